Context: an optimization exercise on an open-source flow, tuned for small area, a short achievable clock period and few clock cycles. The choices shown serve that exercise and are no tape-out recipe. At most, simulation tests tie the RTL to the original design; equivalence was not proved. The runs stand in the order in which they began. Some may have run side by side, so a run need not build on the results above it, and the first need not be the original design. The series may have gaps, and a smaller design here may also do less where the tests do not look. Only the layout flow was run in run 1; the RTL was not checked for function there. Power and IR drop assume default switching activity.

<file path="flow/design.v">
module hbd_field_unit (
    input  wire         clk,
    input  wire         rst_n,
    input  wire         start,
    input  wire [2:0]   op,
    input  wire         sel,
    input  wire [127:0] a,
    input  wire [127:0] b,
    input  wire [127:0] p,
    output reg          busy,
    output reg          done,
    output reg  [1:0]   err,
    output reg  [127:0] result
);
    localparam [2:0] OP_FADD = 3'd0,
                     OP_FSUB = 3'd1,
                     OP_FMUL = 3'd2,
                     OP_FNEG = 3'd3,
                     OP_FINV = 3'd4,
                     OP_FSEL = 3'd5;
    localparam [1:0] ERR_NONE    = 2'd0,
                     ERR_RANGE   = 2'd1,
                     ERR_ILLEGAL = 2'd2;
    localparam [3:0] S_IDLE = 4'd0,
                     S_CHKA = 4'd1,    
                     S_CHKB = 4'd2,    
                     S_NEG  = 4'd3,    
                     S_LDA  = 4'd4,    
                     S_ADD  = 4'd5,    
                     S_FIX  = 4'd6,    
                     S_FWD  = 4'd7,    
                     S_MM   = 4'd8;    
    localparam integer NSTEP = 33;     
    reg [3:0]   state;
    reg [2:0]   op_q;
    reg         sel_q;
    reg         a_bad;
    reg         sub1;                  
    reg [127:0] v;
    reg [128:0] r;
    reg [127:0] p_q;
    reg [3:0]   pinv;                  
    reg [129:0] S;
    reg [129:0] C;
    reg         ci;
    reg [3:0]   d_q;
    reg [7:0]   cnt;
    reg [6:0]   ecnt;
    reg         ph_ml;                 
    reg         fin;                   
    reg         r_one;                 
    reg         ysel;                  
    reg         ebit;
    reg  [128:0] Z;
    reg  [1:0]   zsel;
    always @(*) begin
        case (zsel)
            2'd0:    Z = {v, 1'b0};
            2'd1:    Z = {1'b0, v};
            default: Z = r;
        endcase
    end
    wire [129:0] D    = {1'b0, Z} - {2'b00, p_q};
    wire         Dneg = D[129];
    wire [127:0] Zred = Dneg ? Z[127:0] : D[127:0];
    wire [129:0] T = S + C + {129'd0, ci};
    wire [128:0] y = ysel ? r : {1'b0, v};
    wire [7:0]   dy_lo = d_q * y[3:0];
    wire [3:0]   lo = S[3:0] + C[3:0] + {3'd0, ci} + dy_lo[3:0];
    wire [7:0]   q_full = lo * pinv;
    wire [3:0]   q = q_full[3:0];
    wire [133:0] rS  = {4'd0, S};
    wire [133:0] rC  = {4'd0, C};
    wire [133:0] y0  = d_q[0] ? {5'd0, y}       : 134'd0;
    wire [133:0] y1  = d_q[1] ? {4'd0, y, 1'b0} : 134'd0;
    wire [133:0] y2  = d_q[2] ? {3'd0, y, 2'b0} : 134'd0;
    wire [133:0] y3  = d_q[3] ? {2'd0, y, 3'b0} : 134'd0;
    wire [133:0] p0  = q[0] ? {6'd0, p_q}       : 134'd0;
    wire [133:0] p1  = q[1] ? {5'd0, p_q, 1'b0} : 134'd0;
    wire [133:0] p2  = q[2] ? {4'd0, p_q, 2'b0} : 134'd0;
    wire [133:0] p3  = q[3] ? {3'd0, p_q, 3'b0} : 134'd0;
    wire [133:0] s1a = rS ^ rC ^ y0;
    wire [133:0] c1a = {((rS & rC) | (rS & y0) | (rC & y0)), ci};
    wire [133:0] s1b = y1 ^ y2 ^ y3;
    wire [133:0] c1b = {((y1 & y2) | (y1 & y3) | (y2 & y3)), 1'b0};
    wire [133:0] s2a = s1a ^ c1a ^ s1b;
    wire [133:0] c2a = {((s1a & c1a) | (s1a & s1b) | (c1a & s1b)), 1'b0};
    wire [133:0] s3a = s2a ^ c2a ^ c1b;
    wire [133:0] c3a = {((s2a & c2a) | (s2a & c1b) | (c2a & c1b)), 1'b0};
    wire [133:0] s1q = p0 ^ p1 ^ p2;
    wire [133:0] c1q = {((p0 & p1) | (p0 & p2) | (p1 & p2)), 1'b0};
    wire [133:0] s4a = s3a ^ c3a ^ p3;
    wire [133:0] c4a = {((s3a & c3a) | (s3a & p3) | (c3a & p3)), 1'b0};
    wire [133:0] s4b = s4a ^ c4a ^ s1q;
    wire [133:0] c4b = {((s4a & c4a) | (s4a & s1q) | (c4a & s1q)), 1'b0};
    wire [133:0] s5  = s4b ^ c4b ^ c1q;
    wire [133:0] c5  = {((s4b & c4b) | (s4b & c1q) | (c4b & c1q)), 1'b0};
    wire [129:0] S_mm  = s5[133:4];
    wire [129:0] C_mm  = c5[133:4];
    wire         ci_mm = |s5[3:0];
    wire         mm_last = (cnt == NSTEP - 1);
    wire [131:0] r_pad = {3'd0, r};
    wire [7:0]   cnt_n = cnt + 8'd1;
    wire [3:0]   d_nxt = r_pad[{cnt_n[5:0], 2'b00} +: 4];
    wire [127:0] e_val = p_q - 128'd2;
    wire [3:0]   pl  = p_q[3:0];
    wire [7:0]   pl2 = pl * pl;
    wire [3:0]   t2  = 4'd2 - pl2[3:0];
    wire [7:0]   inv8 = pl * t2;
    wire [3:0]   pinv_c = 4'd0 - inv8[3:0];
    wire uses_b  = (op_q == OP_FADD) || (op_q == OP_FSUB) ||
                   (op_q == OP_FMUL) || (op_q == OP_FSEL);
    wire illegal = (op_q == 3'd6) || (op_q == 3'd7);
    reg [128:0] r_add;
    reg         r_we;
    always @(*) begin
        r_add = T[128:0];
        r_we  = 1'b1;
        if (op_q == OP_FINV && !fin) begin
            if (!ph_ml) begin
                r_we = !r_one;
            end else begin
                r_we = ebit;
                if (r_one) r_add = {1'b0, v};
            end
        end
    end
    always @(*) begin
        case (state)
            S_CHKA:  zsel = 2'd1;
            S_FWD:   zsel = 2'd0;
            default: zsel = 2'd2;
        endcase
    end
    always @(posedge clk) begin
        ebit <= e_val[~ecnt];
        if (!rst_n) begin
            state  <= S_IDLE;
            busy   <= 1'b0;
            done   <= 1'b0;
            err    <= ERR_NONE;
            result <= 128'd0;
        end else begin
            done <= 1'b0;
            case (state)
                S_IDLE: begin
                    if (start) begin
                        op_q  <= op;
                        sel_q <= sel;
                        v     <= a;
                        r     <= {1'b0, b};
                        p_q   <= p;
                        busy  <= 1'b1;
                        state <= S_CHKA;
                    end
                end
                S_CHKA: begin
                    a_bad <= !Dneg;
                    pinv  <= pinv_c;
                    if (illegal) begin
                        err   <= ERR_ILLEGAL;
                        done  <= 1'b1;
                        busy  <= 1'b0;
                        state <= S_IDLE;
                    end else begin
                        state <= S_CHKB;
                    end
                end
                S_CHKB: begin
                    cnt   <= 8'd0;
                    sub1  <= (op_q == OP_FSUB);
                    if (a_bad || (uses_b && !Dneg)) begin
                        err   <= ERR_RANGE;
                        done  <= 1'b1;
                        busy  <= 1'b0;
                        state <= S_IDLE;
                    end else begin
                        case (op_q)
                            OP_FADD: state <= S_LDA;
                            OP_FSUB: state <= S_NEG;
                            OP_FNEG: begin
                                r     <= {1'b0, v};
                                state <= S_NEG;
                            end
                            OP_FSEL: begin
                                if (!sel_q) r <= {1'b0, v};
                                state <= S_FIX;
                            end
                            default: state <= S_FWD;   
                        endcase
                    end
                end
                S_NEG: begin
                    S     <= {2'b00, p_q};
                    C     <= ~{1'b0, r};
                    ci    <= 1'b1;
                    state <= S_ADD;
                end
                S_LDA: begin
                    S     <= {2'b00, v};
                    C     <= {1'b0, r};
                    ci    <= 1'b0;
                    state <= S_ADD;
                end
                S_FWD: begin
                    v   <= Zred;
                    cnt <= cnt_n;
                    if (cnt == 8'd131) begin
                        S     <= 130'd0;
                        C     <= 130'd0;
                        ci    <= 1'b0;
                        cnt   <= 8'd0;
                        d_q   <= r[3:0];
                        ecnt  <= 7'd0;
                        ph_ml <= 1'b0;
                        r_one <= 1'b1;
                        fin   <= (op_q == OP_FMUL);
                        ysel  <= (op_q == OP_FINV);
                        state <= S_MM;
                    end
                end
                S_MM: begin
                    S   <= S_mm;
                    C   <= C_mm;
                    ci  <= ci_mm;
                    d_q <= d_nxt;
                    cnt <= cnt_n;
                    if (mm_last) state <= S_ADD;
                end
                S_ADD: begin
                    if (r_we) r <= r_add;
                    if (op_q == OP_FINV && !fin) begin
                        S     <= 130'd0;
                        C     <= 130'd0;
                        ci    <= 1'b0;
                        cnt   <= 8'd0;
                        d_q   <= r_we ? r_add[3:0] : r[3:0];
                        state <= S_MM;
                        if (!ph_ml) begin
                            if (!r_one) begin end
                            ph_ml <= 1'b1;
                            ysel  <= 1'b0;
                        end else begin
                            ph_ml <= 1'b0;
                            if (ebit) r_one <= 1'b0;
                            ecnt  <= ecnt + 7'd1;
                            if (ecnt == 7'd127) begin
                                fin  <= 1'b1;
                                v    <= 128'd1;
                                ysel <= 1'b0;
                            end else begin
                                ysel <= 1'b1;
                            end
                        end
                    end else if (sub1) begin
                        sub1  <= 1'b0;
                        state <= S_LDA;
                    end else begin
                        state <= S_FIX;
                    end
                end
                S_FIX: begin
                    result <= Zred;
                    err    <= ERR_NONE;
                    done   <= 1'b1;
                    busy   <= 1'b0;
                    state  <= S_IDLE;
                end
                default: begin
                    busy  <= 1'b0;
                    state <= S_IDLE;
                end
            endcase
        end
    end
endmodule
</file>
<file path="flow/config.mk">
export PLATFORM = sky130hd
export DESIGN_NAME = hbd_field_unit
export DESIGN_NICKNAME = hbd_field_unit
export VERILOG_FILES = /design/flow/design.v
export SDC_FILE = /design/flow/constraint.sdc
export NUM_CORES = 4
export LEC_CHECK = 0
export CAP_MARGIN = 20
export CORE_MARGIN = 2
export CORE_UTILIZATION = 40
export PLACE_DENSITY = 0.6
export SLEW_MARGIN = 20
</file>
<file path="flow/run.sh">
#!/bin/bash
# synth_recipe.tcl (not shown) runs the flow's synth.tcl, then flattens the netlist and writes it again
# the make line also repeats each setting of config.mk as NAME=value (left out here)
make -C /OpenROAD-flow-scripts/flow DESIGN_CONFIG=/design/flow/config.mk WORK_HOME=/design/flow/orfs CLKGATE_MAP_FILE= SYNTH_SCRIPT=/design/flow/synth_recipe.tcl finish
</file>
<file path="flow/constraint.sdc">
create_clock -name core_clock -period 12.0 [get_ports {clk}]
set_input_delay 2.4000 -clock core_clock [delete_from_list [all_inputs] [get_ports {clk}]]
set_output_delay 2.4000 -clock core_clock [all_outputs]
set_load 0.01 [all_outputs]
</file>
==> results of run 1 <==
## state kept, by name (all words and copies together), names as in the netlist, 2 cells and up
signal	count
C	130
S	130
cnt	8
d_q	4
ecnt	7
err	2
op_q	3
p_q	128
pinv	4
r	129
result	128
state	4
v	128
## through the flow
stage	power, uW	utilization
2_1_floorplan	9720	-
3_3_place_gp	12800	0.437
3_5_place_dp	12900	0.437
4_1_cts	16700	0.454
5_1_grt	18000	0.454
6_report	16900	0.454
## report_power, final
part | internal (uW) | leakage, uW | total (uW) | switching (uW)
Combinational | 3630 | 0.0326 | 9600 | 5970
Sequential | 3270 | 0.00734 | 3620 | 343
Clock | 2100 | 0.00183 | 3660 | 1560
## metal layers
metal  vias to the layer above  GRT usage  share of wire
met2                      6173      0.487           0.38
met1                     42400      0.532           0.41
met5                         -          0        0.00015
met4                        10      0.133          0.040
met3                       769      0.183           0.17
li1                      34900          -              -
## layout make-up
class	instances	share of cell area
repair buffers	679	0.0634
inverters	1312	0.0478
clock inverters	75	0.00831
diodes	11	0.000267
well taps	3009	0.0365
multi-input cells	7324	0.591
flip-flops and latches	816	0.224
clock buffers	133	0.0286
## critical path: cells and delay by family, from the launching register on
family | cells | cell delay, ns
simple gates | 7 | 2.19
buf+inv | 4 | 1.28
compound gates | 10 | 3.14
flops | 1 | 0.67
fa+ha+maj | 1 | 0.23
## how the worst max path moves through the flow
stage	cells past startpoint	endpoint	slack, ns
after floorplan	24	r[0]	0.23
after global placement	24	S[65]	3.78
after detailed placement	24	S[65]	3.73
after CTS	24	S[65]	3.72
after global routing	22	r[40]	3.26
final	22	r[40]	3.34
## cell usage after synthesis (all sizes together), types with 14 or more instances
master	count	area, sq um
inv	1310	4920
nand2	1094	4110
fa	1029	20600
edfxtp	679	20400
o21ai	654	3270
a21oi	593	2970
clkbuf	567	2130
nor2b	478	2990
nor2	364	1370
and2	338	2110
ha	289	3620
o221ai	247	2160
a22oi	243	1820
xnor2	192	1680
and3	191	1190
mux2i	159	1590
a21o	152	1140
nand4	138	863
dfxtp	137	2740
xor2	125	1090
nor3	108	588
nand3	97	498
nand2b	92	576
buf	85	463
o21bai	69	518
a31oi	68	425
nor4	51	355
mux4	43	968
o21a	38	285
o211ai	35	263
or3	35	224
a211oi	33	248
o31ai	31	238
or4	23	191
a222oi	21	210
a21boi	20	150
a2111oi	18	201
or2	18	113
a221oi	17	149
a211o	16	140
o2111ai	16	140
and4	15	131
a22o	14	123
## cells by family after synthesis
kind of cell             count (synthesis)
buffers and inverters                 1964
AO/OA/AOI/OAI                         2411
AND/OR/NAND/NOR                       3073
multiplexers                           204
adder cells (fa/ha/maj)               1318
XOR/XNOR                               318
flip-flops                             816
==> results.cfg, run 1 <==
[power_and_ir_drop]
ir_drop_mv = 0.229
powerDensity_mw_per_mm2 = 163
p_leak_uw = 0.0418

[place]
place_area_sq_mm = 0.0994
post-place-ws_ns = 3.73
placedCellCount = 13100
place_hpwl_um = 341000
port_buffers = 522
place_congestion = 1.06

[timing]
timing.fmax_mhz = 116
max_slew_margin = -0.000943
hold_viol = 0
period_share = 0.721
slew_violations = 7
rsz0062_at_grt = false
hold_slack_ns = 0.472
setup_viol = 0
worst_slack_ns = 3.34
period_minus_slack_ns = 8.66
timing.setup.tns_ns = 0
clock-skew-final_ns = 0.0571
worst_slew_pin_slew_ns = 1.50

[worst_setup_path]
arrival_ns = 9.04
r2r-start = state[0]
rr_worst_depth = 22
critPathSlowestCell = o311ai_0
cp-end-kind = flop
cp.required_ns = 12.38
start_kind = flop
reg2reg_setup_slack_ns = 3.34
path_class = flop to flop
cp-startpoint = state[0]
cp_cell_sequence = nor2b_1 -> nand2_4 -> nor2_4 -> buf_12 -> a22oi_1 -> nand2_1 -> ha_1 -> nor2b_1 -> o31a_1 -> o311ai_0 -> a2111oi_0 -> buf_4 -> o211ai_1 -> o211a_1 -> a2111oi_2 -> o21ai_1 -> and2_2 -> inv_8 -> or4b_1 -> a211o_1 -> a21oi_4 -> buf_12
slowest_delay_ns = 0.77
path_max_fanout = 135
rr_endpoint = r[40]

[clock_tree]
clkTransAtPathRegs_ns = 0.06
cts_resized = 0
clock_latency_ns = 0.83
htree_levels = 3
clock-sinks = 816
cts-buffers-inserted = 111
ctsLongestPathBuffers = 3
clockRootBuffer = clkbuf_16
cts_hold_buf = 0
post_cts.repair.setup_buffers = 0
cts_tree = built

[drt]
drc = 0
dr.first_iter.drc_count = 12300
post_drt_via_cell_ratio = 6.30
wire_per_inst_um = 33.3
postRouteAntennaNets = 0
vias = 84200
drt_wl_total_um = 445000
drt_pre_antenna_iters = 8

[logic_synthesis]
synth_nets = 11800
synth.area.mux_share = 0.0282
yosysWarnings = 1
netlist_area_sq_mm = 0.0915
ys_types = 103
postSynthAreaPerCell_sq_um = 9.05
async_flop_share = 0
synth_compound_area_frac = 0.171
synth-simple-area-share = 0.171
synth_seq_cells = 816
synth_comb_area_leader = adder cells
syn_inst = 10100
synth_fa_ha_area_frac = 0.265
synthXorXnorAreaFrac = 0.0306
ys_seq_area_frac = 0.253
synthFlopType = edfxtp_1
synth-edff-count = 679

[layout]
final.fill_count = 21900
final_cell_mix = inv_1, nand2_1, fa_1, edfxtp_1, o21ai_0
drive_gt1_frac = 0.0457
stdcell_area_sq_mm = 0.103
instances_no_fill = 13400
multiInputGateArea_sq_mm = 0.0610
synthToLayoutAreaGrowth_pct = 12.9
final_common_cell = inv_1
seq_area_sq_mm = 0.0231
final_nets = 12000

[floorplan]
core_area_sq_mm = 0.227
start_util = 0.402
dieArea_sq_mm = 0.233
ios = 523
die_h_um = 482
fp.dieW_um = 482
num_rows = 175

[worst_hold_path]
worstHoldPathCells = 2
hold_end = result[0]
hp-class = flop to flop
hold_path.startpoint = result[0]

[outcome]
so_faults = max-slew violations
status = complete, but fails checks

[grt]
grt_max_degree = 142
grt_overflow = 0
grt_pass1_vias = 82800
grt.total_usage = 0.376
grt_antenna_before_repair = 41
grt_first_pass_wirelength_um = 622000

[run]
maxCapViolCount = 0
==> run 2: changes to the inputs <==
==> flow/design.v (replaced) <==
module hbd_field_unit (
    input  wire         clk,
    input  wire         rst_n,
    input  wire         start,
    input  wire [2:0]   op,
    input  wire         sel,
    input  wire [127:0] a,
    input  wire [127:0] b,
    input  wire [127:0] p,
    output reg          busy,
    output reg          done,
    output reg  [1:0]   err,
    output reg  [127:0] result
);
    localparam [2:0] OP_FADD = 3'd0,
                     OP_FSUB = 3'd1,
                     OP_FMUL = 3'd2,
                     OP_FNEG = 3'd3,
                     OP_FINV = 3'd4,
                     OP_FSEL = 3'd5;
    localparam [1:0] ERR_NONE    = 2'd0,
                     ERR_RANGE   = 2'd1,
                     ERR_ILLEGAL = 2'd2;
    localparam [3:0] S_IDLE = 4'd0,
                     S_CHKA = 4'd1,    
                     S_CHKB = 4'd2,    
                     S_NEG  = 4'd3,    
                     S_LDA  = 4'd4,    
                     S_ADD  = 4'd5,    
                     S_FIX  = 4'd6,    
                     S_FWD  = 4'd7,    
                     S_MM   = 4'd8,    
                     S_CPY  = 4'd9;    
    localparam [2:0] F_PRE2 = 3'd0,    
                     F_PRE3 = 3'd1,    
                     F_SQ1  = 3'd2,    
                     F_SQ2  = 3'd3,    
                     F_ML   = 3'd4,    
                     F_FIN  = 3'd5;    
    localparam [1:0] Y_R = 2'd0, Y_V = 2'd1, Y_T3 = 2'd2;
    reg [3:0]   state;
    reg [2:0]   op_q;
    reg         sel_q;
    reg         a_bad;
    reg         sub1;                  
    reg [127:0] v;
    reg [128:0] r;
    reg [128:0] t3;
    reg [127:0] p_q;
    reg [3:0]   pinv;                  
    reg [129:0] S;
    reg [129:0] C;
    reg         ci;
    reg [3:0]   d_q;                   
    reg [3:0]   dn_q;                  
    reg [3:0]   yp_q;                  
    reg [3:0]   dyp_q;                 
    reg [5:0]   cnt;
    reg [7:0]   fcnt;
    reg [5:0]   wcnt;
    reg [2:0]   fph;
    reg         r_one;                 
    reg [1:0]   ysel;
    reg [1:0]   wq;                    
    reg [128:0] y;
    always @(*) begin
        case (ysel)
            Y_R:     y = r;
            Y_V:     y = {1'b0, v};
            default: y = t3;
        endcase
    end
    reg  [129:0] Z;
    reg  [1:0]   zsel;
    wire         add_sc = (state == S_ADD);
    always @(*) begin
        case (zsel)
            2'd0:    Z = {1'b0, v, 1'b0};
            2'd1:    Z = {2'b00, v};
            default: Z = {1'b0, r};
        endcase
    end
    wire [129:0] ax   = add_sc ? S : Z;
    wire [129:0] ay   = add_sc ? C : ~{2'b00, p_q};
    wire         acin = add_sc ? ci : 1'b1;
    wire [130:0] asum = {1'b0, ax} + {1'b0, ay} + {130'd0, acin};
    wire [128:0] T    = asum[128:0];
    wire         Dneg = !asum[130];
    wire [127:0] Zred = Dneg ? Z[127:0] : asum[127:0];
    wire [3:0]   lo  = S[3:0] + C[3:0] + {3'd0, ci};
    wire [7:0]   lp  = lo * pinv;
    wire [3:0]   q   = lp[3:0] + dyp_q;
    wire [133:0] rS  = {4'd0, S};
    wire [133:0] rC  = {4'd0, C};
    wire [133:0] y0  = d_q[0] ? {5'd0, y}       : 134'd0;
    wire [133:0] y1  = d_q[1] ? {4'd0, y, 1'b0} : 134'd0;
    wire [133:0] y2  = d_q[2] ? {3'd0, y, 2'b0} : 134'd0;
    wire [133:0] y3  = d_q[3] ? {2'd0, y, 3'b0} : 134'd0;
    wire [133:0] p0  = q[0] ? {6'd0, p_q}       : 134'd0;
    wire [133:0] p1  = q[1] ? {5'd0, p_q, 1'b0} : 134'd0;
    wire [133:0] p2  = q[2] ? {4'd0, p_q, 2'b0} : 134'd0;
    wire [133:0] p3  = q[3] ? {3'd0, p_q, 3'b0} : 134'd0;
    wire [133:0] s1a = rS ^ rC ^ y0;
    wire [133:0] c1a = {((rS & rC) | (rS & y0) | (rC & y0)), ci};
    wire [133:0] s1b = y1 ^ y2 ^ y3;
    wire [133:0] c1b = {((y1 & y2) | (y1 & y3) | (y2 & y3)), 1'b0};
    wire [133:0] s2a = s1a ^ c1a ^ s1b;
    wire [133:0] c2a = {((s1a & c1a) | (s1a & s1b) | (c1a & s1b)), 1'b0};
    wire [133:0] s3a = s2a ^ c2a ^ c1b;
    wire [133:0] c3a = {((s2a & c2a) | (s2a & c1b) | (c2a & c1b)), 1'b0};
    wire [133:0] s1q = p0 ^ p1 ^ p2;
    wire [133:0] c1q = {((p0 & p1) | (p0 & p2) | (p1 & p2)), 1'b0};
    wire [133:0] s4a = s3a ^ c3a ^ p3;
    wire [133:0] c4a = {((s3a & c3a) | (s3a & p3) | (c3a & p3)), 1'b0};
    wire [133:0] s4b = s4a ^ c4a ^ s1q;
    wire [133:0] c4b = {((s4a & c4a) | (s4a & s1q) | (c4a & s1q)), 1'b0};
    wire [133:0] s5  = s4b ^ c4b ^ c1q;
    wire [133:0] c5  = {((s4b & c4b) | (s4b & c1q) | (c4b & c1q)), 1'b0};
    wire [129:0] S_mm  = s5[133:4];
    wire [129:0] C_mm  = c5[133:4];
    wire         ci_mm = |s5[3:0];
    wire [131:0] r_pad = {3'd0, r};
    wire [5:0]   cnt2  = cnt + 6'd2;
    wire [3:0]   d_far = r_pad[{cnt2, 2'b00} +: 4];
    wire [7:0]   dyp_n = dn_q * yp_q;
    wire [127:0] e_val = p_q - 128'd2;
    wire [1:0]   w_nx  = e_val[{~wcnt, 1'b0} +: 2];
    wire [3:0]   pl   = p_q[3:0];
    wire [7:0]   pl2  = pl * pl;
    wire [3:0]   t2c  = 4'd2 - pl2[3:0];
    wire [7:0]   inv8 = pl * t2c;
    wire [3:0]   pinv_c = 4'd0 - inv8[3:0];
    wire uses_b  = (op_q == OP_FADD) || (op_q == OP_FSUB) ||
                   (op_q == OP_FMUL) || (op_q == OP_FSEL);
    wire illegal = (op_q == 3'd6) || (op_q == 3'd7);
    wire is_inv  = (op_q == OP_FINV);
    reg [3:0]   state_nx;
    reg [128:0] r_nx;
    reg [127:0] v_nx;
    reg         t3_we;
    reg [1:0]   ysel_nx;
    reg         mm_go;                 
    reg [2:0]   fph_nx;
    reg         r_one_nx;
    reg [5:0]   wcnt_nx;
    always @(*) begin
        case (state)
            S_CHKA:  zsel = 2'd1;
            S_FWD:   zsel = 2'd0;
            default: zsel = 2'd2;
        endcase
    end
    always @(*) begin
        state_nx = state;
        r_nx     = r;
        v_nx     = v;
        t3_we    = 1'b0;
        ysel_nx  = ysel;
        mm_go    = 1'b0;
        fph_nx   = fph;
        r_one_nx = r_one;
        wcnt_nx  = wcnt;
        case (state)
            S_IDLE: begin
                r_nx    = {1'b0, b};
                v_nx    = a;
                ysel_nx = Y_V;
                if (start) state_nx = S_CHKA;
            end
            S_CHKA: begin
                state_nx = illegal ? S_IDLE : S_CHKB;
            end
            S_CHKB: begin
                if (a_bad || (uses_b && Dneg == 1'b0)) begin
                    state_nx = S_IDLE;
                end else begin
                    case (op_q)
                        OP_FADD: state_nx = S_LDA;
                        OP_FSUB: state_nx = S_NEG;
                        OP_FNEG: begin
                            r_nx     = y;          
                            state_nx = S_NEG;
                        end
                        OP_FSEL: begin
                            if (!sel_q) r_nx = y;  
                            state_nx = S_FIX;
                        end
                        default: state_nx = S_FWD;
                    endcase
                end
            end
            S_NEG, S_LDA: state_nx = S_ADD;
            S_FWD: begin
                v_nx = Zred;
                if (fcnt == 8'd131) begin
                    if (is_inv) begin
                        state_nx = S_CPY;
                    end else begin
                        ysel_nx = Y_V;
                        mm_go   = 1'b1;
                    end
                end
            end
            S_CPY: begin
                r_nx    = y;                       
                ysel_nx = Y_V;
                fph_nx  = F_PRE2;
                mm_go   = 1'b1;
            end
            S_MM: begin
                if (cnt == 6'd32) state_nx = S_ADD;
            end
            S_ADD: begin
                if (is_inv) begin
                    case (fph)
                        F_PRE2: begin                  
                            r_nx    = T;
                            ysel_nx = Y_V;
                            fph_nx  = F_PRE3;
                            mm_go   = 1'b1;
                        end
                        F_PRE3: begin                  
                            t3_we    = 1'b1;
                            ysel_nx  = Y_R;
                            fph_nx   = F_SQ1;
                            r_one_nx = 1'b1;
                            wcnt_nx  = 6'd0;
                            mm_go    = 1'b1;
                        end
                        F_SQ1: begin                   
                            if (!r_one) r_nx = T;
                            ysel_nx = (wq == 2'd2) ? Y_V : Y_R;
                            fph_nx  = F_SQ2;
                            mm_go   = 1'b1;
                        end
                        F_SQ2: begin                   
                            if (wq == 2'd2) begin
                                r_nx     = r_one ? y : T;
                                r_one_nx = 1'b0;
                                ysel_nx  = Y_R;
                            end else begin
                                if (!r_one) r_nx = T;
                                ysel_nx = (wq == 2'd3) ? Y_T3 : Y_V;
                            end
                            fph_nx = F_ML;
                            mm_go  = 1'b1;
                        end
                        F_ML: begin                    
                            if (wq == 2'd2) begin
                                r_nx = T;
                            end else if (wq != 2'd0) begin
                                r_nx     = r_one ? y : T;
                                r_one_nx = 1'b0;
                            end
                            wcnt_nx = wcnt + 6'd1;
                            mm_go   = 1'b1;
                            if (wcnt == 6'd63) begin
                                v_nx    = 128'd1;
                                ysel_nx = Y_V;
                                fph_nx  = F_FIN;
                            end else begin
                                ysel_nx = Y_R;
                                fph_nx  = F_SQ1;
                            end
                        end
                        default: begin             
                            r_nx     = T;
                            state_nx = S_FIX;
                        end
                    endcase
                end else begin
                    r_nx     = T;
                    state_nx = sub1 ? S_LDA : S_FIX;
                end
            end
            S_FIX: state_nx = S_IDLE;
            default: state_nx = S_IDLE;
        endcase
        if (mm_go) state_nx = S_MM;
    end
    reg [3:0] ylo_nx;
    always @(*) begin
        case (ysel_nx)
            Y_R:     ylo_nx = r_nx[3:0];
            Y_V:     ylo_nx = v_nx[3:0];
            default: ylo_nx = t3[3:0];
        endcase
    end
    wire [7:0] yp_nx  = ylo_nx * pinv;
    wire [7:0] dyp_0  = r_nx[3:0] * yp_nx[3:0];
    always @(posedge clk) begin
        r    <= r_nx;
        v    <= v_nx;
        ysel <= ysel_nx;
        fph  <= fph_nx;
        r_one <= r_one_nx;
        wcnt <= wcnt_nx;
        wq   <= w_nx;
        if (t3_we) t3 <= T;
        if (state == S_IDLE) begin
            op_q  <= op;
            sel_q <= sel;
            p_q   <= p;
        end
        if (state == S_CHKA) begin
            a_bad <= !Dneg;
            pinv  <= pinv_c;
        end
        if (state == S_CHKB) begin
            sub1 <= (op_q == OP_FSUB);
            fcnt <= 8'd0;
        end
        if (state == S_FWD) fcnt <= fcnt + 8'd1;
        if (state == S_ADD) sub1 <= 1'b0;
        if (mm_go) begin
            S     <= 130'd0;
            C     <= 130'd0;
            ci    <= 1'b0;
            cnt   <= 6'd0;
            d_q   <= r_nx[3:0];
            dn_q  <= r_nx[7:4];
            yp_q  <= yp_nx[3:0];
            dyp_q <= dyp_0[3:0];
        end else if (state == S_MM) begin
            S     <= S_mm;
            C     <= C_mm;
            ci    <= ci_mm;
            cnt   <= cnt + 6'd1;
            d_q   <= dn_q;
            dn_q  <= d_far;
            dyp_q <= dyp_n[3:0];
        end else if (state == S_NEG) begin
            S  <= {2'b00, p_q};
            C  <= ~{1'b0, r};
            ci <= 1'b1;
        end else if (state == S_LDA) begin
            S  <= {2'b00, v};
            C  <= {1'b0, r};
            ci <= 1'b0;
        end
        if (!rst_n) begin
            state  <= S_IDLE;
            busy   <= 1'b0;
            done   <= 1'b0;
            err    <= ERR_NONE;
            result <= 128'd0;
        end else begin
            state <= state_nx;
            done  <= 1'b0;
            case (state)
                S_IDLE: if (start) busy <= 1'b1;
                S_CHKA: if (illegal) begin
                    err  <= ERR_ILLEGAL;
                    done <= 1'b1;
                    busy <= 1'b0;
                end
                S_CHKB: if (a_bad || (uses_b && !Dneg)) begin
                    err  <= ERR_RANGE;
                    done <= 1'b1;
                    busy <= 1'b0;
                end
                S_FIX: begin
                    result <= Zred;
                    err    <= ERR_NONE;
                    done   <= 1'b1;
                    busy   <= 1'b0;
                end
                default: ;
            endcase
        end
    end
endmodule
--- a/flow/config.mk
+++ b/flow/config.mk
@@ -10,3 +10,4 @@
 export CORE_UTILIZATION = 40
 export PLACE_DENSITY = 0.6
-export SLEW_MARGIN = 20
+export SETUP_SLACK_MARGIN = 5
+export SLEW_MARGIN = 40
==> results.cfg, run 2 <==
[outcome]
status = finished clean

[logic_synthesis]
synth-edff-count = 545
netlist_area_sq_mm = 0.0966
postSynthAreaPerCell_sq_um = 8.47
yosysWarnings = 1
synth.largest_area_cell = fa_1
synthFlopType = edfxtp_1
ys_types = 106
synthTopCellsByCount = nand2_1, a21oi_1, nor2_1
yosysMostFrequentCell = nand2_1
synth_seq_cells = 965
syn_inst = 11400
netlist.area_leader.share = 0.213
async_flop_share = 0
synth_area_leaders = fa_1, edfxtp_1, dfxtp_1
synth_nets = 13000
ys_seq_area_frac = 0.257

[floorplan]
dieArea_sq_mm = 0.245
num_rows = 180
core_area_sq_mm = 0.240
start_util = 0.402
die_h_um = 495
fp.dieW_um = 495
ios = 523

[layout]
drive_gt1_frac = 0.0696
final.fill_count = 23200
final_cell_mix = nand2_1, a21oi_1, nor2_1, fa_1, inv_1
final_nets = 13100
synthToLayoutAreaGrowth_pct = 15.3
largestRegisters = C (130), S (130)
final_common_cell = nand2_1

[drt]
post_drt_via_cell_ratio = 6.27
drc = 0
drt_wl_total_um = 462000
drt_pre_antenna_iters = 12
postRouteAntennaNets = 0
dr.first_iter.drc_count = 12000
wire_per_inst_um = 31.2
vias = 92600

[worst_hold_path]
hp-class = flop to flop

[worst_setup_path]
cp.required_ns = 12.58
path_common_cell = ha_4
path_class = flop to flop
start_kind = flop
path_max_fanout = 16
cp-end-kind = flop
slowest_delay_ns = 0.47
cp_top_family = compound AO/OA/AOI/OAI gates
critPathBufInv = 5
critPathSlowestCell = a221o_2
arrival_ns = 8.27

[clock_tree]
cts_hold_buf = 0
cts_tree = built
htree_levels = 4
clockRootBuffer = clkbuf_16
clock_latency_ns = 0.87
clock-sinks = 965
cts-buffers-inserted = 130
ctsLongestPathBuffers = 3
clkTransAtPathRegs_ns = 0.06

[grt]
grt_antenna_before_repair = 34
grt_max_degree = 135
grt_overflow = 0
grt.total_usage = 0.365
grt_pass1_vias = 91200
grt_first_pass_wirelength_um = 652000

[place]
place_congestion = 1.01
place_hpwl_um = 323000
port_buffers = 522

[timing]
slew_violations = 0
setup_viol = 0
hold_viol = 0
worst_slew_pin_slew_ns = 0.980
period_minus_slack_ns = 7.69
timing.fmax_mhz = 130
clock-skew-final_ns = 0.0538
timing.setup.tns_ns = 0
max_slew_margin = 0.340
rsz0062_at_grt = true
period_share = 0.641

[run]
maxCapViolCount = 0
[run 2: repair_timing]
action                                  in CTS  in global routing
gates cloned                                16                  6
pin swaps                                   43                 23
resized for setup                          103                 50
setup buffers                               59                 12
endpoints found under the setup margin     528                204
[run 2: final timing paths]
kind | cells past startpoint | to | slack [ns] | startpoint
max | 36 | dyp_q[3] | 4.31 | state[2]
min | 2 | result[84] | 0.46 | result[84]
max reg2reg | 36 | dyp_q[3] | 4.31 | state[2]
min reg2reg | 2 | result[84] | 0.46 | result[84]
[run 2: worst register-to-register path: cells and delay by family (launching register included)]
family	cells	cell delay [ns]
AOI/OAI and AO/OA	10	2.13
adders and majority gates	7	1.81
and+or+nand+nor	9	1.52
buffers and inverters	5	0.84
xor gates and xnor gates	5	0.74
DFF	1	0.36
[run 2: final cells by class]
cell class / instances / area [sq um] / share of cell area
inverters: 1026 / 3890 / 0.0349
repair buffers: 820 / 8580 / 0.0770
clock inverters: 82 / 988 / 0.00888
multi-input cells: 8517 / 65500 / 0.589
flip-flops and latches: 965 / 24800 / 0.223
well taps: 3185 / 3990 / 0.0358
clock buffers: 160 / 3530 / 0.0317
diodes: 17 / 42.5 / 0.000382
[run 2: logic make-up (layout without fill, tap and decap cells)]
group,Yosys count,count (layout),synth area share
AO/OA/AOI/OAI,2961,2961,0.190
XOR/XNOR,247,247,0.0225
AND/OR/NAND/NOR,3888,3894,0.191
other,0,17,0
multiplexers,211,211,0.0285
buffers and inverters,1931,2088,0.0755
flip-flops,965,965,0.257
adder cells (fa/ha/maj),1204,1204,0.236
[run 2: metal layers]
| metal | track usage | share of wire | vias to the layer above |
|---|---|---|---|
| met5 | 0 | 0.00030 | - |
| met4 | 0.230 | 0.075 | 20 |
| met3 | 0.0988 | 0.12 | 1402 |
| met2 | 0.553 | 0.43 | 6312 |
| met1 | 0.462 | 0.38 | 46000 |
| li1 | - | - | 38800 |
[run 2: metrics by stage]
stage           util  setup WS, ns  instance area, sq um  cells  hold WS (ns)
2_1_floorplan      -          4.28                 96700  11400         0.449
3_3_place_gp   0.434          1.96                104000  14400         0.446
5_1_grt        0.463          4.07                111000  14800         0.476
6_report       0.463          4.31                111000  14800         0.461
3_5_place_dp   0.436          2.03                105000  14400         0.449
4_1_cts        0.460          4.47                111000  14700         0.460
Testbench counts for the RTL of run 2, summed over its fixed seeds: cycles 155,952.
Power of run 2 is not shown: default switching activity piles up to over one toggle a cycle in this logic, so the estimate is an artifact.
==> run 3: changes to the inputs <==
--- a/flow/design.v
+++ b/flow/design.v
@@ -72,6 +72,6 @@
     end
     reg  [129:0] Z;
-    reg  [1:0]   zsel;
-    wire         add_sc = (state == S_ADD);
+    reg  [1:0]   zsel;                 
+    reg          add_sc;
     always @(*) begin
         case (zsel)
@@ -144,11 +144,5 @@
     reg         r_one_nx;
     reg [5:0]   wcnt_nx;
-    always @(*) begin
-        case (state)
-            S_CHKA:  zsel = 2'd1;
-            S_FWD:   zsel = 2'd0;
-            default: zsel = 2'd2;
-        endcase
-    end
+    wire [3:0]  st_next = rst_n ? state_nx : S_IDLE;
     always @(*) begin
         state_nx = state;
@@ -193,5 +187,5 @@
             S_FWD: begin
                 v_nx = Zred;
-                if (fcnt == 8'd131) begin
+                if (fcnt == (is_inv ? 8'd131 : 8'd127)) begin
                     if (is_inv) begin
                         state_nx = S_CPY;
@@ -209,5 +203,5 @@
             end
             S_MM: begin
-                if (cnt == 6'd32) state_nx = S_ADD;
+                if (cnt == (is_inv ? 6'd32 : 6'd31)) state_nx = S_ADD;
             end
             S_ADD: begin
@@ -339,4 +333,10 @@
             ci <= 1'b0;
         end
+        add_sc <= (st_next == S_ADD);
+        case (st_next)
+            S_CHKA:  zsel <= 2'd1;
+            S_FWD:   zsel <= 2'd0;
+            default: zsel <= 2'd2;
+        endcase
         if (!rst_n) begin
             state  <= S_IDLE;
--- a/flow/config.mk
+++ b/flow/config.mk
@@ -8,6 +8,6 @@
 export CAP_MARGIN = 20
 export CORE_MARGIN = 2
-export CORE_UTILIZATION = 40
-export PLACE_DENSITY = 0.6
+export CORE_UTILIZATION = 45
+export PLACE_DENSITY = 0.62
 export SETUP_SLACK_MARGIN = 5
 export SLEW_MARGIN = 40
==> results.cfg, run 3 <==
[timing]
period_minus_slack_ns = 7.56
timing.fmax_mhz = 132
hold_viol = 0
timing.setup.tns_ns = 0
max_slew_margin = 0.316
worst_slew_pin_slew_ns = 1.03
period_share = 0.630
rsz0062_at_grt = true
clock-skew-final_ns = 0.0901
slew_violations = 0
setup_viol = 0

[logic_synthesis]
synth.area.mux_share = 0.0572
synth_fa_ha_area_frac = 0.233
async_flop_share = 0
synthXorXnorAreaFrac = 0.0311
synth_comb_area_leader = adder cells
postSynthAreaPerCell_sq_um = 8.51
synth.largest_area_cell = fa_1
netlist_area_sq_mm = 0.0976
synth_nets = 13100
yosysMostFrequentCell = nor2_1
netlist.area_leader.share = 0.211
syn_inst = 11500
synth-simple-area-share = 0.180
synthFlopType = edfxtp_1
yosysWarnings = 1
synth-edff-count = 545
synth_compound_area_frac = 0.166
synth_seq_cells = 968
synthTopCellsByCount = nor2_1, inv_1, a21oi_1
ys_types = 88
ys_seq_area_frac = 0.254
synth_area_leaders = fa_1, edfxtp_1, dfxtp_1

[grt]
grt_pass1_vias = 89300
grt_first_pass_wirelength_um = 625000
grt.total_usage = 0.383
grt_max_degree = 165
grt_overflow = 0
grt_antenna_before_repair = 38

[worst_setup_path]
critical_path_depth = 30
critPathSlowestCell = nor3_1
slowest_delay_ns = 0.57
r2r-start = add_sc
cp.required_ns = 12.57
path_max_fanout = 29
cp_top_family = compound AO/OA/AOI/OAI gates
critPathBufInv = 5
rr_endpoint = dyp_q[3]
path_class = flop to flop
reg2reg_setup_slack_ns = 4.44
cp-startpoint = add_sc
worstSetupEndpoint = dyp_q[3]
arrival_ns = 8.12
path_common_cell = ha_4
rr_worst_depth = 30
cp-end-kind = flop
start_kind = flop

[floorplan]
fp.dieW_um = 470
start_util = 0.454
die_h_um = 470
ios = 523
num_rows = 170
core_area_sq_mm = 0.215
dieArea_sq_mm = 0.221

[drt]
postRouteAntennaNets = 0
post_drt_via_cell_ratio = 6.33
vias = 91800
drt_pre_antenna_iters = 8
drc = 0
dr.first_iter.drc_count = 12200
wire_per_inst_um = 30.6
drt_wl_total_um = 444000

[clock_tree]
clock-sinks = 968
htree_levels = 3
clkTransAtPathRegs_ns = 0.06
cts_hold_buf = 0
clock_latency_ns = 0.87
cts-buffers-inserted = 119
ctsLongestPathBuffers = 3
cts_tree = built
clockRootBuffer = clkbuf_16

[place]
placedCellCount = 14100
place_hpwl_um = 302000
port_buffers = 522
place_congestion = 1.04

[layout]
largestRegisters = C (130), S (130)
drive_gt1_frac = 0.0784
final.fill_count = 19800
final_common_cell = nor2_1
synthToLayoutAreaGrowth_pct = 15.3
final_nets = 13100
instances_no_fill = 14500
final_cell_mix = nor2_1, inv_1, nand2_1, a21oi_1, fa_1

[outcome]
status = finished clean

[worst_hold_path]
worstHoldPathCells = 2
hold_path.startpoint = result[48]
hp-class = flop to flop

[run]
maxCapViolCount = 0
## run 3: worst min path at each step
stage	endpoint	slack, ns
after global placement	sub1	0.44
after floorplan	pinv[0]	0.42
after detailed placement	result[42]	0.45
after global routing	result[37]	0.47
after CTS	result[42]	0.46
final	result[48]	0.45
## run 3: metrics by stage
| stage | utilization | hold slack (ns) | setup WS [ns] | cell area [sq um] |
|---|---|---|---|---|
| 6_report | 0.523 | 0.452 | 4.44 | 113000 |
| 5_1_grt | 0.523 | 0.469 | 4.17 | 113000 |
| 2_1_floorplan | - | 0.424 | 5.00 | 97900 |
| 3_3_place_gp | 0.488 | 0.444 | 2.42 | 105000 |
| 3_5_place_dp | 0.489 | 0.447 | 2.39 | 105000 |
| 4_1_cts | 0.517 | 0.455 | 4.65 | 111000 |
## run 3: final cells by class
cell class                 count  area [sq um]  area share
tap                         2838          3550      0.0316
sequential                   968         24900       0.221
inverter                    1120          4250      0.0377
timing repair inverter         3          26.3    0.000233
antenna                       13          32.5    0.000289
clock buffer                 159          3370      0.0300
multi-input combinational   8492         66500       0.591
clock inverter                68           788     0.00700
timing repair buffer         848          9200      0.0817
## run 3: logic make-up after synthesis
logic type	after synthesis
AOI/OAI and AO/OA	2683
adders and majority gates	1203
and+or+nand+nor	3780
xor gates and xnor gates	342
DFF	968
muxes	484
buffers and inverters	2003
## run 3: layer usage
metal | GRT usage | up-vias | share of wire
met2 | 0.545 | 6215 | 0.41
met5 | 0 | - | 0.0011
met3 | 0.110 | 1382 | 0.13
met1 | 0.515 | 45600 | 0.39
met4 | 0.232 | 40 | 0.077
li1 | - | 38500 | -
## run 3: what timing repair did
item                                   CTS  global route
setup endpoints to repair              379           258
gates cloned                            16            14
pin swaps                               66           137
setup buffers                           78            29
gates resized for setup                152           108
endpoints found under the hold margin    0             0
## run 3: tightest hold or removal path, delay by kind of cell, from the launching register on
family	cells	cell delay [ns]
DFF	1	0.31
AOI/OAI and AO/OA	1	0.05
and+or+nand+nor	1	0.05
Testbench counts for the RTL of run 3, summed over its fixed seeds: cycles 154,592.
Power of run 3 is left out for the same reason.
==> run 4: changes to the inputs <==
--- a/flow/design.v
+++ b/flow/design.v
@@ -31,5 +31,7 @@
                      S_FWD  = 4'd7,    
                      S_MM   = 4'd8,    
-                     S_CPY  = 4'd9;    
+                     S_CPY  = 4'd9,    
+                     S_FCOR = 4'd10,   
+                     S_FIX2 = 4'd11;   
     localparam [2:0] F_PRE2 = 3'd0,    
                      F_PRE3 = 3'd1,    
@@ -44,5 +46,8 @@
     reg         a_bad;
     reg         sub1;                  
-    reg [127:0] v;
+    reg [129:0] v;                     
+    reg         sgn;                   
+    reg         plus;                  
+    reg         fixge;                 
     reg [128:0] r;
     reg [128:0] t3;
@@ -56,4 +61,6 @@
     reg [3:0]   yp_q;                  
     reg [3:0]   dyp_q;                 
+    reg [3:0]   ps_q;                  
+    reg [3:0]   pc_q;                  
     reg [5:0]   cnt;
     reg [7:0]   fcnt;
@@ -67,5 +74,5 @@
         case (ysel)
             Y_R:     y = r;
-            Y_V:     y = {1'b0, v};
+            Y_V:     y = v[128:0];
             default: y = t3;
         endcase
@@ -76,19 +83,29 @@
     always @(*) begin
         case (zsel)
-            2'd0:    Z = {1'b0, v, 1'b0};
-            2'd1:    Z = {2'b00, v};
+            2'd0:    Z = {v[128:0], 1'b0};
+            2'd1:    Z = v;
             default: Z = {1'b0, r};
         endcase
     end
     wire [129:0] ax   = add_sc ? S : Z;
-    wire [129:0] ay   = add_sc ? C : ~{2'b00, p_q};
-    wire         acin = add_sc ? ci : 1'b1;
-    wire [130:0] asum = {1'b0, ax} + {1'b0, ay} + {130'd0, acin};
+    wire [129:0] pm   = plus ? {2'b00, p_q} : ~{2'b00, p_q};
+    wire [129:0] ay   = add_sc ? C : pm;
+    wire         acin = add_sc ? ci : !plus;
+    wire [131:0] asum1 = {1'b0, ax, 1'b1} + {1'b0, ay, acin};
+    wire [130:0] asum  = asum1[131:1];
     wire [128:0] T    = asum[128:0];
-    wire         Dneg = !asum[130];
-    wire [127:0] Zred = Dneg ? Z[127:0] : asum[127:0];
-    wire [3:0]   lo  = S[3:0] + C[3:0] + {3'd0, ci};
-    wire [7:0]   lp  = lo * pinv;
-    wire [3:0]   q   = lp[3:0] + dyp_q;
+    wire         Dneg = !asum[130];    
+    function [1023:0] mk_mul16;
+        input integer unused;
+        integer i;
+        begin
+            mk_mul16 = 1024'd0;
+            for (i = 0; i < 256; i = i + 1)
+                mk_mul16[i*4 +: 4] = ((i / 16) * (i % 16)) % 16;
+        end
+    endfunction
+    localparam [1023:0] MUL16 = mk_mul16(0);
+    wire [3:0]   cpv = ci ? pinv : 4'd0;
+    wire [3:0]   q   = ps_q + pc_q + cpv + dyp_q;
     wire [133:0] rS  = {4'd0, S};
     wire [133:0] rC  = {4'd0, C};
@@ -123,5 +140,7 @@
     wire [5:0]   cnt2  = cnt + 6'd2;
     wire [3:0]   d_far = r_pad[{cnt2, 2'b00} +: 4];
-    wire [7:0]   dyp_n = dn_q * yp_q;
+    wire [3:0]   dyp_n = MUL16[{dn_q, yp_q}*4 +: 4];
+    wire [3:0]   ps_n  = MUL16[{pinv, s5[7:4]}*4 +: 4];
+    wire [3:0]   pc_n  = MUL16[{pinv, c5[7:4]}*4 +: 4];
     wire [127:0] e_val = p_q - 128'd2;
     wire [1:0]   w_nx  = e_val[{~wcnt, 1'b0} +: 2];
@@ -137,5 +156,5 @@
     reg [3:0]   state_nx;
     reg [128:0] r_nx;
-    reg [127:0] v_nx;
+    reg [129:0] v_nx;
     reg         t3_we;
     reg [1:0]   ysel_nx;
@@ -144,8 +163,13 @@
     reg         r_one_nx;
     reg [5:0]   wcnt_nx;
+    reg [3:0]   rlo_nx;                
+    reg [3:0]   vlo_nx;                
+    wire [3:0]  tlo = S[3:0] + C[3:0] + {3'd0, ci};
     wire [3:0]  st_next = rst_n ? state_nx : S_IDLE;
     always @(*) begin
         state_nx = state;
         r_nx     = r;
+        rlo_nx   = r[3:0];
+        vlo_nx   = v[3:0];
         v_nx     = v;
         t3_we    = 1'b0;
@@ -158,5 +182,6 @@
             S_IDLE: begin
                 r_nx    = {1'b0, b};
-                v_nx    = a;
+                rlo_nx  = b[3:0];
+                v_nx    = {2'b00, a};
                 ysel_nx = Y_V;
                 if (start) state_nx = S_CHKA;
@@ -166,4 +191,8 @@
             end
             S_CHKB: begin
+                if (op_q == OP_FNEG || (op_q == OP_FSEL && !sel_q)) begin
+                    r_nx   = y;                    
+                    rlo_nx = y[3:0];
+                end
                 if (a_bad || (uses_b && Dneg == 1'b0)) begin
                     state_nx = S_IDLE;
@@ -172,12 +201,6 @@
                         OP_FADD: state_nx = S_LDA;
                         OP_FSUB: state_nx = S_NEG;
-                        OP_FNEG: begin
-                            r_nx     = y;          
-                            state_nx = S_NEG;
-                        end
-                        OP_FSEL: begin
-                            if (!sel_q) r_nx = y;  
-                            state_nx = S_FIX;
-                        end
+                        OP_FNEG: state_nx = S_NEG;
+                        OP_FSEL: state_nx = S_FIX;
                         default: state_nx = S_FWD;
                     endcase
@@ -186,16 +209,16 @@
             S_NEG, S_LDA: state_nx = S_ADD;
             S_FWD: begin
-                v_nx = Zred;
-                if (fcnt == (is_inv ? 8'd131 : 8'd127)) begin
-                    if (is_inv) begin
-                        state_nx = S_CPY;
-                    end else begin
-                        ysel_nx = Y_V;
-                        mm_go   = 1'b1;
-                    end
-                end
+                v_nx = asum[129:0];
+                if (fcnt == (is_inv ? 8'd131 : 8'd127)) state_nx = S_FCOR;
+            end
+            S_FCOR: begin
+                if (sgn) v_nx = asum[129:0];
+                state_nx = S_CPY;
             end
             S_CPY: begin
-                r_nx    = y;                       
+                if (is_inv) begin
+                    r_nx   = y;                    
+                    rlo_nx = y[3:0];
+                end
                 ysel_nx = Y_V;
                 fph_nx  = F_PRE2;
@@ -210,4 +233,5 @@
                         F_PRE2: begin                  
                             r_nx    = T;
+                            rlo_nx  = tlo;
                             ysel_nx = Y_V;
                             fph_nx  = F_PRE3;
@@ -223,5 +247,8 @@
                         end
                         F_SQ1: begin                   
-                            if (!r_one) r_nx = T;
+                            if (!r_one) begin
+                                r_nx   = T;
+                                rlo_nx = tlo;
+                            end
                             ysel_nx = (wq == 2'd2) ? Y_V : Y_R;
                             fph_nx  = F_SQ2;
@@ -231,8 +258,12 @@
                             if (wq == 2'd2) begin
                                 r_nx     = r_one ? y : T;
+                                rlo_nx   = r_one ? y[3:0] : tlo;
                                 r_one_nx = 1'b0;
                                 ysel_nx  = Y_R;
                             end else begin
-                                if (!r_one) r_nx = T;
+                                if (!r_one) begin
+                                    r_nx   = T;
+                                    rlo_nx = tlo;
+                                end
                                 ysel_nx = (wq == 2'd3) ? Y_T3 : Y_V;
                             end
@@ -242,7 +273,9 @@
                         F_ML: begin                    
                             if (wq == 2'd2) begin
-                                r_nx = T;
+                                r_nx   = T;
+                                rlo_nx = tlo;
                             end else if (wq != 2'd0) begin
                                 r_nx     = r_one ? y : T;
+                                rlo_nx   = r_one ? y[3:0] : tlo;
                                 r_one_nx = 1'b0;
                             end
@@ -250,5 +283,6 @@
                             mm_go   = 1'b1;
                             if (wcnt == 6'd63) begin
-                                v_nx    = 128'd1;
+                                v_nx    = 130'd1;
+                                vlo_nx  = 4'd1;
                                 ysel_nx = Y_V;
                                 fph_nx  = F_FIN;
@@ -260,4 +294,5 @@
                         default: begin             
                             r_nx     = T;
+                            rlo_nx   = tlo;
                             state_nx = S_FIX;
                         end
@@ -265,8 +300,10 @@
                 end else begin
                     r_nx     = T;
+                    rlo_nx   = tlo;
                     state_nx = sub1 ? S_LDA : S_FIX;
                 end
             end
-            S_FIX: state_nx = S_IDLE;
+            S_FIX:  state_nx = S_FIX2;
+            S_FIX2: state_nx = S_IDLE;
             default: state_nx = S_IDLE;
         endcase
@@ -276,11 +313,11 @@
     always @(*) begin
         case (ysel_nx)
-            Y_R:     ylo_nx = r_nx[3:0];
-            Y_V:     ylo_nx = v_nx[3:0];
+            Y_R:     ylo_nx = rlo_nx;
+            Y_V:     ylo_nx = vlo_nx;
             default: ylo_nx = t3[3:0];
         endcase
     end
-    wire [7:0] yp_nx  = ylo_nx * pinv;
-    wire [7:0] dyp_0  = r_nx[3:0] * yp_nx[3:0];
+    wire [3:0] yp_0   = MUL16[{pinv, ylo_nx}*4 +: 4];
+    wire [3:0] dyp_0  = MUL16[{rlo_nx, yp_0}*4 +: 4];
     always @(posedge clk) begin
         r    <= r_nx;
@@ -291,5 +328,8 @@
         wcnt <= wcnt_nx;
         wq   <= w_nx;
-        if (t3_we) t3 <= T;
+        if (t3_we || state == S_FIX) t3 <= T;
+        if (state == S_FIX) fixge <= !Dneg;
+        if (state == S_FWD) sgn <= asum[129];
+        else sgn <= 1'b0;
         if (state == S_IDLE) begin
             op_q  <= op;
@@ -312,8 +352,10 @@
             ci    <= 1'b0;
             cnt   <= 6'd0;
-            d_q   <= r_nx[3:0];
+            d_q   <= rlo_nx;
             dn_q  <= r_nx[7:4];
-            yp_q  <= yp_nx[3:0];
-            dyp_q <= dyp_0[3:0];
+            yp_q  <= yp_0;
+            dyp_q <= dyp_0;
+            ps_q  <= 4'd0;
+            pc_q  <= 4'd0;
         end else if (state == S_MM) begin
             S     <= S_mm;
@@ -323,5 +365,7 @@
             d_q   <= dn_q;
             dn_q  <= d_far;
-            dyp_q <= dyp_n[3:0];
+            dyp_q <= dyp_n;
+            ps_q  <= ps_n;
+            pc_q  <= pc_n;
         end else if (state == S_NEG) begin
             S  <= {2'b00, p_q};
@@ -329,5 +373,5 @@
             ci <= 1'b1;
         end else if (state == S_LDA) begin
-            S  <= {2'b00, v};
+            S  <= v;
             C  <= {1'b0, r};
             ci <= 1'b0;
@@ -336,7 +380,10 @@
         case (st_next)
             S_CHKA:  zsel <= 2'd1;
+            S_FCOR:  zsel <= 2'd1;
             S_FWD:   zsel <= 2'd0;
             default: zsel <= 2'd2;
         endcase
+        plus <= (st_next == S_FCOR) ||
+                (st_next == S_FWD && state == S_FWD && asum[129]);
         if (!rst_n) begin
             state  <= S_IDLE;
@@ -360,6 +407,6 @@
                     busy <= 1'b0;
                 end
-                S_FIX: begin
-                    result <= Zred;
+                S_FIX2: begin
+                    result <= fixge ? t3[127:0] : r[127:0];
                     err    <= ERR_NONE;
                     done   <= 1'b1;
==> flow/flow/run.sh (new file) <==
#!/bin/bash
set -euo pipefail
bash standard.sh SETUP_SLACK_MARGIN=7.5 finish > flow_make.log 2>&1
==> flow/standard.sh (new file) <==
#!/bin/bash
# synth_recipe.tcl (not shown) runs the flow's synth.tcl, then flattens the netlist and writes it again
# the make line also repeats each setting of config.mk as NAME=value (left out here)
make -C /OpenROAD-flow-scripts/flow DESIGN_CONFIG=/design/flow/config.mk WORK_HOME=/design/flow/orfs CLKGATE_MAP_FILE= SYNTH_SCRIPT=/design/flow/synth_recipe.tcl "${@:-finish}"
--- a/flow/config.mk
+++ b/flow/config.mk
@@ -10,4 +10,3 @@
 export CORE_UTILIZATION = 45
 export PLACE_DENSITY = 0.62
-export SETUP_SLACK_MARGIN = 5
 export SLEW_MARGIN = 40
removed: flow/run.sh
==> results.cfg, run 4 <==
[timing]
worst_slew_pin_slew_ns = 1.14
period_share = 0.496
hold_slack_ns = 0.490
clock-skew-final_ns = 0.0512
setup_viol = 0
slew_violations = 0
period_minus_slack_ns = 5.96
hold_viol = 0
max_slew_margin = 0.221
rsz0062_at_grt = true
timing.setup.tns_ns = 0
timing.fmax_mhz = 168

[layout]
seq_area_sq_mm = 0.0252
multiInputGateArea_sq_mm = 0.0765
final_common_cell = nand2_1
final_nets = 14000
final_cell_mix = nand2_1, inv_1, fa_1, nor2_1, a21oi_1
final.fill_count = 19200
instances_no_fill = 15500
drive_gt1_frac = 0.223
synthToLayoutAreaGrowth_pct = 29.6
largestRegisters = C (130), S (130), v (130)

[logic_synthesis]
netlist_area_sq_mm = 0.100
ys_types = 114
synthTopCellsByCount = nand2_1, inv_1, fa_1
synth_fa_ha_area_frac = 0.229
synth_comb_area_leader = adder cells
yosysWarnings = 1
synth-simple-area-share = 0.181
synthXorXnorAreaFrac = 0.0431
synth.largest_area_cell = fa_1
ys_seq_area_frac = 0.251
postSynthAreaPerCell_sq_um = 8.64
synth_nets = 13200
async_flop_share = 0
synth_seq_cells = 981
synth_compound_area_frac = 0.168
synth-edff-count = 556
synthFlopType = edfxtp_1
netlist.area_leader.share = 0.205
syn_inst = 11600
synth.area.mux_share = 0.0530
synth_area_leaders = fa_1, edfxtp_1, dfxtp_1
yosysMostFrequentCell = nand2_1

[worst_hold_path]
worstHoldPathCells = 2
hp-class = flop to flop

[clock_tree]
cts_tree = built
cts-buffers-inserted = 132
clkTransAtPathRegs_ns = 0.06
clockRootBuffer = clkbuf_16
ctsLongestPathBuffers = 3
clock_latency_ns = 0.86
clock-sinks = 981
htree_levels = 4

[floorplan]
fp.dieW_um = 477
num_rows = 173
core_area_sq_mm = 0.222
start_util = 0.452
dieArea_sq_mm = 0.227
ios = 523
die_h_um = 477

[worst_setup_path]
critical_path_depth = 21
slowest_delay_ns = 0.66
cp_top_family = adder cells
critPathSlowestCell = dfxtp_1
cp_cell_sequence = mux2i_1 -> o21ai_2 -> and2_1 -> fa_1 -> inv_1 -> fa_2 -> fa_1 -> inv_1 -> fa_1 -> inv_1 -> fa_2 -> inv_2 -> fa_2 -> buf_12 -> xnor2_2 -> a21oi_1 -> a21oi_1 -> a21oi_1 -> nand2_1 -> a31oi_1 -> a211oi_2
arrival_ns = 6.64
cp-end-kind = flop
cp.required_ns = 12.68
critPathBufInv = 5
path_max_fanout = 9
path_class = flop to flop
rr_worst_depth = 21
start_kind = flop

[drt]
vias = 99900
post_drt_via_cell_ratio = 6.46
dr.first_iter.drc_count = 13700
wire_per_inst_um = 34.0
drc = 0
drt_pre_antenna_iters = 10
drt_wl_total_um = 526000
postRouteAntennaNets = 0

[place]
place_hpwl_um = 352000
port_buffers = 522
placedCellCount = 14400
place_congestion = 1.07

[grt]
grt_max_degree = 223
grt_first_pass_wirelength_um = 730000
grt.total_usage = 0.447
grt_antenna_before_repair = 46
grt_overflow = 0
grt_pass1_vias = 98600

[run]
maxCapViolCount = 0

[outcome]
status = finished clean
[run 4: cell type report]
type,instances,share of cell area
Sequential cell,981,0.194
Tap cell,2975,0.0286
Clock inverter,53,0.00347
Clock buffer,189,0.0287
Antenna cell,16,0.000307
Inverter,1083,0.0315
Multi-Input combinational cell,8636,0.588
Timing Repair Buffer,1526,0.126
[run 4: tightest hold or removal path, delay by kind of cell, from the launching register on]
| family | cells | cell delay [ns] |
|---|---|---|
| AOI/OAI and AO/OA | 1 | 0.06 |
| and+or+nand+nor | 1 | 0.06 |
| DFF | 1 | 0.32 |
[run 4: metrics by stage]
step	setup slack, ns	utilization	area, sq um
2_1_floorplan	6.35	-	104000
3_3_place_gp	3.98	0.496	110000
3_5_place_dp	4.28	0.499	111000
4_1_cts	6.04	0.563	125000
5_1_grt	5.84	0.586	130000
6_report	6.04	0.586	130000
[run 4: path summary, 6_finish.rpt]
kind,start,to,slack (ns)
max reg2reg,r[5],pc_q[3],6.04
max,r[5],pc_q[3],6.04
min reg2reg,pc_q[0],pc_q[0],0.49
min,pc_q[0],pc_q[0],0.49
[run 4: what timing repair did]
action / in CTS / in global routing
endpoints found under the setup margin: 638 / 597
hold buffers: 0 / 0
setup buffers: 488 / 210
gates cloned: 40 / 4
gates resized for setup: 1200 / 692
pin swaps: 498 / 413
[run 4: metal layers]
layer / global-route usage / wire, um
met1: 0.489 / 169000
met2: 0.673 / 225000
met3: 0.137 / 62100
met4: 0.462 / 70100
met5: 0.00105 / 133
[run 4: logic make-up after synthesis]
| logic type | Yosys count |
|---|---|
| xor+xnor | 495 |
| buf+inv | 2020 |
| flops | 981 |
| mux | 471 |
| compound gates | 2650 |
| simple gates | 3801 |
| fa+ha+maj | 1217 |
Testbench counts for the RTL of run 4, summed over its fixed seeds: cycles 155,664.
Power of run 4 is left out for the same reason.
==> run 5: changes to the inputs <==
==> flow/flow/run.sh (replaced) <==
#!/bin/bash
set -euo pipefail
bash standard.sh SETUP_SLACK_MARGIN=6.0 cts > flow_make_cts.log 2>&1
bash standard.sh SETUP_SLACK_MARGIN=5.8 finish > flow_make_finish.log 2>&1
==> results.cfg, run 5 <==
[outcome]
status = finished clean

[drt]
post_drt_via_cell_ratio = 6.35
vias = 93500
wire_per_inst_um = 31.4
postRouteAntennaNets = 0
drt_wl_total_um = 463000
drc = 0
dr.first_iter.drc_count = 12000
drt_pre_antenna_iters = 8

[worst_setup_path]
path_max_fanout = 11
critPathSlowestCell = or4_1
cp-end-kind = flop
path_common_cell = or4_1
cp_top_family = simple AND/OR/NAND/NOR gates
reg2reg_setup_slack_ns = 5.82
worstSetupEndpoint = wq[0]
rr_endpoint = wq[0]
rr_worst_depth = 15
cp_cell_sequence = or4_1 -> or4_1 -> nor3_2 -> buf_4 -> and2_4 -> nand4_2 -> nor2_4 -> nand3_1 -> nor4_1 -> mux2i_1 -> a21oi_1 -> mux4_2 -> nor2_1 -> a21oi_2 -> o221ai_1
cp.required_ns = 12.75
start_kind = flop
cp-startpoint = p_q[10]
critical_path_depth = 15
critPathBufInv = 1
r2r-start = p_q[10]
slowest_delay_ns = 0.73
arrival_ns = 6.94
path_class = flop to flop

[run]
maxCapViolCount = 0

[timing]
worst_slew_pin_slew_ns = 0.997
hold_viol = 0
timing.fmax_mhz = 162
setup_viol = 0
rsz0062_at_grt = true
slew_violations = 0
period_minus_slack_ns = 6.18
hold_slack_ns = 0.494
clock-skew-final_ns = 0.0490
max_slew_margin = 0.331
period_share = 0.515
timing.setup.tns_ns = 0

[clock_tree]
htree_levels = 4
clock_latency_ns = 0.85
clock-sinks = 981
cts-buffers-inserted = 132
clkTransAtPathRegs_ns = 0.06
clockRootBuffer = clkbuf_16
ctsLongestPathBuffers = 3
cts_tree = built
cts_hold_buf = 0

[grt]
grt_max_degree = 157
grt_first_pass_wirelength_um = 661000
grt_pass1_vias = 91400
grt_overflow = 0
grt_antenna_before_repair = 36
grt.total_usage = 0.397

[place]
place_hpwl_um = 322000
port_buffers = 522
place_congestion = 1.01

[floorplan]
core_area_sq_mm = 0.222
ios = 523
dieArea_sq_mm = 0.227
die_h_um = 477
fp.dieW_um = 477
start_util = 0.452
num_rows = 173

[worst_hold_path]
worstHoldPathCells = 1
hp-class = flop to flop

[logic_synthesis]
ys_types = 114
synth_nets = 13200
netlist_area_sq_mm = 0.100
synth_seq_cells = 981
synth_area_leaders = fa_1, edfxtp_1, dfxtp_1
ys_seq_area_frac = 0.251
yosysMostFrequentCell = nand2_1
netlist.area_leader.share = 0.205
async_flop_share = 0
synth.largest_area_cell = fa_1
yosysWarnings = 1
synthTopCellsByCount = nand2_1, inv_1, fa_1
syn_inst = 11600
synthFlopType = edfxtp_1
postSynthAreaPerCell_sq_um = 8.64
synth-edff-count = 556

[layout]
largestRegisters = C (130), S (130), v (130)
final_cell_mix = nand2_1, inv_1, fa_1, a21oi_1, nor2_1
synthToLayoutAreaGrowth_pct = 13.9
final_nets = 13200
final_common_cell = nand2_1
drive_gt1_frac = 0.0639
run 5: routing by layer:
metal / part of all wire / GRT usage / wire length [um]
met1: 0.39 / 0.534 / 183000
met2: 0.41 / 0.566 / 191000
met3: 0.12 / 0.117 / 57700
met4: 0.067 / 0.231 / 31200
met5: 0.00051 / 0.00357 / 237
run 5: kinds of logic after synthesis:
logic type / Yosys count / share of synthesized area
XOR/XNOR: 495 / 0.0431
multiplexers: 471 / 0.0530
buffers and inverters: 2020 / 0.0763
AND/OR/NAND/NOR: 3801 / 0.181
adder cells (fa/ha/maj): 1217 / 0.229
flip-flops: 981 / 0.251
AO/OA/AOI/OAI: 2650 / 0.168
run 5: per-stage QoR:
step                std cells  utilization  area, sq um  setup slack (ns)
floorplan               11600            -       101000              6.01
global placement        14400        0.484       108000              4.12
detailed placement      14400        0.486       108000              4.44
CTS                     14700        0.512       114000              5.92
global route            14700        0.515       114000              5.73
finish                  14700        0.515       114000              5.82
run 5: layout make-up:
cell class                 instances  area, sq um
sequential                       981        25200
clock buffer                     170         3600
antenna                           23         57.6
clock inverter                    76         1000
tap                             2975         3720
inverter                        1083         4080
multi-input combinational       8635        68600
timing repair buffer             789         8120
fill                           20900       108000
run 5: timing repair:
item,CTS,global route
setup buffers,52,29
endpoints found under the setup margin,450,68
gates cloned,6,0
resized for setup,115,47
pin swaps,26,15
run 5: worst min-delay path by stage:
stage,endpoint,slack [ns],start
detailed placement,result[31],0.48,result[31]
global route,result[4],0.51,result[4]
CTS,S[129],0.49,S[129]
finish,result[17],0.49,result[17]
floorplan,pinv[0],0.42,p_q[0]
global placement,S[129],0.48,S[129]
Power of run 5 is left out for the same reason.
==> run 6: changes to the inputs <==
--- a/flow/config.mk
+++ b/flow/config.mk
@@ -8,5 +8,5 @@
 export CAP_MARGIN = 20
 export CORE_MARGIN = 2
-export CORE_UTILIZATION = 45
-export PLACE_DENSITY = 0.62
+export CORE_UTILIZATION = 50
+export PLACE_DENSITY = 0.66
 export SLEW_MARGIN = 40
==> results.cfg, run 6 <==
[outcome]
status = finished clean

[floorplan]
fp.dieW_um = 452
dieArea_sq_mm = 0.205
core_area_sq_mm = 0.200
num_rows = 164
ios = 523
die_h_um = 452
start_util = 0.503

[clock_tree]
cts-buffers-inserted = 131
clock_latency_ns = 0.84
cts_tree = built
cts_hold_buf = 0
htree_levels = 4
clkTransAtPathRegs_ns = 0.06
ctsLongestPathBuffers = 3
clockRootBuffer = clkbuf_16
clock-sinks = 981

[timing]
slew_violations = 0
worst_slew_pin_slew_ns = 1.05
period_minus_slack_ns = 6.15
setup_viol = 0
timing.setup.tns_ns = 0
rsz0062_at_grt = false
max_slew_margin = 0.294
period_share = 0.513
timing.fmax_mhz = 163
clock-skew-final_ns = 0.0352
hold_viol = 0

[logic_synthesis]
synthFlopType = edfxtp_1
synthTopCellsByCount = nand2_1, inv_1, fa_1
ys_types = 114
async_flop_share = 0
synth_nets = 13200
synth-edff-count = 556
yosysWarnings = 1
ys_seq_area_frac = 0.251
syn_inst = 11600
netlist.area_leader.share = 0.205
synth_seq_cells = 981
postSynthAreaPerCell_sq_um = 8.64
synth.largest_area_cell = fa_1
netlist_area_sq_mm = 0.100
synth_area_leaders = fa_1, edfxtp_1, dfxtp_1
yosysMostFrequentCell = nand2_1

[worst_hold_path]
hp-class = flop to flop
worstHoldPathCells = 2
hold_end = S[129]
hold_path.startpoint = S[129]

[worst_setup_path]
path_max_fanout = 55
r2r-start = zsel[1]
rr_endpoint = zsel[1]
cp.required_ns = 12.70
start_kind = flop
cp-end-kind = flop
reg2reg_setup_slack_ns = 5.85
arrival_ns = 6.85
rr_worst_depth = 21
path_class = flop to flop

[grt]
grt_max_degree = 148
grt_pass1_vias = 94000
grt_first_pass_wirelength_um = 683000
grt.total_usage = 0.461
grt_overflow = 0
grt_antenna_before_repair = 29

[layout]
final_common_cell = nand2_1
final_nets = 13200
final.fill_count = 18100
synthToLayoutAreaGrowth_pct = 13.6
drive_gt1_frac = 0.0628
final_cell_mix = nand2_1, inv_1, fa_1, a21oi_1, nor2_1
largestRegisters = C (130), S (130), v (130)

[drt]
dr.first_iter.drc_count = 13900
drc = 0
postRouteAntennaNets = 0
vias = 96000
wire_per_inst_um = 33.4
post_drt_via_cell_ratio = 6.66
drt_pre_antenna_iters = 9
drt_wl_total_um = 481000

[place]
port_buffers = 522
place_congestion = 1.06
place_hpwl_um = 327000

[run]
maxCapViolCount = 0
[run 6: cell counts after synthesis]
No cell type changed its count.
[run 6: per-stage QoR]
step	hold slack (ns)	setup slack, ns	utilization	instance area, sq um	std cells
2_1_floorplan	0.424	6.01	-	101000	11600
5_1_grt	0.507	5.80	0.571	114000	14400
4_1_cts	0.486	5.98	0.568	113000	14400
3_3_place_gp	0.464	4.23	0.537	107000	14000
3_5_place_dp	0.478	4.33	0.539	108000	14100
6_report	0.490	5.85	0.572	114000	14400
[run 6: timing repair]
| item | CTS | global route |
|---|---|---|
| cloned | 10 | 1 |
| resized for setup | 109 | 50 |
| hold endpoints to repair | 0 | 0 |
| setup buffers | 50 | 25 |
| setup endpoints to repair | 466 | 43 |
| pin swaps | 15 | 10 |
[run 6: how the worst max path moves through the flow]
| stage | to | slack [ns] | depth (start not counted) | startpoint |
|---|---|---|---|---|
| finish | zsel[1] | 5.85 | 21 | zsel[1] |
| global route | ps_q[3] | 5.80 | 23 | dyp_q[2] |
| CTS | S[78] | 5.98 | 15 | ysel[1] |
| detailed placement | plus | 4.33 | 22 | zsel[1] |
| global placement | zsel[1] | 4.23 | 22 | zsel[0] |
| floorplan | ps_q[3] | 6.01 | 28 | pinv[1] |
[run 6: cell families (layout without fill, tap and decap cells)]
kind of cell,Yosys count,in the layout,synth area share
other,0,14,0
buffers and inverters,2020,2126,0.0763
AO/OA/AOI/OAI,2650,2650,0.168
flip-flops,981,981,0.251
AND/OR/NAND/NOR,3801,3802,0.181
adder cells (fa/ha/maj),1217,1217,0.229
multiplexers,471,471,0.0530
XOR/XNOR,495,495,0.0431
[run 6: cell type report]
| cell class | instances | area, sq um | area share |
|---|---|---|---|
| antenna | 14 | 35.0 | 0.000307 |
| multi-input combinational | 8635 | 68600 | 0.601 |
| tap | 2656 | 3320 | 0.0291 |
| timing repair buffer | 800 | 8480 | 0.0743 |
| sequential | 981 | 25200 | 0.221 |
| clock inverter | 64 | 713 | 0.00625 |
| clock buffer | 179 | 3680 | 0.0323 |
| inverter | 1083 | 4080 | 0.0358 |
[run 6: worst max-delay path: stages, from the launching register on]
cell      delay (ns)
dfxtp_4         0.64
buf_8           0.43
buf_4           0.48
nor2_1          0.10
a21oi_1         0.14
o21ai_0         0.12
ha_1            0.43
a21o_1          0.24
a21o_1          0.18
a21oi_1         0.34
o21ai_0         0.28
a21boi_0        0.45
o21a_1          0.18
o21bai_1        0.07
a21oi_1         0.12
o21ai_0         0.15
a31oi_4         0.41
nor3b_1         0.13
nor4_2          0.33
nor2_1          0.14
or3_1           0.37
a31o_2          0.26
[run 6: metal layers]
| layer | vias to the layer above | GRT usage | wire, um |
|---|---|---|---|
| met2 | 7465 | 0.662 | 200000 |
| met3 | 1622 | 0.132 | 62800 |
| met1 | 47600 | 0.605 | 181000 |
| li1 | 39300 | - | - |
| met5 | - | 0 | 183 |
| met4 | 26 | 0.301 | 38200 |
Power of run 6 is left out for the same reason.

[re-timing with driven ports]
In the flow no input, the clock included, has a driving cell. The finished layouts below were timed again as built, in two steps. Step 1 assumes that a clkbuf_16 drives the clock port and a buf_2 every other input. Step 2 adds t to the input delays and takes it off the output delays; t is the mean of the earliest and latest rising clock arrival at the registers after step 1. Input paths then give back, and output paths get back, about the clock's delay inside the block. Slacks: ideal ports / drivers / drivers and shift; pairs: ideal ports / drivers.
run	t (ns)	setup WS [ns]	worst hold slack (ns)	worst setup path after step 2	slew at the worst register clock pin (ns)
run 1	0.885	3.342 / 3.342 / 3.342	0.472 / 0.472 / 0.472	register to register	0.08 / 0.08
run 2	0.952	4.307 / 4.307 / 4.247	0.461 / 0.461 / 0.461	input to register	0.07 / 0.07
run 3	0.918	4.444 / 4.444 / 4.444	0.452 / 0.452 / 0.452	register to register	0.07 / 0.07
run 4	0.943	6.044 / 6.044 / 5.637	0.490 / 0.490 / 0.490	input to register	0.07 / 0.07
run 5	0.925	5.816 / 5.816 / 5.115	0.494 / 0.494 / 0.494	input to register	0.07 / 0.07
run 6	0.917	5.850 / 5.850 / 5.082	0.490 / 0.490 / 0.490	input to register	0.07 / 0.07
The setup slack of run 6, which loses most, moves by 0.000 ns with the drivers and by -0.768 ns with both steps.
